From an optimization exercise on the open Yosys and OpenROAD flow, aimed at a short achievable clock period and few clock cycles; shortcuts taken in it are not production practice. Function was checked by simulation only, so behaviour that the tests miss may differ from the original. The runs stand in the order in which they began. Some may have run side by side, so a run need not build on the results above it, and the first need not be the original design. The series may have gaps, and a smaller design here may also do less where the tests do not look. Power and IR drop assume default switching activity.

===== flow/config.mk =====
export PLATFORM = sky130hd
export DESIGN_NAME = cp216_core
export DESIGN_NICKNAME = cp216_core
export VERILOG_FILES = /design/flow/design.v
export SDC_FILE = /design/flow/constraint.sdc
export NUM_CORES = 4
export LEC_CHECK = 0
export CAP_MARGIN = 20
export CORE_MARGIN = 2
export CORE_UTILIZATION = 40
export PLACE_DENSITY = 0.6
export SLEW_MARGIN = 20

===== flow/constraint.sdc =====
create_clock -name core_clock -period 12.0 [get_ports {clk}]
set_input_delay 2.4000 -clock core_clock [delete_from_list [all_inputs] [get_ports {clk}]]
set_output_delay 2.4000 -clock core_clock [all_outputs]
set_load 0.01 [all_outputs]

===== flow/design.v =====
module cp216_decoder (
    input  wire [31:0] instr,
    output reg  [3:0]  op,
    output wire [3:0]  rd,
    output wire [3:0]  rn,
    output wire [7:0]  imm,
    output wire [4:0]  shamt,
    output wire [11:0] offset
);
    localparam OP_MOV = 4'd0,  OP_ADD = 4'd1,  OP_SUB = 4'd2,  OP_CMP = 4'd3,
               OP_AND = 4'd4,  OP_OR  = 4'd5,  OP_XOR = 4'd6,  OP_MUL = 4'd7,
               OP_MVN = 4'd8,  OP_TST = 4'd9,  OP_LSL = 4'd10, OP_LSR = 4'd11,
               OP_LDR = 4'd12, OP_STR = 4'd13, OP_UNK = 4'd15;
    assign rd     = instr[15:12];
    assign rn     = instr[19:16];
    assign imm    = instr[7:0];
    assign shamt  = instr[11:7];
    assign offset = instr[11:0];
    always @(*) begin
        if (instr[25]) begin
            case (instr[24:21])
                4'b1101: op = OP_MOV;
                4'b0100: op = OP_ADD;
                4'b0010: op = OP_SUB;
                4'b1010: op = OP_CMP;
                4'b0000: op = OP_AND;
                4'b1100: op = OP_OR;
                4'b0001: op = OP_XOR;
                4'b0110: op = OP_MUL;
                4'b1111: op = OP_MVN;
                4'b1000: op = OP_TST;
                4'b0011: begin
                    case (instr[6:5])
                        2'b00:   op = OP_LSL;
                        2'b01:   op = OP_LSR;
                        default: op = OP_UNK;
                    endcase
                end
                default: op = OP_UNK;
            endcase
        end else if (instr[27:26] == 2'b01) begin
            op = instr[20] ? OP_LDR : OP_STR;
        end else begin
            op = OP_UNK;
        end
    end
endmodule
module cp216_alu (
    input  wire [3:0]  op,
    input  wire [31:0] a,
    input  wire [7:0]  imm,
    input  wire [4:0]  shamt,
    output reg  [31:0] result,
    output reg         writes_rd,
    output reg         sets_flags
);
    localparam OP_MOV = 4'd0,  OP_ADD = 4'd1,  OP_SUB = 4'd2,  OP_CMP = 4'd3,
               OP_AND = 4'd4,  OP_OR  = 4'd5,  OP_XOR = 4'd6,  OP_MUL = 4'd7,
               OP_MVN = 4'd8,  OP_TST = 4'd9,  OP_LSL = 4'd10, OP_LSR = 4'd11;
    wire [31:0] b = {24'd0, imm};
    always @(*) begin
        writes_rd  = 1'b1;
        sets_flags = 1'b1;
        case (op)
            OP_MOV: result = b;
            OP_ADD: result = a + b;
            OP_SUB: result = a - b;
            OP_CMP: begin result = a - b; writes_rd = 1'b0; end
            OP_AND: result = a & b;
            OP_OR:  result = a | b;
            OP_XOR: result = a ^ b;
            OP_MUL: result = a * b;
            OP_MVN: result = ~b;
            OP_TST: begin result = a & b; writes_rd = 1'b0; end
            OP_LSL: result = a << shamt;
            OP_LSR: result = a >> shamt;
            default: begin
                result     = 32'd0;
                writes_rd  = 1'b0;
                sets_flags = 1'b0;
            end
        endcase
    end
endmodule
module cp216_regfile (
    input  wire        clk,
    input  wire        rst,
    input  wire        w_en,
    input  wire [3:0]  w_sel,
    input  wire [31:0] w_data,
    input  wire        pc_en,
    input  wire [31:0] pc_data,
    input  wire [3:0]  ra_sel,
    output wire [31:0] ra_data,
    input  wire [3:0]  rb_sel,
    output wire [31:0] rb_data,
    input  wire [3:0]  rc_sel,
    output wire [31:0] rc_data
);
    reg [31:0] regs [0:15];
    integer i;
    always @(posedge clk) begin
        if (rst) begin
            for (i = 0; i < 16; i = i + 1)
                regs[i] <= 32'd0;
        end else begin
            if (pc_en)
                regs[15] <= pc_data;
            if (w_en)
                regs[w_sel] <= w_data;
        end
    end
    assign ra_data = regs[ra_sel];
    assign rb_data = regs[rb_sel];
    assign rc_data = regs[rc_sel];
endmodule
module cp216_core (
    input  wire        clk,
    input  wire        rst,
    input  wire [31:0] image_len,
    output reg         mem_valid,
    output reg         mem_we,
    output reg  [11:0] mem_addr,
    output reg  [31:0] mem_wdata,
    input  wire        mem_ready,
    input  wire [31:0] mem_rdata,
    output reg  [2:0]  status,
    output wire [31:0] pc,
    output wire        flag_n,
    output wire        flag_z,
    input  wire [3:0]  dbg_sel,
    output wire [31:0] dbg_rdata
);
    localparam MEM_CAPACITY = 4096;
    localparam ST_RUNNING      = 3'd0,
               ST_HALT_NORMAL  = 3'd1,
               ST_HALT_UNKNOWN = 3'd2,
               ST_FAULT_MEM    = 3'd3,
               ST_FAULT_IMAGE  = 3'd4;
    localparam OP_LDR = 4'd12, OP_STR = 4'd13, OP_UNK = 4'd15;
    localparam S_FETCH = 2'd0, S_EXEC = 2'd1, S_MEM = 2'd2, S_DONE = 2'd3;
    reg [1:0]  state;
    reg [31:0] fpc;        
    reg [31:0] ir;         
    reg [11:0] ea;         
    reg        n_flag, z_flag;
    wire [3:0]  op;
    wire [3:0]  rd, rn;
    wire [7:0]  imm;
    wire [4:0]  shamt;
    wire [11:0] offset;
    cp216_decoder u_dec (
        .instr(ir), .op(op), .rd(rd), .rn(rn), .imm(imm),
        .shamt(shamt), .offset(offset)
    );
    reg         rf_w_en;
    reg  [3:0]  rf_w_sel;
    reg  [31:0] rf_w_data;
    reg         rf_pc_en;
    wire [31:0] rf_rn, rf_rd, rf_dbg;
    cp216_regfile u_rf (
        .clk(clk), .rst(rst),
        .w_en(rf_w_en), .w_sel(rf_w_sel), .w_data(rf_w_data),
        .pc_en(rf_pc_en), .pc_data(fpc),
        .ra_sel(rn), .ra_data(rf_rn),
        .rb_sel(rd), .rb_data(rf_rd),
        .rc_sel(dbg_sel), .rc_data(rf_dbg)
    );
    wire [31:0] op_a = (rn == 4'd15) ? fpc : rf_rn;
    wire [31:0] alu_result;
    wire        alu_writes_rd, alu_sets_flags;
    cp216_alu u_alu (
        .op(op), .a(op_a), .imm(imm), .shamt(shamt),
        .result(alu_result), .writes_rd(alu_writes_rd),
        .sets_flags(alu_sets_flags)
    );
    wire [32:0] ls_addr   = {1'b0, op_a} + {21'd0, offset};
    wire        ls_fault  = ls_addr > (MEM_CAPACITY - 4);
    wire        fetch_fault = fpc > (MEM_CAPACITY - 4);
    wire        exec_writes_pc = alu_writes_rd && (rd == 4'd15);
    wire [31:0] exec_next_fpc  = (exec_writes_pc ? alu_result : fpc) + 32'd4;
    wire [31:0] ldr_next_fpc   = ((rd == 4'd15) ? mem_rdata : fpc) + 32'd4;
    wire [31:0] str_next_fpc   = fpc + 32'd4;
    wire [31:0] mem_next_fpc   = (op == OP_LDR) ? ldr_next_fpc : str_next_fpc;
    always @(*) begin
        mem_valid = 1'b0;
        mem_we    = 1'b0;
        mem_addr  = fpc[11:0];
        mem_wdata = 32'd0;
        case (state)
            S_FETCH: begin
                mem_valid = !fetch_fault;
                mem_addr  = fpc[11:0];
            end
            S_MEM: begin
                mem_valid = 1'b1;
                mem_we    = (op == OP_STR);
                mem_addr  = ea;
                mem_wdata = rf_rd;    
            end
            default: ;
        endcase
    end
    always @(*) begin
        rf_w_en   = 1'b0;
        rf_w_sel  = rd;
        rf_w_data = alu_result;
        rf_pc_en  = 1'b0;
        case (state)
            S_EXEC: begin
                rf_pc_en  = 1'b1;                   
                rf_w_en   = alu_writes_rd;
                rf_w_data = alu_result;
            end
            S_MEM: begin
                rf_w_en   = (op == OP_LDR) && mem_ready;
                rf_w_data = mem_rdata;
            end
            default: ;
        endcase
    end
    always @(posedge clk) begin
        if (rst) begin
            state  <= S_FETCH;
            fpc    <= 32'd0;
            ir     <= 32'd0;
            ea     <= 12'd0;
            n_flag <= 1'b0;
            z_flag <= 1'b0;
            if (image_len > MEM_CAPACITY) begin
                status <= ST_FAULT_IMAGE;
                state  <= S_DONE;
            end else if (image_len == 32'd0) begin
                status <= ST_HALT_NORMAL;
                state  <= S_DONE;
            end else begin
                status <= ST_RUNNING;
            end
        end else begin
            case (state)
                S_FETCH: begin
                    if (fetch_fault) begin
                        status <= ST_FAULT_MEM;
                        state  <= S_DONE;
                    end else if (mem_ready) begin
                        ir    <= mem_rdata;
                        state <= S_EXEC;
                    end
                end
                S_EXEC: begin
                    if (alu_sets_flags) begin
                        n_flag <= alu_result[31];
                        z_flag <= (alu_result == 32'd0);
                    end
                    if (op == OP_LDR || op == OP_STR) begin
                        if (ls_fault) begin
                            status <= ST_FAULT_MEM;
                            state  <= S_DONE;
                        end else begin
                            ea    <= ls_addr[11:0];
                            state <= S_MEM;
                        end
                    end else begin
                        fpc <= exec_next_fpc;
                        if (op == OP_UNK) begin
                            status <= ST_HALT_UNKNOWN;
                            state  <= S_DONE;
                        end else if (exec_next_fpc >= image_len) begin
                            status <= ST_HALT_NORMAL;
                            state  <= S_DONE;
                        end else begin
                            state <= S_FETCH;
                        end
                    end
                end
                S_MEM: begin
                    if (mem_ready) begin
                        fpc <= mem_next_fpc;
                        if (mem_next_fpc >= image_len) begin
                            status <= ST_HALT_NORMAL;
                            state  <= S_DONE;
                        end else begin
                            state <= S_FETCH;
                        end
                    end
                end
                default: ;
            endcase
        end
    end
    assign pc        = fpc;
    assign flag_n    = n_flag;
    assign flag_z    = z_flag;
    assign dbg_rdata = rf_dbg;
endmodule

===== flow/run.sh =====
#!/bin/bash
# synth_recipe.tcl (not shown) runs the flow's synth.tcl, then flattens the netlist and writes it again
# the make line also repeats each setting of config.mk as NAME=value (left out here)
make -C /OpenROAD-flow-scripts/flow DESIGN_CONFIG=/design/flow/config.mk WORK_HOME=/design/flow/orfs CLKGATE_MAP_FILE= SYNTH_SCRIPT=/design/flow/synth_recipe.tcl finish

==> impl_results.md, run 1 <==
- Status: timing/DRC/antenna clean
- Tcrit/Tclk final: 0.940
- FF-to-FF End: status[0]
- Post-synth EDFFs: 517
- H-tree levels: 3
- Post-route cell area: around 62,000 sq um
- Kind of cell adding the most delay to the critical path: compound AO/OA/AOI/OAI gates
- Clk latency of the worst-skew pair: roughly 0.75 ns
- Avg Cell Area, Syn: about 9.8 sq um
- Worst slack, placed: 0.699 ns
- Antenna viol nets, final: 0
- Max cap viols: 0
- First-pass GRT wire length: 445 mm
- Compound-cell area share of the yosys netlist: 0.142
- Power per cell area: between 100 and 150 nW/um^2
- XOR/XNOR share of the synthesized area: 0.0225
- HPWL after DPL: between 200 and 250 mm
- CP Max Fanout: 83
- RSZ-0062 raised after global routing: false
- Post-synthesis adder-cell area fraction: 0.0953
- Worst Skew: just over 0.07 ns
- Vias in the first global route: 51,400
- Crit start category: flop
- Hold Path Class: reg2reg
- Bufs and invs on worst path: 2
- CP endpoint kind: flop
- Synth Register Bits: approximately 600
- Share of cells above drive strength 1: 0.174
- Slowest cell on crit path: a32oi_2
- Die area: approximately 140,000 sq um
- Crit-path max cell delay: 0.91 ns
- Largest family of logic cells by synthesized area: multiplexers
- I/O pin count: roughly 190
- Vias/cell: around 7
- Total power: 9.26 mW
- Mapped cell area: ~55,000 sq um
- Root Driver: clkbuf_16
- PortBufs: around 190
- Achievable Freq: 88.7 MHz
- Max-slew violations: 0
- Post-route DRC: 0
- Warnings, synthesis: 4
- Slew margin rel.: 0.176
- Critical Path AT: 11.67 ns
- R2R setup slack: 0.72 ns
- TNS Setup: 0 ns
- Max VDD drop: approximately 0.32 mV
- # setup viols final: 0
- Worst-Margin Slew: 1.23 ns
- Initial Util: 0.404
- Gate Count Post-Synth: 5,576
- Hold depth: 2
- DRT iter0 DRCs: approximately 9,000
- HP Start: z_flag
- Die width: 374 um
- CTS buffer count: 73
- CTS Buffer Depth: 3
- Synth Flop Type: edfxtp_1
- Total track usage: 0.464
- Overflow after GRT: 0
- Min cycle time layout: around 11 ns
- Hold Vio Cnt, Final: 0
- Post-place instance area: ~60,000 sq um
- Area Overhead vs Synth: 13.9%
- Crit path kind: reg2reg
- Rows: 135
- Leak: about 22 nW
- Sequential fraction of the synthesis area: 0.314
- WL final: between 300 and 400 mm
- Die Height: around 370 um
- Placeable core area: around 140,000 sq um
- Antenna violations before repair: 29
- Largest net degree at the start of global routing: 97
- Multiplexer area fraction after synthesis: 0.210
- FF-to-FF path depth: 31
- WL per Instance: 44.0 um
- Post-synth cell types: between 100 and 150
- Worst-path clk slew: approximately 0.06 ns
- Worst path required time: between 10 and 15 ns
- Final setup margin: between 0.7 and 0.8 ns
- Sink Count: 599
- Syn nets: 5,969
- Async SR Flop Fraction: 0
- Final design utilization: 0.460
- Simple-gate portion of the synthesized area: 0.164
- Routability cong.: 1.11
- CTS tree: done
- Hold endpoint: z_flag
- DR vias: ~54,000
- 1st-pass router iterations: 8
- Layout net count: between 6,000 and 7,000
-- registers in the layout, summed over array words and instances (netlist names), named ones only --
signal / count
status: 3
ea: 12
n_flag: 1
fpc: 32
z_flag: 1
u_rf.regs: 512
state: 2
ir: 28
-- logic make-up (layout without fill, tap and decap cells) --
kind of cell,after synthesis,in the layout
mux,719,719
compound gates,1136,1136
other cells,0,9
fa+ha+maj,322,322
buf+inv,694,903
xor+xnor,139,139
simple gates,1967,1967
flops,599,599
-- metal layers --
layer / up-vias / track usage / routed length (um) / part of all wire
met4: 26 / 0.265 / 22700 / 0.068
met3: 1001 / 0.156 / 44200 / 0.13
li1: 21300 / - / - / -
met2: 4661 / 0.666 / 139000 / 0.42
met1: 27300 / 0.611 / 127000 / 0.38
met5: - / 0 / 165 / 0.00050
-- how the worst max path moves through the flow --
| stage | endpoint | slack [ns] | cells after the start |
|---|---|---|---|
| after floorplan | state[1] | 2.44 | 43 |
| after global placement | status[0] | 0.69 | 31 |
| after detailed placement | status[2] | 0.70 | 45 |
| after CTS | status[1] | 0.68 | 45 |
| after global routing | status[1] | 0.1 | 46 |
| final | status[0] | 0.72 | 31 |
-- cell usage in the layout, fill, tap and decap left out, types with 72 or more instances in the layout --
cell type and n:
nor2_1 821, edfxtp_1 517, nand2_1 449, mux2i_1 350, mux4_2 339, buf_4 335, a21oi_1 256, inv_1 233
o21ai_0 181, clkdlybuf4s50_1 180, ha_1 163, fa_1 158, a22oi_1 157, nand3_1 150, nor4_1 114, xnor2_1 81
nor3_1 76, clkbuf_16 74, dfxtp_1 72
-- tightest hold or removal path, stage by stage, from the launching register on --
cell and delay [ns]:
dfxtp_1 0.33, nand2_1 0.06, a21oi_1 0.05
-- layout make-up --
class                   instances  area [sq um]
clock inverters                42           460
repair buffers                525          4460
clock buffers                  93          1970
multi-input cells            4283         35100
inverters                     243           912
flip-flops and latches        599         17200
fillers                     12800         73300
well taps                    1781          2230
diodes                          9          22.5
-- power by group --
group          switching, mW  internal (mW)  leakage, nW
clock                   1.02           1.27         1.18
combinational           3.04           1.33         15.1
sequential             0.198           2.40         6.02
total                   4.26           5.00         22.3
-- timing repair --
item | in CTS | in global routing
endpoints found under the setup margin | 0 | 4
hold buffers | 0 | 0
setup buffers | 0 | 1
gates resized for setup | 0 | 3
endpoints found under the hold margin | 0 | 0
-- Yosys cell counts, types with 81 or more instances --
library cell  instances  area share
dfxtp_1              82       0.030
nor4_1              121       0.014
mux2i_1             357       0.065
xnor2_1              81       0.013
o21ai_0             182       0.017
a22oi_1             157       0.022
clkbuf_1            301       0.021
nor2_1              830       0.057
ha_1                164       0.037
inv_1               235       0.016
a21oi_1             258       0.024
fa_1                158       0.058
nand3_1             155       0.014
nand2_1             478       0.033
mux4_2              339        0.14
edfxtp_1            517        0.28
nor3_1               85      0.0078
-- through the flow --
stage | hold slack [ns] | instances
3_5_place_dp | 0.483 | 7430
4_1_cts | 0.491 | 7565
6_report | 0.501 | 7575
3_3_place_gp | 0.476 | 7428
2_1_floorplan | 0.433 | 5576
5_1_grt | 0.538 | 7567
Testbench counts, summed over its fixed seeds: cycles 103,166.
==> run 2: changes to the inputs <==
==> flow/design.v (replaced) <==
module cp216_decoder (
    input  wire [31:0] instr,
    output wire        is_alu,      
    output wire        is_ldr,
    output wire        is_str,
    output wire        is_unk,
    output wire        writes_rd,   
    output reg  [3:0]  aop,         
    output wire [3:0]  rd,
    output wire [3:0]  rn,
    output wire [7:0]  imm,
    output wire [4:0]  shamt,
    output wire [11:0] offset
);
    localparam OP_MOV = 4'd0,  OP_ADD = 4'd1,  OP_SUB = 4'd2,  OP_CMP = 4'd3,
               OP_AND = 4'd4,  OP_OR  = 4'd5,  OP_XOR = 4'd6,  OP_MUL = 4'd7,
               OP_MVN = 4'd8,  OP_TST = 4'd9,  OP_LSL = 4'd10, OP_LSR = 4'd11,
               OP_UNK = 4'd15;
    assign rd     = instr[15:12];
    assign rn     = instr[19:16];
    assign imm    = instr[7:0];
    assign shamt  = instr[11:7];
    assign offset = instr[11:0];
    always @(*) begin
        case (instr[24:21])
            4'b1101: aop = OP_MOV;
            4'b0100: aop = OP_ADD;
            4'b0010: aop = OP_SUB;
            4'b1010: aop = OP_CMP;
            4'b0000: aop = OP_AND;
            4'b1100: aop = OP_OR;
            4'b0001: aop = OP_XOR;
            4'b0110: aop = OP_MUL;
            4'b1111: aop = OP_MVN;
            4'b1000: aop = OP_TST;
            4'b0011: aop = instr[6] ? OP_UNK : (instr[5] ? OP_LSR : OP_LSL);
            default: aop = OP_UNK;
        endcase
    end
    assign is_alu    = instr[25] && (aop != OP_UNK);
    assign is_ldr    = !instr[25] && (instr[27:26] == 2'b01) && instr[20];
    assign is_str    = !instr[25] && (instr[27:26] == 2'b01) && !instr[20];
    assign is_unk    = !is_alu && !is_ldr && !is_str;
    assign writes_rd = (aop != OP_CMP) && (aop != OP_TST);
endmodule
module cp216_alu (
    input  wire [3:0]  op,
    input  wire [31:0] a,
    input  wire [7:0]  imm,
    input  wire [4:0]  shamt,
    output reg  [31:0] result
);
    localparam OP_MOV = 4'd0,  OP_ADD = 4'd1,  OP_SUB = 4'd2,  OP_CMP = 4'd3,
               OP_AND = 4'd4,  OP_OR  = 4'd5,  OP_XOR = 4'd6,  OP_MUL = 4'd7,
               OP_MVN = 4'd8,  OP_TST = 4'd9,  OP_LSL = 4'd10, OP_LSR = 4'd11;
    wire [31:0] b = {24'd0, imm};
    always @(*) begin
        case (op)
            OP_MOV: result = b;
            OP_ADD: result = a + b;
            OP_SUB: result = a - b;
            OP_CMP: result = a - b;
            OP_AND: result = a & b;
            OP_OR:  result = a | b;
            OP_XOR: result = a ^ b;
            OP_MUL: result = a * b;
            OP_MVN: result = ~b;
            OP_TST: result = a & b;
            OP_LSL: result = a << shamt;
            OP_LSR: result = a >> shamt;
            default: result = 32'd0;
        endcase
    end
endmodule
module cp216_regfile (
    input  wire        clk,
    input  wire        rst,
    input  wire        w_en,
    input  wire [3:0]  w_sel,
    input  wire [31:0] w_data,
    input  wire        pc_en,
    input  wire [31:0] pc_data,
    input  wire [3:0]  ra_sel,
    output wire [31:0] ra_data,
    input  wire [3:0]  rb_sel,
    output wire [31:0] rb_data,
    input  wire [3:0]  rc_sel,
    output wire [31:0] rc_data,
    output wire [31:0] r15_data
);
    reg [31:0] regs [0:15];
    integer i;
    always @(posedge clk) begin
        if (rst) begin
            for (i = 0; i < 16; i = i + 1)
                regs[i] <= 32'd0;
        end else begin
            if (pc_en)
                regs[15] <= pc_data;
            if (w_en)
                regs[w_sel] <= w_data;
        end
    end
    assign ra_data = regs[ra_sel];
    assign rb_data = regs[rb_sel];
    assign rc_data = regs[rc_sel];
    assign r15_data = regs[15];
endmodule
module cp216_core (
    input  wire        clk,
    input  wire        rst,
    input  wire [31:0] image_len,
    output reg         mem_valid,
    output reg         mem_we,
    output reg  [11:0] mem_addr,
    output reg  [31:0] mem_wdata,
    input  wire        mem_ready,
    input  wire [31:0] mem_rdata,
    output reg  [2:0]  status,
    output wire [31:0] pc,
    output wire        flag_n,
    output wire        flag_z,
    input  wire [3:0]  dbg_sel,
    output wire [31:0] dbg_rdata
);
    localparam MEM_CAPACITY = 4096;
    localparam ST_RUNNING      = 3'd0,
               ST_HALT_NORMAL  = 3'd1,
               ST_HALT_UNKNOWN = 3'd2,
               ST_FAULT_MEM    = 3'd3,
               ST_FAULT_IMAGE  = 3'd4;
    wire running = (status == ST_RUNNING);
    reg  [31:0] faddr;     
    reg         redir;     
    reg         iv;        
    reg         iflt;      
    reg  [31:0] ir;        
    reg  [31:0] ipc;       
    reg         ihalt;     
    reg  [31:0] opa, opb;  
    reg         fwa, fwb;  
    reg  [31:0] res;       
    reg  [31:0] fpc_q;     
    reg         n_flag, z_flag;
    wire        e_alu, e_ldr, e_str, e_unk, e_wr;
    wire [3:0]  e_aop, e_rd, e_rn;
    wire [7:0]  e_imm;
    wire [4:0]  e_sh;
    wire [11:0] e_off;
    cp216_decoder u_dec (
        .instr(ir), .is_alu(e_alu), .is_ldr(e_ldr), .is_str(e_str),
        .is_unk(e_unk), .writes_rd(e_wr), .aop(e_aop), .rd(e_rd), .rn(e_rn),
        .imm(e_imm), .shamt(e_sh), .offset(e_off)
    );
    wire [31:0] a = fwa ? res : opa;
    wire [31:0] b = fwb ? res : opb;
    wire [31:0] alu_result;
    cp216_alu u_alu (
        .op(e_aop), .a(a), .imm(e_imm), .shamt(e_sh), .result(alu_result)
    );
    wire [32:0] ls_addr  = {1'b0, a} + {21'd0, e_off};
    wire        ls_fault = ls_addr > (MEM_CAPACITY - 4);
    wire e_mem    = running && iv && !iflt && (e_ldr || e_str);
    wire e_access = e_mem && !ls_fault;
    wire e_taken  = e_access && mem_ready;
    wire e_alubr  = iv && !iflt && e_alu && e_wr && (e_rd == 4'd15);
    wire e_stop   = iv && !iflt && !e_mem && (e_unk || e_alubr || ihalt);
    wire [31:0] f_word = mem_rdata;
    wire [3:0]  f_rn   = f_word[19:16];
    wire [3:0]  f_rd   = f_word[15:12];
    reg         rf_w_en;
    reg  [3:0]  rf_w_sel;
    reg  [31:0] rf_w_data;
    reg         rf_pc_en;
    wire [31:0] rf_rn, rf_rd, rf_dbg, rf_r15;
    cp216_regfile u_rf (
        .clk(clk), .rst(rst),
        .w_en(rf_w_en), .w_sel(rf_w_sel), .w_data(rf_w_data),
        .pc_en(rf_pc_en), .pc_data(ipc),
        .ra_sel(f_rn), .ra_data(rf_rn),
        .rb_sel(f_rd), .rb_data(rf_rd),
        .rc_sel(dbg_sel), .rc_data(rf_dbg),
        .r15_data(rf_r15)
    );
    always @(*) begin
        rf_w_en   = 1'b0;
        rf_w_sel  = e_rd;
        rf_w_data = alu_result;
        rf_pc_en  = 1'b0;
        if (running && iv && !iflt) begin
            if (e_mem) begin
                if (ls_fault) begin
                    rf_pc_en = 1'b1;
                end else if (mem_ready) begin
                    rf_pc_en  = 1'b1;
                    rf_w_en   = e_ldr;
                    rf_w_data = mem_rdata;
                end
            end else begin
                rf_pc_en = 1'b1;
                rf_w_en  = e_alu && e_wr;
            end
        end
    end
    wire [31:0] f_addr   = redir ? rf_r15 + 32'd4 : faddr;
    wire        f_fault  = f_addr > (MEM_CAPACITY - 4);
    wire        f_rhalt  = redir && (f_addr >= image_len);
    wire        f_go     = running && !(iv && (iflt || e_mem));
    wire [31:0] f_next   = f_addr + 32'd4;
    always @(*) begin
        mem_valid = running;
        mem_we    = 1'b0;
        mem_addr  = f_addr[11:0];
        mem_wdata = b;
        if (e_mem) begin
            mem_valid = !ls_fault;
            mem_we    = e_str;
            mem_addr  = ls_addr[11:0];
        end
    end
    always @(posedge clk) begin
        if (rst) begin
            faddr  <= 32'd0;
            redir  <= 1'b0;
            iv     <= 1'b0;
            iflt   <= 1'b0;
            ir     <= 32'd0;
            ipc    <= 32'd0;
            ihalt  <= 1'b0;
            opa    <= 32'd0;
            opb    <= 32'd0;
            fwa    <= 1'b0;
            fwb    <= 1'b0;
            res    <= 32'd0;
            fpc_q  <= 32'd0;
            n_flag <= 1'b0;
            z_flag <= 1'b0;
            if (image_len > MEM_CAPACITY)
                status <= ST_FAULT_IMAGE;
            else if (image_len == 32'd0)
                status <= ST_HALT_NORMAL;
            else
                status <= ST_RUNNING;
        end else if (running) begin
            if (iv) begin
                if (iflt) begin
                    status <= ST_FAULT_MEM;
                    fpc_q  <= ipc;
                end else if (e_mem) begin
                    if (ls_fault) begin
                        status <= ST_FAULT_MEM;
                        fpc_q  <= ipc;
                        iv     <= 1'b0;
                    end else if (mem_ready) begin
                        iv <= 1'b0;
                        if (e_ldr && e_rd == 4'd15) begin
                            redir <= 1'b1;
                        end else if (ihalt) begin
                            status <= ST_HALT_NORMAL;
                            fpc_q  <= faddr;
                        end
                    end
                end else begin
                    iv  <= 1'b0;
                    res <= alu_result;
                    if (e_alu) begin
                        n_flag <= alu_result[31];
                        z_flag <= (alu_result == 32'd0);
                    end
                    if (e_unk) begin
                        status <= ST_HALT_UNKNOWN;
                        fpc_q  <= faddr;
                    end else if (e_alubr) begin
                        redir <= 1'b1;
                    end else if (ihalt) begin
                        status <= ST_HALT_NORMAL;
                        fpc_q  <= faddr;
                    end
                end
            end
            if (f_go) begin
                if (f_rhalt) begin
                    status <= ST_HALT_NORMAL;
                    fpc_q  <= f_addr;
                end else if (mem_ready || f_fault) begin
                    if (redir) redir <= 1'b0;    
                    iv    <= !e_stop;
                    iflt  <= f_fault;
                    ir    <= f_word;
                    ipc   <= f_addr;
                    faddr <= f_next;
                    ihalt <= (f_next >= image_len);
                    opa   <= (f_rn == 4'd15) ? f_addr : rf_rn;
                    opb   <= (f_rd == 4'd15) ? f_addr : rf_rd;
                    fwa   <= iv && e_alu && e_wr && (e_rd == f_rn) && (f_rn != 4'd15);
                    fwb   <= iv && e_alu && e_wr && (e_rd == f_rd) && (f_rd != 4'd15);
                end
            end
        end
    end
    assign pc        = fpc_q;
    assign flag_n    = n_flag;
    assign flag_z    = z_flag;
    assign dbg_rdata = rf_dbg;
endmodule
==> run 2 against run 1 <==
Net effect: highest routed layer unchanged; combinational power is 49% lower; critical path type is now reg2out; critical path depth is 15 lower; routed wire length is 15% lower; clock power is 12% higher; power is 16% lower; utilization is 1.3 points lower; still clean; via count is 0.31% lower.
==> impl_results.md, run 2 <==
- HPWL after DPL: approximately 200 mm
- Hold Path Class: reg2reg
- Synth Register Bits: about 740
- Commonest non-fill, non-tap cell in the layout: nor2_1
- Kind of cell adding the most delay to the critical path: buffers and inverters
- Max VDD drop: between 0.1 and 0.15 mV
- TNS Setup: 0 ns
- Sequential fraction of the synthesis area: 0.335
- Worst-path clk slew: approximately 0.060 ns
- Routability cong.: between 1 and 1.5
- Power per cell area: around 120 nW/um^2
- Hold Vio Cnt, Final: 0
- First-pass GRT wire length: between 300 and 400 mm
- Die area: around 150,000 sq um
- Warnings, synthesis: 4
- Area leader, netlist: edfxtp_1
- Vias/cell: approximately 6.9
- Hold depth: 2
- Bufs and invs on worst path: 5
- CP cell instances: buf_4 -> mux2i_1 -> buf_4 -> clkinv_1 -> ha_1 -> nand4_1 -> a311o_1 -> a2111o_1 -> nor4_1 -> o221ai_1 -> or4_1 -> nor3_2 -> buf_4 -> nand2_1 -> o21ai_0 -> clkdlybuf4s50_1
- Vias in the first global route: between 50,000 and 60,000
- H-tree levels: 3
- Most flops, register: u_rf.regs
- Synth top area cells: edfxtp_1 (26%), mux4_2 (19%), dfxtp_1 (7.5%), nor2_1 (6.5%), fa_1 (5.3%)
- DR vias: 54,100
- Simple-gate portion of the synthesized area: 0.156
- Placed cells: ~7,700
- Share of cells above drive strength 1: 0.168
- Hold buffer count at cts: 0
- Mapped cell area: about 60,000 sq um
- Final design utilization: 0.447
- Synth cell count leaders: nor2_1 (1,026), edfxtp_1 (515), mux4_2 (497)
- Root Driver: clkbuf_16
- Share of the synthesized area in the top cell type: 0.260
- Hold slack: 0.463 ns
- RR Startpoint: fwa
- Gate Count Post-Synth: between 5,000 and 6,000
- Initial Util: 0.402
- Worst path most repeated cell: buf_4
- Largest net degree at the start of global routing: 91
- Sink Count: between 700 and 800
- Achievable Freq: around 100 MHz
- FF-to-FF End: u_rf.regs[15][29]
- R2R setup slack: ~3.3 ns
- Commonest non-fill, non-tap cells in the layout: nor2_1 (1,023), edfxtp_1 (515), mux4_2 (497)
- Final non-filler cell total: around 8,000
- Die width: 389 um
- Crit-path max cell delay: a little over 0.6 ns
- Critical Path AT: 7.26 ns
- WL final: 282 mm
- Tcrit/Tclk final: 0.805
- CP endpoint kind: output port
- Crit path kind: reg2out
- Post-synthesis adder-cell area fraction: 0.0863
- Die Height: slightly below 400 um
- Status: timing/DRC/antenna clean
- CP startpoint: fwa
- Crit start category: flop
- Placeable core area: roughly 150,000 sq um
- Min cycle time layout: 9.66 ns
- Rows: between 100 and 150
- PortBufs: 185
- Post-synth cell types: 89
- Antenna viol nets, final: 0
- Leak: roughly 24 nW
- Worst-Margin Slew: 1.26 ns
- Largest family of logic cells by synthesized area: multiplexers
- CP Max Fanout: 67
- Total track usage: 0.363
- Setup crit end: mem_valid
- Crit. path cell count: 16
- I/O pin count: roughly 190
- WL per Instance: 36.1 um
- Area Overhead vs Synth: 11.1%
- Async SR Flop Fraction: 0
- Synth Flop Type: edfxtp_1
- Max cap viols: 0
- Post-synth EDFFs: between 500 and 600
- FF-to-FF path depth: 22
- Antenna violations before repair: 25
- RSZ-0062 raised after global routing: false
- Slew margin rel.: 0.155
- Overflow after GRT: 0
- Worst path required time: between 9 and 10 ns
- DRT iter0 DRCs: about 8,600
- CTS Buffer Depth: 3
- Post-route DRC: 0
- Cts repair resizes: 0
- Postcts setup bufs: 0
- # setup viols final: 0
- Max-slew violations: 0
- CTS buffer count: between 80 and 90
- Most common cell in the synthesized netlist: nor2_1
- Slowest cell on crit path: dfxtp_4
- Multiplexer area fraction after synthesis: 0.226
- Avg Cell Area, Syn: roughly 10 sq um
- CTS tree: done
- 1st-pass router iterations: 8
- Layout net count: between 6,000 and 7,000
- Worst Skew: 0.0592 ns
- Compound-cell area share of the yosys netlist: 0.129
- XOR/XNOR share of the synthesized area: 0.0152
- Largest register FFs: around 500
- Clk latency of the worst-skew pair: slightly above 0.7 ns
- Syn nets: approximately 6,200
==> run 2: cells by family (layout without fill, tap and decap cells) <==
family | Yosys count | count (layout)
simple gates | 2066 | 2066
other cells | 0 | 12
fa+ha+maj | 315 | 315
flops | 737 | 737
compound gates | 1150 | 1150
xor+xnor | 103 | 103
buf+inv | 780 | 794
mux | 704 | 704
==> run 2: cell type report <==
| class | count | area (sq um) |
|---|---|---|
| fillers | 14000 | 81700 |
| multi-input cells | 4338 | 36700 |
| flip-flops and latches | 737 | 19900 |
| repair buffers | 376 | 3270 |
| well taps | 1930 | 2410 |
| clock buffers | 109 | 2240 |
| inverters | 273 | 1020 |
| clock inverters | 36 | 402 |
| diodes | 12 | 30.0 |
==> run 2: worst min path at each step <==
stage	start	endpoint	slack, ns
global placement	ir[27]	ir[27]	0.44
CTS	ir[27]	ir[27]	0.46
finish	ir[27]	ir[27]	0.46
floorplan	opb[5]	opb[5]	0.43
global route	opa[19]	opa[19]	0.48
detailed placement	ir[27]	ir[27]	0.46
==> run 2: power by group <==
group	switching (mW)	internal, mW
Sequential	0.117	2.82
Clock	1.15	1.41
Combinational	1.50	0.746
==> run 2: per-stage QoR <==
stage | cell area (sq um) | setup WS [ns] | power (mW)
2_1_floorplan | 59400 | 4.82 | 4.22
3_3_place_gp | 63300 | 3.28 | 5.11
3_5_place_dp | 63300 | 3.23 | 5.12
4_1_cts | 65900 | 2.45 | 7.65
5_1_grt | 66000 | 2.11 | 7.93
6_report | 66000 | 2.34 | 7.75
==> run 2: per-layer routing <==
layer / up-vias / global-route usage / share of wire
met5: - / 0 / 0.00078
met4: 28 / 0.177 / 0.059
met3: 844 / 0.121 / 0.15
met2: 4296 / 0.532 / 0.42
met1: 27100 / 0.482 / 0.37
li1: 21800 / - / -
==> run 2: worst reg2reg max path, stage by stage, from the launching register on <==
cell,delay [ns]
dfxtp_4,0.62
buf_4,0.58
mux2i_4,0.59
clkinv_1,0.44
ha_1,0.46
fa_1,0.50
fa_1,0.50
fa_1,0.49
inv_1,0.05
fa_1,0.47
inv_1,0.04
ha_1,0.35
o211a_1,0.20
o311ai_0,0.13
buf_4,0.19
a21oi_1,0.19
nor2_1,0.14
o21ai_0,0.38
a21boi_0,0.16
o2111ai_1,0.25
nand4_1,0.51
mux2i_2,1.07
o21ai_0,0.15
Testbench counts for the RTL of run 2, summed over its fixed seeds: cycles 58,034.
==> run 3: changes to the inputs <==
--- a/flow/design.v
+++ b/flow/design.v
@@ -55,4 +55,5 @@
                OP_MVN = 4'd8,  OP_TST = 4'd9,  OP_LSL = 4'd10, OP_LSR = 4'd11;
     wire [31:0] b = {24'd0, imm};
+    wire [31:0] mul_result = a * b;
     always @(*) begin
         case (op)
@@ -64,5 +65,5 @@
             OP_OR:  result = a | b;
             OP_XOR: result = a ^ b;
-            OP_MUL: result = a * b;
+            OP_MUL: result = 32'd0;    
             OP_MVN: result = ~b;
             OP_TST: result = a & b;
@@ -71,4 +72,6 @@
             default: result = 32'd0;
         endcase
+        if (op == OP_MUL)
+            result = mul_result;
     end
 endmodule
@@ -104,5 +107,16 @@
     assign ra_data = regs[ra_sel];
     assign rb_data = regs[rb_sel];
-    assign rc_data = regs[rc_sel];
+    reg [31:0] sh [0:15];
+    always @(posedge clk)
+        for (i = 0; i < 16; i = i + 1)
+            sh[i] <= rst ? 32'd0 : regs[i];
+    wire [15:0] rc_hot = 16'd1 << rc_sel;
+    reg  [31:0] rc_or;
+    always @(*) begin
+        rc_or = 32'd0;
+        for (i = 0; i < 16; i = i + 1)
+            rc_or = rc_or | (sh[i] & {32{rc_hot[i]}});
+    end
+    assign rc_data = rc_or;
     assign r15_data = regs[15];
 endmodule
@@ -130,17 +144,36 @@
                ST_FAULT_MEM    = 3'd3,
                ST_FAULT_IMAGE  = 3'd4;
-    wire running = (status == ST_RUNNING);
+    localparam CI = 6;               
+    localparam CN = 1 << CI;         
+    localparam CT = 10 - CI;         
+    localparam PW = 40;              
+    reg  [2:0] st;         
+    reg  running;          
     reg  [31:0] faddr;     
     reg         redir;     
+    reg          c_v   [0:CN-1];
+    reg [CT-1:0] c_tag [0:CN-1];
+    reg [31:0]   c_dat [0:CN-1];
+    reg  [9:0]  pf_w;      
+    reg         pf_go;     
+    reg  [31:0] bp_pc;     
+    reg  [31:0] bp_tgt;    
+    reg  [31:0] bp_tgt4;   
+    reg         bp_v;      
+    wire        bp_ok = bp_v && (bp_tgt[1:0] == 2'b00) &&
+                        (bp_tgt <= MEM_CAPACITY - 8) && (bp_tgt4 < image_len);
     reg         iv;        
     reg         iflt;      
     reg  [31:0] ir;        
     reg  [31:0] ipc;       
-    reg         ihalt;     
+    reg         ipred;     
+    reg         ijmp;      
     reg  [31:0] opa, opb;  
+    reg  [12:0] ioff3;     
     reg         fwa, fwb;  
     reg  [31:0] res;       
     reg  [31:0] fpc_q;     
-    reg         n_flag, z_flag;
+    reg  [31:0] flag_res;  
+    reg         flag_set;  
     wire        e_alu, e_ldr, e_str, e_unk, e_wr;
     wire [3:0]  e_aop, e_rd, e_rn;
@@ -153,18 +186,33 @@
         .imm(e_imm), .shamt(e_sh), .offset(e_off)
     );
-    wire [31:0] a = fwa ? res : opa;
     wire [31:0] b = fwb ? res : opb;
-    wire [31:0] alu_result;
-    cp216_alu u_alu (
-        .op(e_aop), .a(a), .imm(e_imm), .shamt(e_sh), .result(alu_result)
+    wire [31:0] alu_o, alu_r;
+    cp216_alu u_alu_o (
+        .op(e_aop), .a(opa), .imm(e_imm), .shamt(e_sh), .result(alu_o)
     );
-    wire [32:0] ls_addr  = {1'b0, a} + {21'd0, e_off};
-    wire        ls_fault = ls_addr > (MEM_CAPACITY - 4);
-    wire e_mem    = running && iv && !iflt && (e_ldr || e_str);
-    wire e_access = e_mem && !ls_fault;
-    wire e_taken  = e_access && mem_ready;
-    wire e_alubr  = iv && !iflt && e_alu && e_wr && (e_rd == 4'd15);
-    wire e_stop   = iv && !iflt && !e_mem && (e_unk || e_alubr || ihalt);
-    wire [31:0] f_word = mem_rdata;
+    cp216_alu u_alu_r (
+        .op(e_aop), .a(res), .imm(e_imm), .shamt(e_sh), .result(alu_r)
+    );
+    wire [31:0] alu_result = fwa ? alu_r : alu_o;
+    wire [12:0] ea_o     = {1'b0, opa[11:0]} + {1'b0, e_off};
+    wire [12:0] cy_o     = {1'b0, opa[11:0]} + {1'b0, ioff3[11:0]};
+    wire        flt_o    = (opa[31:12] != 20'd0) || ioff3[12] || cy_o[12];
+    wire [12:0] ea_r     = {1'b0, res[11:0]} + {1'b0, e_off};
+    wire [12:0] cy_r     = {1'b0, res[11:0]} + {1'b0, ioff3[11:0]};
+    wire        flt_r    = (res[31:12] != 20'd0) || ioff3[12] || cy_r[12];
+    wire [12:0] ls_addr  = fwa ? ea_r : ea_o;
+    wire        ls_fault = fwa ? flt_r : flt_o;
+    wire [9:0]  ls_w0    = ls_addr[11:2];
+    wire [9:0]  ls_w1    = ls_addr[11:2] + 10'd1;
+    wire        ls_two   = (ls_addr[1:0] != 2'b00);
+    wire e_act    = running && iv && !iflt;
+    wire ihalt    = (faddr >= image_len);
+    wire e_mem    = e_act && (e_ldr || e_str);
+    wire e_ldpc   = e_ldr && (e_rd == 4'd15);
+    wire e_alubr  = e_alu && e_wr && (e_rd == 4'd15);
+    wire e_pred   = e_act && ipred;
+    wire e_done   = !e_mem || mem_ready;
+    wire e_wreg   = e_act && ((e_alu && e_wr) || (e_ldr && !ls_fault && mem_ready));
+    reg  [31:0] f_word;
     wire [3:0]  f_rn   = f_word[19:16];
     wire [3:0]  f_rd   = f_word[15:12];
@@ -188,5 +236,5 @@
         rf_w_data = alu_result;
         rf_pc_en  = 1'b0;
-        if (running && iv && !iflt) begin
+        if (e_act) begin
             if (e_mem) begin
                 if (ls_fault) begin
@@ -203,59 +251,132 @@
         end
     end
-    wire [31:0] f_addr   = redir ? rf_r15 + 32'd4 : faddr;
+    wire [31:0] f_addr   = redir       ? rf_r15 + 32'd4 :
+                           (iv && ipred) ? bp_tgt4 : faddr;
     wire        f_fault  = f_addr > (MEM_CAPACITY - 4);
     wire        f_rhalt  = redir && (f_addr >= image_len);
-    wire        f_go     = running && !(iv && (iflt || e_mem));
-    wire [31:0] f_next   = f_addr + 32'd4;
+    wire        f_jmp    = f_word[25] && (f_word[24:21] == 4'b0100) &&
+                           (f_word[19:16] == 4'd15) && (f_word[15:12] == 4'd15);
+    wire [12:0] f_jtgt   = {1'b0, f_addr[11:0]} + {5'd0, f_word[7:0]} + 13'd4;
+    wire [31:0] f_next   = f_jmp ? {19'd0, f_jtgt} : f_addr + 32'd4;
+    wire [CI-1:0] f_idx  = f_addr[CI+1:2];
+    wire [CT-1:0] f_tag  = f_addr[11:CI+2];
+    wire        f_align  = (f_addr[1:0] == 2'b00);
+    wire        f_hit    = f_align && c_v[f_idx] && (c_tag[f_idx] == f_tag);
+    wire        f_stclash = e_mem && e_str &&
+                            ((f_addr[11:2] == ls_w0) || (ls_two && f_addr[11:2] == ls_w1));
+    wire        f_cache  = e_mem || pf_go;
+    always @(*) f_word = f_cache ? c_dat[f_idx] : mem_rdata;
+    wire [31:0] f_opa    = (f_rn == 4'd15) ? f_addr : rf_rn;
+    wire        f_slot   = !iv || (!iflt && e_done);
+    wire        f_take   = running && f_slot && (f_cache ? f_hit : mem_ready);
+    wire [9:0]  pf_d     = pf_w - faddr[11:2];
+    wire        pf_in    = (pf_d != 10'd0) && (pf_d < PW);
+    wire        pf_reset = (pf_d == 10'd0) || (pf_d >= 10'd2 * PW);
+    wire        pf_fill  = running && pf_go && !e_mem && mem_ready;
+    wire        e_pred_ok = e_pred && (mem_rdata == bp_tgt);
+    wire        e_stop   = e_act &&
+                           (e_mem ? (ls_fault || (e_ldpc ? !e_pred_ok : ihalt))
+                                  : (e_unk || (e_alubr && !ijmp) || ihalt));
     always @(*) begin
         mem_valid = running;
-        mem_we    = 1'b0;
-        mem_addr  = f_addr[11:0];
+        mem_we    = e_mem && e_str && !ls_fault;
+        mem_addr  = e_mem ? ls_addr[11:0] : pf_go ? {pf_w, 2'b00} : f_addr[11:0];
         mem_wdata = b;
-        if (e_mem) begin
-            mem_valid = !ls_fault;
-            mem_we    = e_str;
-            mem_addr  = ls_addr[11:0];
+    end
+    wire        fd_f = running && !e_mem && !pf_go && f_align && !(iv && iflt);
+    wire        fd_p = running && !e_mem && pf_go;
+    always @(posedge clk) begin
+        if (fd_f) begin
+            c_tag[f_idx] <= f_tag;
+            c_dat[f_idx] <= mem_rdata;
+        end
+        if (fd_p) begin
+            c_tag[pf_w[CI-1:0]] <= pf_w[9:CI];
+            c_dat[pf_w[CI-1:0]] <= mem_rdata;
+        end
+    end
+    integer k;
+    always @(posedge clk) begin
+        if (rst) begin
+            for (k = 0; k < CN; k = k + 1)
+                c_v[k] <= 1'b0;
+        end else begin
+            if (fd_f)
+                c_v[f_idx] <= mem_ready;
+            if (fd_p)
+                c_v[pf_w[CI-1:0]] <= mem_ready;
+            if (e_mem && e_str && !ls_fault && mem_ready) begin
+                if (c_tag[ls_w0[CI-1:0]] == ls_w0[9:CI])
+                    c_v[ls_w0[CI-1:0]] <= 1'b0;
+                if (ls_two && c_tag[ls_w1[CI-1:0]] == ls_w1[9:CI])
+                    c_v[ls_w1[CI-1:0]] <= 1'b0;
+            end
         end
     end
     always @(posedge clk) begin
         if (rst) begin
-            faddr  <= 32'd0;
-            redir  <= 1'b0;
-            iv     <= 1'b0;
-            iflt   <= 1'b0;
-            ir     <= 32'd0;
-            ipc    <= 32'd0;
-            ihalt  <= 1'b0;
-            opa    <= 32'd0;
-            opb    <= 32'd0;
-            fwa    <= 1'b0;
-            fwb    <= 1'b0;
-            res    <= 32'd0;
-            fpc_q  <= 32'd0;
-            n_flag <= 1'b0;
-            z_flag <= 1'b0;
-            if (image_len > MEM_CAPACITY)
-                status <= ST_FAULT_IMAGE;
-            else if (image_len == 32'd0)
-                status <= ST_HALT_NORMAL;
-            else
-                status <= ST_RUNNING;
+            faddr   <= 32'd0;
+            redir   <= 1'b0;
+            iv      <= 1'b0;
+            iflt    <= 1'b0;
+            ir      <= 32'd0;
+            ipc     <= 32'd0;
+            ipred   <= 1'b0;
+            ijmp    <= 1'b0;
+            opa     <= 32'd0;
+            ioff3   <= 13'd0;
+            opb     <= 32'd0;
+            fwa     <= 1'b0;
+            fwb     <= 1'b0;
+            res     <= 32'd0;
+            fpc_q   <= 32'd0;
+            flag_res <= 32'd0;
+            flag_set <= 1'b0;
+            bp_pc   <= 32'd0;
+            bp_tgt  <= 32'd0;
+            bp_tgt4 <= 32'd0;
+            bp_v    <= 1'b0;
+            pf_w    <= 10'd1;
+            pf_go   <= 1'b0;
+            if (image_len > MEM_CAPACITY) begin
+                st  <= ST_FAULT_IMAGE;
+                running <= 1'b0;
+            end else if (image_len == 32'd0) begin
+                st  <= ST_HALT_NORMAL;
+                running <= 1'b0;
+            end else begin
+                st  <= ST_RUNNING;
+                running <= 1'b1;
+            end
         end else if (running) begin
+            if (pf_reset)
+                pf_w <= faddr[11:2] + 10'd1;
+            else if (pf_fill)
+                pf_w <= pf_w + 10'd1;
+            pf_go <= f_hit && pf_in;
             if (iv) begin
                 if (iflt) begin
-                    status <= ST_FAULT_MEM;
+                    st <= ST_FAULT_MEM;
+                    running <= 1'b0;
                     fpc_q  <= ipc;
                 end else if (e_mem) begin
                     if (ls_fault) begin
-                        status <= ST_FAULT_MEM;
+                        st <= ST_FAULT_MEM;
+                        running <= 1'b0;
                         fpc_q  <= ipc;
                         iv     <= 1'b0;
                     end else if (mem_ready) begin
-                        iv <= 1'b0;
-                        if (e_ldr && e_rd == 4'd15) begin
-                            redir <= 1'b1;
+                        iv  <= 1'b0;
+                        res <= mem_rdata;
+                        if (e_ldpc) begin
+                            bp_pc   <= ipc;
+                            bp_tgt  <= mem_rdata;
+                            bp_tgt4 <= mem_rdata + 32'd4;
+                            bp_v    <= 1'b1;
+                            if (!(e_pred_ok && f_take))
+                                redir <= 1'b1;
                         end else if (ihalt) begin
-                            status <= ST_HALT_NORMAL;
+                            st <= ST_HALT_NORMAL;
+                            running <= 1'b0;
                             fpc_q  <= faddr;
                         end
@@ -265,41 +386,55 @@
                     res <= alu_result;
                     if (e_alu) begin
-                        n_flag <= alu_result[31];
-                        z_flag <= (alu_result == 32'd0);
+                        flag_res <= alu_result;
+                        flag_set <= 1'b1;
                     end
                     if (e_unk) begin
-                        status <= ST_HALT_UNKNOWN;
+                        st <= ST_HALT_UNKNOWN;
+                        running <= 1'b0;
                         fpc_q  <= faddr;
-                    end else if (e_alubr) begin
+                    end else if (e_alubr && !ijmp) begin
                         redir <= 1'b1;
                     end else if (ihalt) begin
-                        status <= ST_HALT_NORMAL;
+                        st <= ST_HALT_NORMAL;
+                        running <= 1'b0;
                         fpc_q  <= faddr;
                     end
                 end
             end
-            if (f_go) begin
-                if (f_rhalt) begin
-                    status <= ST_HALT_NORMAL;
-                    fpc_q  <= f_addr;
-                end else if (mem_ready || f_fault) begin
-                    if (redir) redir <= 1'b0;    
-                    iv    <= !e_stop;
-                    iflt  <= f_fault;
-                    ir    <= f_word;
-                    ipc   <= f_addr;
-                    faddr <= f_next;
-                    ihalt <= (f_next >= image_len);
-                    opa   <= (f_rn == 4'd15) ? f_addr : rf_rn;
-                    opb   <= (f_rd == 4'd15) ? f_addr : rf_rd;
-                    fwa   <= iv && e_alu && e_wr && (e_rd == f_rn) && (f_rn != 4'd15);
-                    fwb   <= iv && e_alu && e_wr && (e_rd == f_rd) && (f_rd != 4'd15);
-                end
+            if (f_rhalt) begin
+                st <= ST_HALT_NORMAL;
+                running <= 1'b0;
+                fpc_q  <= f_addr;
+            end
+            if (f_take) begin
+                if (redir) redir <= 1'b0;    
+                if (f_stclash) redir <= 1'b1;
+                iv    <= !e_stop && !f_stclash;
+                iflt  <= f_fault;
+                ir    <= f_word;
+                ipc   <= f_addr;
+                faddr <= f_next;
+                ijmp  <= f_jmp;
+                ipred <= bp_ok && !f_fault && !(e_act && e_ldpc) &&
+                         (f_addr == bp_pc) && !f_word[25] &&
+                         (f_word[27:26] == 2'b01) && f_word[20] &&
+                         (f_word[15:12] == 4'd15);
+                opa   <= f_opa;
+                ioff3 <= {1'b0, f_word[11:0]} + 13'd3;
+                opb   <= (f_rd == 4'd15) ? f_addr : rf_rd;
+                fwa   <= e_wreg && (e_rd == f_rn) && (f_rn != 4'd15);
+                fwb   <= e_wreg && (e_rd == f_rd) && (f_rd != 4'd15);
             end
         end
     end
+    always @(posedge clk)
+        if (rst)
+            status <= (image_len > MEM_CAPACITY) ? ST_FAULT_IMAGE :
+                      (image_len == 32'd0)       ? ST_HALT_NORMAL : ST_RUNNING;
+        else
+            status <= st;
     assign pc        = fpc_q;
-    assign flag_n    = n_flag;
-    assign flag_z    = z_flag;
+    assign flag_n    = flag_res[31];
+    assign flag_z    = flag_set && (flag_res == 32'd0);
     assign dbg_rdata = rf_dbg;
 endmodule
==> flow/flow/run.sh (new file) <==
#!/bin/bash
# Layout: the standard flow (standard.sh), run in three parts. After
# synthesis and floorplan, placement, CTS and global routing run with
# repair_timing asked for more setup slack than the clock period needs
# (SETUP_SLACK_MARGIN), on the worst TNS_END_PERCENT of endpoints, so that it
# shortens the critical paths. The clock period and constraints are the standard flow's.
# ORFS writes each step's log under orfs/logs/; make's output for each part
# goes to flow_<part>.log here.
set -uo pipefail
bash standard.sh synth floorplan > flow_1_synth_floorplan.log 2>&1 || exit 1
export SETUP_SLACK_MARGIN=6.5
export TNS_END_PERCENT=10
bash standard.sh place cts > flow_2_place_cts.log 2>&1 || exit 1
bash standard.sh finish > flow_3_route_finish.log 2>&1
==> flow/standard.sh (new file) <==
#!/bin/bash
# synth_recipe.tcl (not shown) runs the flow's synth.tcl, then flattens the netlist and writes it again
# the make line also repeats each setting of config.mk as NAME=value (left out here)
make -C /OpenROAD-flow-scripts/flow DESIGN_CONFIG=/design/flow/config.mk WORK_HOME=/design/flow/orfs CLKGATE_MAP_FILE= SYNTH_SCRIPT=/design/flow/synth_recipe.tcl "${@:-finish}"
--- a/flow/config.mk
+++ b/flow/config.mk
@@ -7,4 +7,6 @@
 export LEC_CHECK = 0
 export CAP_MARGIN = 20
+export CELL_PAD_IN_SITES_DETAIL_PLACEMENT = 1
+export CELL_PAD_IN_SITES_GLOBAL_PLACEMENT = 2
 export CORE_MARGIN = 2
 export CORE_UTILIZATION = 40
removed: flow/run.sh
==> run 3 against run 2 <==
Net effect: non-clock buffer count up 1160; sequential power grew to 4.5 times the previous value; first-iteration DRC count grew 130%; sequential share of layout area rose by 13 points; final area grew to 3.4 times the previous value; final cell count grew to 2.9 times the previous value; clock skew is 0.045 ns higher; global-route usage grew 4.5 points; synthesized cell count rose to 2.7 times the previous value; utilization is 4.4 points higher; fmax grew 45%; clock power rose to 4.8 times the previous value; critical endpoint is now dbg_rdata[31].
==> impl_results.md, run 3 <==
- Commonest non-fill, non-tap cell in the layout: edfxtp_1
- Crit start category: input pin
- # setup viols final: 0
- Share of cells above drive strength 1: 0.233
- Hold Path Class: reg2reg
- Worst path most repeated cell: buf_12
- HPWL after DPL: between 500 and 600 mm
- Area leader, netlist: edfxtp_1
- Worst-Margin Slew: roughly 1.3 ns
- Warnings, synthesis: 5
- Mapped cell area: 183,000 sq um
- Min cycle time layout: 6.65 ns
- TNS Setup: 0 ns
- DR vias: around 150k
- CP Max Fanout: 7
- Sequential fraction of the synthesis area: 0.525
- Post-route DRC: 0
- Synth top area cells: edfxtp_1 (42%), dfxtp_1 (10%), mux4_2 (7.3%), nand2_1 (3.9%), fa_1 (3.4%)
- Layout net count: 17,300
- CP cell instances: buf_12 -> nand2b_4 -> nor2_4 -> buf_12 -> buf_16 -> a22o_1 -> a221oi_2 -> nand4_1 -> buf_2
- Synth Flop Type: edfxtp_1
- 1st-pass router iterations: 10
- Root Driver: clkbuf_16
- Vias/cell: approximately 6.6
- Syn nets: around 17,000
- Worst path required time: ~9.6 ns
- Regs by FF count: c_dat x1792, u_rf.regs x512, u_rf.sh x512
- Most flops, register: c_dat
- Power per cell area: ~120 nW/um^2
- Total power: approximately 27 mW
- FF-to-FF path depth: 21
- Clk latency of the worst-skew pair: between 1 and 1.5 ns
- Vias in the first global route: 150,000
- Routability cong.: roughly 0.94
- Rows: 248
- Async SR Flop Fraction: 0
- Antenna viol nets, final: 0
- Avg Cell Area, Syn: between 10 and 15 sq um
- Placed cells: ~21,000
- Overflow after GRT: 0
- Bufs and invs on worst path: 4
- Hold Vio Cnt, Final: 0
- Max cap viols: 0
- CTS Buffer Depth: 4
- First-pass GRT wire length: ~1300 mm
- H-tree levels: 5
- CTS tree: done
- Hold depth: 2
- Crit. path cell count: 9
- Synth cell count leaders: edfxtp_1 (2,563), nand2_1 (1,913), nor2_1 (1,309)
- Achievable Freq: between 150 and 200 MHz
- Slowest cell on crit path: nand4_1
- Sink Count: 3,518
- Die area: 463,000 sq um
- Die Height: 680 um
- Worst slack, placed: ~3.1 ns
- Synth Register Bits: about 3,500
- WL final: about 980 mm
- Gate Count Post-Synth: approximately 16,000
- Slew margin rel.: 0.129
- CP endpoint kind: output port
- Worst-path clk slew: approximately 0.060 ns
- Post-synth EDFFs: 2,563
- Final non-filler cell total: about 23,000
- PortBufs: 185
- Area Overhead vs Synth: 22.3%
- Status: timing/DRC/antenna clean
- Final setup margin: 5.35 ns
- Crit-path max cell delay: about 0.45 ns
- Max VDD drop: ~0.18 mV
- Antenna violations before repair: a little over 80
- Largest register FFs: ~1,800
- I/O pin count: 186
- Kind of cell adding the most delay to the critical path: buffers and inverters
- Tcrit/Tclk final: 0.554
- Leak: 79.4 nW
- Die width: between 600 and 700 um
- Total track usage: 0.409
- DRT iter0 DRCs: 19,600
- Fillers: about 46,000
- Post-synth cell types: 124
- Critical Path AT: around 4.3 ns
- Placeable core area: between 400,000 and 500,000 sq um
- Crit path kind: in2out
- Largest net degree at the start of global routing: about 180
- RSZ-0062 raised after global routing: true
- Initial Util: 0.401
- Max-slew violations: 0
- Share of the synthesized area in the top cell type: 0.421
- CTS buffer count: 394
- WL per Instance: 42.9 um
- Commonest non-fill, non-tap cells in the layout: edfxtp_1 (2,563), nand2_1 (1,853), nor2_1 (1,094)
- Most common cell in the synthesized netlist: edfxtp_1
- Worst Skew: roughly 0.10 ns
==> run 3: metrics by stage <==
step                instance area, sq um  utilization  hold WS (ns)
floorplan                         183000            -         0.429
global placement                  193000        0.423         0.443
detailed placement                193000        0.423         0.452
CTS                               218000        0.478         0.461
global route                      224000        0.491         0.485
finish                            224000        0.491         0.466
==> run 3: cells by family (layout without fill, tap and decap cells) <==
family / Yosys count / count (layout) / synth area share
flops: 3518 / 3518 / 0.525
xor+xnor: 344 / 346 / 0.0168
simple gates: 5294 / 5307 / 0.134
mux: 1275 / 1275 / 0.111
fa+ha+maj: 652 / 652 / 0.0574
buf+inv: 1696 / 2732 / 0.0395
other cells: 0 / 55 / 0
compound gates: 3055 / 3067 / 0.116
==> run 3: final cells by class <==
| class | instances | area (sq um) | area share |
|---|---|---|---|
| well taps | 6000 | 7510 | 0.0336 |
| flip-flops and latches | 3518 | 96200 | 0.430 |
| inverters | 452 | 1990 | 0.00889 |
| repair inverters | 7 | 101 | 0.000453 |
| diodes | 55 | 138 | 0.000615 |
| repair buffers | 1536 | 17800 | 0.0795 |
| multi-input cells | 10600 | 87000 | 0.389 |
| clock inverters | 206 | 1990 | 0.00890 |
| clock buffers | 531 | 11000 | 0.0491 |
==> run 3: final timing paths <==
path | start | end | slack [ns]
max reg2reg | u_rf.regs[15][3] | opb[2] | 5.53
min reg2reg | opb[13] | opb[13] | 0.47
max | dbg_sel[3] | dbg_rdata[31] | 5.35
min | opb[13] | opb[13] | 0.47
==> run 3: routing by layer <==
layer / global-route usage / share of wire / up-vias
met3: 0.0674 / 0.089 / 2436
met1: 0.535 / 0.39 / 80000
met2: 0.624 / 0.44 / 9212
met4: 0.276 / 0.084 / 16
li1: - / - / 60500
met5: 0 / 0.00011 / -
==> run 3: timing repair <==
item                                    in CTS  in global routing
pin swaps                                  359                244
hold buffers                                 0                  0
endpoints found under the setup margin    3147               2460
setup buffers                              402                259
gates resized for setup                   1425                647
gates cloned                                97                 42
endpoints found under the hold margin        0                  0
==> run 3: power by group <==
| part | internal (mW) | total, mW | switching (mW) |
|---|---|---|---|
| Sequential | 13.1 | 13.2 | 0.0925 |
| Combinational | 0.324 | 1.18 | 0.858 |
| Clock | 7.07 | 12.4 | 5.36 |
==> run 3: worst min-delay path, stage by stage (launching register included) <==
cell and delay [ns]:
dfxtp_1 0.31, nand3_1 0.06, o21ai_1 0.05
Testbench counts for the RTL of run 3, summed over its fixed seeds: cycles 47,340.
==> run 4: changes to the inputs <==
--- a/flow/design.v
+++ b/flow/design.v
@@ -49,4 +49,5 @@
     input  wire [7:0]  imm,
     input  wire [4:0]  shamt,
+    input  wire [14:0] booth,     
     output reg  [31:0] result
 );
@@ -55,5 +56,6 @@
                OP_MVN = 4'd8,  OP_TST = 4'd9,  OP_LSL = 4'd10, OP_LSR = 4'd11;
     wire [31:0] b = {24'd0, imm};
-    wire [31:0] mul_result = a * b;
+    wire [31:0] mul_result;
+    cp216_mul u_mul (.a(a), .booth(booth), .p(mul_result));
     always @(*) begin
         case (op)
@@ -76,4 +78,49 @@
     end
 endmodule
+module cp216_booth (
+    input  wire [7:0]  y,
+    output reg  [14:0] b
+);
+    wire [10:0] yx = {2'b00, y, 1'b0};    
+    integer i;
+    always @(*) begin
+        for (i = 0; i < 5; i = i + 1) begin
+            b[i]      = yx[2*i+1] ^ yx[2*i];
+            b[5 + i]  = (yx[2*i+2] & ~yx[2*i+1] & ~yx[2*i]) |
+                        (~yx[2*i+2] & yx[2*i+1] & yx[2*i]);
+            b[10 + i] = yx[2*i+2];
+        end
+    end
+endmodule
+module cp216_mul (
+    input  wire [31:0] a,
+    input  wire [14:0] booth,
+    output wire [31:0] p
+);
+    reg  [31:0] pp [0:4];
+    reg  [31:0] corr;
+    reg  [31:0] m;
+    integer i;
+    always @(*) begin
+        corr = 32'd0;
+        for (i = 0; i < 5; i = i + 1) begin
+            m     = ({32{booth[i]}} & a) | ({32{booth[5 + i]}} & {a[30:0], 1'b0});
+            pp[i] = (booth[10 + i] ? ~m : m) << (2 * i);
+            corr[2*i] = booth[10 + i];
+        end
+    end
+    function [63:0] csa;
+        input [31:0] x, y2, z;
+        begin
+            csa[31:0]  = x ^ y2 ^ z;
+            csa[63:32] = {((x & y2) | (x & z) | (y2 & z)), 1'b0} ;
+        end
+    endfunction
+    wire [63:0] l1a = csa(pp[0], pp[1], pp[2]);
+    wire [63:0] l1b = csa(pp[3], pp[4], corr);
+    wire [63:0] l2a = csa(l1a[31:0], l1a[63:32], l1b[31:0]);
+    wire [63:0] l3a = csa(l2a[31:0], l2a[63:32], l1b[63:32]);
+    assign p = l3a[31:0] + l3a[63:32];
+endmodule
 module cp216_regfile (
     input  wire        clk,
@@ -108,7 +155,25 @@
     assign rb_data = regs[rb_sel];
     reg [31:0] sh [0:15];
-    always @(posedge clk)
-        for (i = 0; i < 16; i = i + 1)
-            sh[i] <= rst ? 32'd0 : regs[i];
+    reg        sw_en, sp_en;
+    reg [3:0]  sw_sel;
+    reg [31:0] sw_data, sp_data;
+    always @(posedge clk) begin
+        sw_en   <= !rst && w_en;
+        sp_en   <= !rst && pc_en;
+        sw_sel  <= w_sel;
+        sw_data <= w_data;
+        sp_data <= pc_data;
+    end
+    always @(posedge clk) begin
+        if (rst) begin
+            for (i = 0; i < 16; i = i + 1)
+                sh[i] <= 32'd0;
+        end else begin
+            if (sp_en)
+                sh[15] <= sp_data;
+            if (sw_en)
+                sh[sw_sel] <= sw_data;
+        end
+    end
     wire [15:0] rc_hot = 16'd1 << rc_sel;
     reg  [31:0] rc_or;
@@ -171,4 +236,5 @@
     reg  [31:0] opa, opb;  
     reg  [12:0] ioff3;     
+    reg  [14:0] ibooth;    
     reg         fwa, fwb;  
     reg  [31:0] res;       
@@ -189,8 +255,10 @@
     wire [31:0] alu_o, alu_r;
     cp216_alu u_alu_o (
-        .op(e_aop), .a(opa), .imm(e_imm), .shamt(e_sh), .result(alu_o)
+        .op(e_aop), .a(opa), .imm(e_imm), .shamt(e_sh), .booth(ibooth),
+        .result(alu_o)
     );
     cp216_alu u_alu_r (
-        .op(e_aop), .a(res), .imm(e_imm), .shamt(e_sh), .result(alu_r)
+        .op(e_aop), .a(res), .imm(e_imm), .shamt(e_sh), .booth(ibooth),
+        .result(alu_r)
     );
     wire [31:0] alu_result = fwa ? alu_r : alu_o;
@@ -268,4 +336,6 @@
     always @(*) f_word = f_cache ? c_dat[f_idx] : mem_rdata;
     wire [31:0] f_opa    = (f_rn == 4'd15) ? f_addr : rf_rn;
+    wire [14:0] f_booth;
+    cp216_booth u_booth (.y(f_word[7:0]), .b(f_booth));
     wire        f_slot   = !iv || (!iflt && e_done);
     wire        f_take   = running && f_slot && (f_cache ? f_hit : mem_ready);
@@ -326,4 +396,5 @@
             opa     <= 32'd0;
             ioff3   <= 13'd0;
+            ibooth  <= 15'd0;
             opb     <= 32'd0;
             fwa     <= 1'b0;
@@ -422,4 +493,5 @@
                 opa   <= f_opa;
                 ioff3 <= {1'b0, f_word[11:0]} + 13'd3;
+                ibooth <= f_booth;
                 opb   <= (f_rd == 4'd15) ? f_addr : rf_rd;
                 fwa   <= e_wreg && (e_rd == f_rn) && (f_rn != 4'd15);
--- a/flow/flow/run.sh
+++ b/flow/flow/run.sh
@@ -4,8 +4,11 @@
 # repair_timing asked for more setup slack than the clock period needs
 # (SETUP_SLACK_MARGIN), on the worst TNS_END_PERCENT of endpoints, so that it
-# shortens the critical paths. The clock period and constraints are the standard flow's.
+# shortens the critical paths. The global router gets less of met1/met2
+# (flow/fastroute.tcl) to ease detailed routing. The clock period and
+# constraints are the standard flow's.
 # ORFS writes each step's log under orfs/logs/; make's output for each part
 # goes to flow_<part>.log here.
 set -uo pipefail
+export FASTROUTE_TCL="$(pwd)/flow/fastroute.tcl"
 bash standard.sh synth floorplan > flow_1_synth_floorplan.log 2>&1 || exit 1
 export SETUP_SLACK_MARGIN=6.5
==> flow/flow/fastroute.tcl (new file) <==
# Global routing layers as the platform's fastroute.tcl sets them, but with
# less of met1 and met2 offered to the global router, so that signal routes
# go up to met3/met4 and leave room for pin access on the lower layers.
set_global_routing_layer_adjustment $::env(MIN_ROUTING_LAYER)-$::env(MAX_ROUTING_LAYER) 0.2
set_global_routing_layer_adjustment met1 0.6
set_global_routing_layer_adjustment met2 0.35

set_routing_layers -clock $::env(MIN_CLK_ROUTING_LAYER)-$::env(MAX_ROUTING_LAYER)
set_routing_layers -signal $::env(MIN_ROUTING_LAYER)-$::env(MAX_ROUTING_LAYER)
--- a/flow/config.mk
+++ b/flow/config.mk
@@ -11,4 +11,4 @@
 export CORE_MARGIN = 2
 export CORE_UTILIZATION = 40
-export PLACE_DENSITY = 0.6
+export PLACE_DENSITY = 0.5
 export SLEW_MARGIN = 20
==> run 4 against run 3 <==
Net effect: via count rose by 0.37%; final area increased by 3.5%; first-iteration DRC count shrank 56%; critical path depth unchanged; global-route usage grew 12 points; area after synthesis is 3.9% higher; worst setup slack gained 0.19 ns; final cell count is 2.6% higher; die area up 3.8%; power is 2.1% higher; clock power about the same; largest cell class unchanged.
==> impl_results.md, run 4 <==
- I/O pin count: 186
- Overflow after GRT: 0
- CTS buffer count: 401
- Status: timing/DRC/antenna clean
- RR Startpoint: ibooth[2]
- Commonest non-fill, non-tap cell in the layout: edfxtp_1
- Commonest non-fill, non-tap cells in the layout: edfxtp_1 (3,075), nand2_1 (1,598), nor2_1 (1,205)
- Synth Flop Type: edfxtp_1
- Most flops, register: c_dat
- Post-route DRC: 0
- Hold Vio Cnt, Final: 0
- Total track usage: 0.529
- Clk latency of the worst-skew pair: between 1 and 1.5 ns
- PortBufs: roughly 190
- CP startpoint: dbg_sel[3]
- Max-slew violations: 0
- Min cycle time layout: 6.46 ns
- Initial Util: 0.401
- First-pass GRT wire length: 1350 mm
- Gate Count Post-Synth: about 16,000
- R2R setup slack: about 5.7 ns
- DRT iter0 DRCs: between 8,000 and 9,000
- Layout net count: 17,500
- Hold endpoint: u_rf.sp_data[8]
- Async SR Flop Fraction: 0
- Leak: around 82 nW
- Crit-path max cell delay: 0.33 ns
- 1st-pass router iterations: 6
- Final non-filler cell total: approximately 24,000
- Hold slack: between 0.3 and 0.4 ns
- WL per Instance: roughly 43 um
- CTS Buffer Depth: 4
- Post-synth cell types: approximately 130
- Slowest cell on crit path: a221oi_2
- Placed cells: 22,000
- Largest register FFs: between 1,500 and 2,000
- FF-to-FF End: u_rf.regs[8][30]
- Worst path required time: between 9 and 10 ns
- Routability cong.: just over 1
- Crit start category: input pin
- Worst path most repeated cell: buf_12
- CP endpoint kind: output port
- Sequential fraction of the synthesis area: 0.541
- Rows: approximately 250
- Worst-path clk slew: 0.06 ns
- Hold buffer count at cts: 0
- H-tree levels: 5
- Avg Cell Area, Syn: around 12 sq um
- CTS tree: done
- Vias/cell: between 6 and 7
- Synth top area cells: edfxtp_1 (49%), mux4_2 (5.9%), dfxtp_1 (5.5%), mux2i_1 (4.2%), nand2_1 (3.3%)
- Syn nets: between 15,000 and 20,000
- Die width: between 600 and 700 um
- Largest net degree at the start of global routing: ~110
- WL final: between 1000 and 1500 mm
- FF-to-FF path depth: 26
- Area Overhead vs Synth: 21.8%
- Post-route cell area: 232,000 sq um
- Post-synth EDFFs: approximately 3,000
- Vias in the first global route: between 150k and 200k
- Synth Register Bits: around 3,600
- Root Driver: clkbuf_16
- Tcrit/Tclk final: 0.539
- Hold Path Class: reg2reg
- Regs by FF count: c_dat x1792, u_rf.regs x512, u_rf.sh x512
- Synth cell count leaders: edfxtp_1 (3,075), nand2_1 (1,650), nor2_1 (1,401)
- Die area: between 400,000 and 500,000 sq um
- HP Start: ipc[8]
- Crit path kind: in2out
- Mapped cell area: between 150,000 and 200,000 sq um
- RSZ-0062 raised after global routing: true
- Worst slack, placed: between 2 and 3 ns
- Slew margin rel.: 0.181
- Max cap viols: 0
- Post-place instance area: around 200,000 sq um
- Worst Skew: between 0.1 and 0.15 ns
- Placeable core area: 474,000 sq um
- Antenna viol nets, final: 0
- Most common cell in the synthesized netlist: edfxtp_1
- Hold depth: 0
- Share of the synthesized area in the top cell type: 0.486
- Die Height: just under 700 um
- DR vias: between 150k and 200k
- Final setup margin: between 5 and 6 ns
- # setup viols final: 0
- TNS Setup: 0 ns
- Sink Count: about 3,600
- Warnings, synthesis: 7
- Antenna violations before repair: around 110
- Max VDD drop: 0.129 mV
- Worst-Margin Slew: 1.22 ns
- Share of cells above drive strength 1: 0.219
- CP cell instances: buf_12 -> nand2b_4 -> buf_12 -> nor2_4 -> buf_12 -> buf_16 -> a221oi_2 -> nand4_1 -> buf_2
- Area leader, netlist: edfxtp_1
- Power per cell area: between 100 and 150 nW/um^2
- HPWL after DPL: approximately 610 mm
- Achievable Freq: about 150 MHz
- Critical Path AT: between 4 and 5 ns
- CP Max Fanout: 9
-- run 4: where the power goes --
| group | switching, mW | total, mW | internal (mW) |
|---|---|---|---|
| registers | 0.0637 | 13.7 | 13.6 |
| clock network | 5.46 | 12.6 | 7.12 |
| logic | 0.827 | 1.11 | 0.285 |
-- run 4: layout make-up --
cell class                 instances  area [sq um]
timing repair inverter             9          83.8
antenna                          106           265
clock buffer                     534         10800
sequential                      3595        103000
fill                           48000        242000
multi-input combinational      10800         86700
clock inverter                   204          2280
tap                             6247          7820
timing repair buffer            1558         18700
inverter                         470          1950
-- run 4: per-stage QoR --
stage	utilization	total power, mW
global placement	0.423	14.9
detailed placement	0.423	14.9
floorplan	-	14.3
global route	0.488	28.0
CTS	0.478	27.4
finish	0.489	27.4
-- run 4: timing repair --
| action | in CTS | in global routing |
|---|---|---|
| pin swaps | 289 | 194 |
| setup endpoints to repair | 3430 | 2262 |
| cloned | 108 | 39 |
| setup buffers | 416 | 178 |
| gates resized for setup | 1549 | 497 |
-- run 4: routing by layer --
metal,track usage,wire [um],vias up
met5,0.0446,3850,-
met4,0.376,109000,158
met3,0.383,194000,4125
met2,0.682,396000,12100
met1,0.729,299000,73800
li1,-,-,62600
-- run 4: critical path: cells and delay by family --
kind	cells	cell delay (ns)
compound gates	1	0.33
simple gates	3	0.53
buf+inv	5	0.79
-- run 4: worst max path at each step --
stage	slack (ns)	depth (start not counted)	to
after floorplan	4.50	32	c_v[40]
after global placement	2.93	18	opa[14]
after detailed placement	2.82	23	c_v[12]
after CTS	5.61	7	dbg_rdata[21]
after global routing	5.50	9	dbg_rdata[27]
final	5.54	9	dbg_rdata[9]
-- run 4: logic make-up after synthesis --
| kind of cell | share of synthesized area |
|---|---|
| compound gates | 0.119 |
| xor+xnor | 0.0271 |
| fa+ha+maj | 0.0420 |
| buf+inv | 0.0407 |
| flops | 0.541 |
| mux | 0.107 |
| simple gates | 0.124 |
Testbench counts for the RTL of run 4, summed over its fixed seeds: cycles 47,340.
==> run 5: changes to the inputs <==
--- a/flow/design.v
+++ b/flow/design.v
@@ -217,4 +217,6 @@
     reg  [31:0] faddr;     
     reg         redir;     
+    reg  [31:0] tgt4;
+    reg         rpre;      
     reg          c_v   [0:CN-1];
     reg [CT-1:0] c_tag [0:CN-1];
@@ -319,5 +321,5 @@
         end
     end
-    wire [31:0] f_addr   = redir       ? rf_r15 + 32'd4 :
+    wire [31:0] f_addr   = redir       ? tgt4 :
                            (iv && ipred) ? bp_tgt4 : faddr;
     wire        f_fault  = f_addr > (MEM_CAPACITY - 4);
@@ -330,5 +332,9 @@
     wire [CT-1:0] f_tag  = f_addr[11:CI+2];
     wire        f_align  = (f_addr[1:0] == 2'b00);
-    wire        f_hit    = f_align && c_v[f_idx] && (c_tag[f_idx] == f_tag);
+    reg         sti_v, sti_two;
+    reg  [9:0]  sti_w0, sti_w1;
+    wire        f_sti    = sti_v && ((f_addr[11:2] == sti_w0) ||
+                                     (sti_two && f_addr[11:2] == sti_w1));
+    wire        f_hit    = f_align && c_v[f_idx] && (c_tag[f_idx] == f_tag) && !f_sti;
     wire        f_stclash = e_mem && e_str &&
                             ((f_addr[11:2] == ls_w0) || (ls_two && f_addr[11:2] == ls_w1));
@@ -339,5 +345,5 @@
     cp216_booth u_booth (.y(f_word[7:0]), .b(f_booth));
     wire        f_slot   = !iv || (!iflt && e_done);
-    wire        f_take   = running && f_slot && (f_cache ? f_hit : mem_ready);
+    wire        f_take   = running && !rpre && f_slot && (f_cache ? f_hit : mem_ready);
     wire [9:0]  pf_d     = pf_w - faddr[11:2];
     wire        pf_in    = (pf_d != 10'd0) && (pf_d < PW);
@@ -376,16 +382,24 @@
             if (fd_p)
                 c_v[pf_w[CI-1:0]] <= mem_ready;
-            if (e_mem && e_str && !ls_fault && mem_ready) begin
-                if (c_tag[ls_w0[CI-1:0]] == ls_w0[9:CI])
-                    c_v[ls_w0[CI-1:0]] <= 1'b0;
-                if (ls_two && c_tag[ls_w1[CI-1:0]] == ls_w1[9:CI])
-                    c_v[ls_w1[CI-1:0]] <= 1'b0;
+            if (sti_v) begin
+                if (c_tag[sti_w0[CI-1:0]] == sti_w0[9:CI])
+                    c_v[sti_w0[CI-1:0]] <= 1'b0;
+                if (sti_two && c_tag[sti_w1[CI-1:0]] == sti_w1[9:CI])
+                    c_v[sti_w1[CI-1:0]] <= 1'b0;
             end
         end
     end
     always @(posedge clk) begin
+        sti_v   <= !rst && e_mem && e_str && !ls_fault && mem_ready;
+        sti_w0  <= ls_w0;
+        sti_w1  <= ls_w1;
+        sti_two <= ls_two;
+    end
+    always @(posedge clk) begin
         if (rst) begin
             faddr   <= 32'd0;
             redir   <= 1'b0;
+            rpre    <= 1'b0;
+            tgt4    <= 32'd0;
             iv      <= 1'b0;
             iflt    <= 1'b0;
@@ -426,4 +440,9 @@
                 pf_w <= pf_w + 10'd1;
             pf_go <= f_hit && pf_in;
+            if (rpre) begin                   
+                rpre  <= 1'b0;
+                redir <= 1'b1;
+                tgt4  <= rf_r15 + 32'd4;
+            end
             if (iv) begin
                 if (iflt) begin
@@ -444,4 +463,5 @@
                             bp_tgt  <= mem_rdata;
                             bp_tgt4 <= mem_rdata + 32'd4;
+                            tgt4    <= mem_rdata + 32'd4;
                             bp_v    <= 1'b1;
                             if (!(e_pred_ok && f_take))
@@ -465,5 +485,5 @@
                         fpc_q  <= faddr;
                     end else if (e_alubr && !ijmp) begin
-                        redir <= 1'b1;
+                        rpre  <= 1'b1;
                     end else if (ihalt) begin
                         st <= ST_HALT_NORMAL;
@@ -480,5 +500,8 @@
             if (f_take) begin
                 if (redir) redir <= 1'b0;    
-                if (f_stclash) redir <= 1'b1;
+                if (f_stclash) begin
+                    redir <= 1'b1;
+                    tgt4  <= faddr;           
+                end
                 iv    <= !e_stop && !f_stclash;
                 iflt  <= f_fault;
==> run 5 against run 4 <==
Net effect: first-iteration DRC count shrank 7.5%; clock skew grew 0.0043 ns; final area shrank 1.5%; non-clock buffer count shrank 174; final cell count shrank 0.31%; fmax shrank 1.7%; flip-flop and latch count grew 55; critical endpoint is now flag_z; highest routed layer unchanged; area after synthesis grew 0.11%; clock power is essentially flat; sequential power is essentially flat.
==> impl_results.md, run 5 <==
- Synth cell count leaders: edfxtp_1 (3,075), nand2_1 (1,635), nor2_1 (1,440)
- Max cap viols: 0
- Vias in the first global route: roughly 170k
- Clk latency of the worst-skew pair: between 1 and 1.5 ns
- Layout net count: about 17,000
- Total track usage: 0.517
- RSZ-0062 raised after global routing: true
- Clock power share: 0.456
- Synth Register Bits: about 3,700
- Total power: between 20 and 30 mW
- Max-slew violations: 0
- TNS Setup: 0 ns
- Share of cells above drive strength 1: 0.205
- CTS tree: done
- Crit start category: flop
- Slew margin rel.: 0.136
- Min cycle time layout: 6.57 ns
- Achievable Freq: about 150 MHz
- Regs by FF count: c_dat x1792, u_rf.regs x512, u_rf.sh x512
- Gate Count Post-Synth: 16,300
- Die area: around 480,000 sq um
- Root Driver: clkbuf_16
- Worst-path clk slew: roughly 0.050 ns
- Mapped cell area: between 150,000 and 200,000 sq um
- Vias/cell: between 6 and 7
- Area leader, netlist: edfxtp_1
- Antenna violations before repair: 89
- 1st-pass router iterations: 6
- Die width: just under 700 um
- Post-route DRC: 0
- Final design utilization: 0.481
- H-tree levels: 5
- DR vias: 150,000
- Sequential fraction of the synthesis area: 0.546
- Worst-Margin Slew: 1.29 ns
- Overflow after GRT: 0
- Sequential Power Share: 0.505
- CP Max Fanout: 2
- Hold slack: about 0.46 ns
- Syn nets: approximately 17,000
- Routability cong.: between 1 and 1.5
- CTS buffer count: just over 400
- Max VDD drop: ~0.16 mV
- Hold Vio Cnt, Final: 0
- HPWL after DPL: just under 600 mm
- Status: timing/DRC/antenna clean
- Sw Pwr: about 6.3 mW
- Warnings, synthesis: 7
- Initial Util: 0.401
- Most common cell in the synthesized netlist: edfxtp_1
- PortBufs: approximately 190
- DRT iter0 DRCs: approximately 8,000
- Commonest non-fill, non-tap cell in the layout: edfxtp_1
- WL per Instance: 41.2 um
- Most flops, register: c_dat
- Critical Path AT: roughly 4.2 ns
- Largest net degree at the start of global routing: between 100 and 150
- CP endpoint kind: output port
- # setup viols final: 0
- Commonest non-fill, non-tap cells in the layout: edfxtp_1 (3,075), nand2_1 (1,596), nor2_1 (1,244)
- Crit path kind: reg2out
- Sink Count: between 3,000 and 4,000
- Worst path required time: around 9.6 ns
- Avg Cell Area, Syn: around 12 sq um
- Comb power frac: 0.039
- Synth top area cells: edfxtp_1 (49%), dfxtp_1 (6.0%), mux4_2 (5.1%), mux2i_1 (4.1%), nand2_1 (3.2%)
- Power per cell area: approximately 120 nW/um^2
- Die Height: between 600 and 700 um
- WL final: 968 mm
- Area Overhead vs Synth: 19.9%
- Largest register FFs: between 1,500 and 2,000
- Async SR Flop Fraction: 0
- Post-synth EDFFs: ~3,100
- Post-synth cell types: ~110
- Tcrit/Tclk final: 0.548
- Internal: between 20 and 25 mW
- I/O pin count: between 150 and 200
- Antenna viol nets, final: 0
- First-pass GRT wire length: between 1000 and 1500 mm
- Post-place instance area: 201,000 sq um
- Post-route cell area: 228,000 sq um
- Share of the synthesized area in the top cell type: 0.485
- Hold Path Class: reg2reg
- Leak: between 80 and 90 nW
- Synth Flop Type: edfxtp_1
- Placeable core area: 474,000 sq um
- Switching power share of the total: 0.230
- CTS Buffer Depth: 4
- Rows: between 200 and 300
- Worst Skew: between 0.1 and 0.15 ns
==> run 5: timing repair <==
| action | CTS | global route |
|---|---|---|
| pin swaps | 351 | 85 |
| setup buffers | 412 | 61 |
| resized for setup | 1361 | 214 |
| hold buffers | 0 | 0 |
| endpoints found under the setup margin | 2899 | 1262 |
| cloned | 113 | 11 |
| hold endpoints to repair | 0 | 0 |
==> run 5: worst max-delay path, cell delays in order (launching register included) <==
cell             delay [ns]
dfxtp_1                0.31
nor4_1                 0.90
nand4_1                0.20
nor3_2                 1.08
clkdlybuf4s50_1        0.74
==> run 5: metal layers <==
| layer | vias to the layer above | part of all wire | track usage |
|---|---|---|---|
| met4 | 106 | 0.11 | 0.385 |
| met3 | 4207 | 0.18 | 0.354 |
| li1 | 62300 | - | - |
| met1 | 72900 | 0.30 | 0.707 |
| met5 | - | 0.0016 | 0.0141 |
| met2 | 10800 | 0.41 | 0.683 |
==> run 5: layout make-up <==
| class | count | area (sq um) |
|---|---|---|
| clock inverters | 227 | 2170 |
| multi-input cells | 10900 | 85000 |
| fillers | 48300 | 246000 |
| inverters | 470 | 1900 |
| clock buffers | 536 | 11000 |
| repair buffers | 1384 | 16100 |
| repair inverters | 7 | 86.3 |
| diodes | 58 | 145 |
| well taps | 6247 | 7820 |
| flip-flops and latches | 3650 | 104000 |
==> run 5: power groups by stage <==
stage	Combinational, mW	Sequential, mW	Clock [mW]
after floorplan	0.426	14.1	0
after global placement	0.941	14.1	0
after detailed placement	0.965	14.2	0
after CTS	1.04	13.9	12.7
after global routing	1.12	13.9	13.1
final	1.07	13.9	12.6
==> run 5: logic make-up after synthesis <==
logic type	share of synthesized area
flops	0.546
xor+xnor	0.0266
compound gates	0.122
fa+ha+maj	0.0419
simple gates	0.119
buf+inv	0.0384
mux	0.106
==> run 5: metrics by stage <==
step | setup slack (ns) | std cells
after floorplan | 4.28 | 16300
after global placement | 2.81 | 22100
after detailed placement | 3.56 | 22100
after CTS | 5.47 | 23400
after global routing | 5.43 | 23400
final | 5.43 | 23500
==> run 5: worst paths after layout <==
path / slack, ns / from / end / depth (start not counted)
setup reg to reg: 5.64 / ibooth[2] / u_rf.regs[15][30] / 28
hold / removal: 0.46 / flag_set / flag_set / 2
hold reg to reg: 0.46 / flag_set / flag_set / 2
setup / recovery: 5.43 / flag_res[4] / flag_z / 4
Testbench counts for the RTL of run 5, summed over its fixed seeds: cycles 47,361.
==> run 6: changes to the inputs <==
--- a/flow/config.mk
+++ b/flow/config.mk
@@ -10,5 +10,5 @@
 export CELL_PAD_IN_SITES_GLOBAL_PLACEMENT = 2
 export CORE_MARGIN = 2
-export CORE_UTILIZATION = 40
-export PLACE_DENSITY = 0.5
+export CORE_UTILIZATION = 48
+export PLACE_DENSITY = 0.72
 export SLEW_MARGIN = 20
==> run 6 against run 5 <==
Net effect: first-iteration DRC count up 28%; register-to-register slack is essentially flat; utilization is 10 points higher; non-clock buffer count grew 69; sequential power is essentially flat; final area is 1.1% higher; final cell count is 3.8% lower.
==> impl_results.md, run 6 <==
- Status: timing/DRC/antenna clean
- Gate Count Post-Synth: 16,300
- Hold depth: 2
- PortBufs: roughly 190
- Vias/cell: 7.10
- Die Height: between 600 and 700 um
- Root Driver: clkbuf_16
- Tcrit/Tclk final: 0.560
- Most flops, register: c_dat
- Multi-input logic area: 86,800 sq um
- Slowest cell on crit path: nand4_1
- Hold endpoint: bp_pc[12]
- Register area: about 100,000 sq um
- Share of cells above drive strength 1: 0.223
- First-pass GRT wire length: 1360 mm
- HP Start: bp_pc[12]
- Critical Path AT: about 4.3 ns
- Most common cell in the synthesized netlist: edfxtp_1
- Worst path required time: 9.60 ns
- Hold Vio Cnt, Final: 0
- Worst Skew: between 0.1 and 0.15 ns
- HPWL after DPL: 564 mm
- Slew margin rel.: 0.146
- Die width: around 630 um
- Share of the synthesized area in the top cell type: 0.485
- Post-synth cell types: between 100 and 150
- Vias in the first global route: ~180k
- CTS tree: done
- CTS Buffer Depth: 4
- Synth cell count leaders: edfxtp_1 (3,075), nand2_1 (1,635), nor2_1 (1,440)
- Mapped cell area: around 190,000 sq um
- 1st-pass router iterations: 8
- Routability cong.: between 1 and 1.5
- Fillers: a little under 40,000
- Sequential fraction of the synthesis area: 0.546
- Clk latency of the worst-skew pair: between 1 and 1.5 ns
- Synth Register Bits: 3,650
- RSZ-0062 raised after global routing: true
- CP endpoint kind: output port
- Total track usage: 0.633
- Area Overhead vs Synth: 21.2%
- Antenna violations before repair: about 130
- Min cycle time layout: 6.71 ns
- Antenna viol nets, final: 0
- Worst-Margin Slew: 1.28 ns
- Warnings, synthesis: 7
- Async SR Flop Fraction: 0
- WL final: approximately 1000 mm
- Achievable Freq: 149 MHz
- Layout net count: around 17,000
- # setup viols final: 0
- CP cell instances: buf_12 -> nand2b_4 -> nor2_4 -> buf_12 -> a22o_1 -> a221oi_4 -> nand4_1 -> buf_2
- Post-synth EDFFs: 3,075
- Worst path most repeated cell: buf_12
- Max cap viols: 0
- Placeable core area: just under 400,000 sq um
- Power per cell area: approximately 120 nW/um^2
- CTS buffer count: 389
- Regs by FF count: c_dat x1792, u_rf.regs x512, u_rf.sh x512
- Largest register FFs: 1,792
- H-tree levels: 5
- Area leader, netlist: edfxtp_1
- Post-route DRC: 0
- Leak: approximately 82 nW
- Overflow after GRT: 0
- Initial Util: 0.481
- Commonest non-fill, non-tap cells in the layout: edfxtp_1 (3,075), nand2_1 (1,588), nor2_1 (1,212)
- Hold buffer count at cts: 0
- DRT iter0 DRCs: between 10,000 and 15,000
- DR vias: 160,000
- Max-slew violations: 0
- Crit-path max cell delay: approximately 0.42 ns
- Sink Count: 3,650
- Crit start category: input pin
- Total power: 27.8 mW
- Largest net degree at the start of global routing: 74
- R2R setup slack: between 5 and 6 ns
- Synth Flop Type: edfxtp_1
- Max VDD drop: about 0.17 mV
- Die area: roughly 400,000 sq um
- Worst-path clk slew: 0.06 ns
- Avg Cell Area, Syn: between 10 and 15 sq um
- WL per Instance: between 40 and 50 um
- FF-to-FF End: u_rf.regs[4][30]
- Hold Path Class: reg2reg
- Syn nets: about 17,000
- CP Max Fanout: 6
- Synth top area cells: edfxtp_1 (49%), dfxtp_1 (6.0%), mux4_2 (5.1%), mux2i_1 (4.1%), nand2_1 (3.2%)
- Crit path kind: in2out
- I/O pin count: between 150 and 200
- Commonest non-fill, non-tap cell in the layout: edfxtp_1
- TNS Setup: 0 ns
- FF-to-FF path depth: 26
- Rows: around 230
- RR Startpoint: ibooth[7]
==> run 6: changes by cell type in the layout (fill, tap and decap cells not counted), moves of 18 or more <==
cell	change
buf_12	+22
a211oi_2	+22
buf_4	-21
a22oi_2	+26
a211oi_1	-22
a22oi_1	-26
xnor2_1	-18
nor2_1	-32
a221oi_1	-18
clkbuf_1	-32
diode_2	+84
==> run 6: how the worst max path moves through the flow <==
stage                from               end  slack [ns]
6_report       dbg_sel[1]      dbg_rdata[9]        5.29
3_5_place_dp        ipred         faddr[11]        3.37
4_1_cts        dbg_sel[1]      dbg_rdata[8]        5.54
5_1_grt        dbg_sel[1]      dbg_rdata[9]        5.29
2_1_floorplan       ir[7]  u_rf.regs[0][30]        4.28
3_3_place_gp        redir           opa[12]        2.87
==> run 6: critical path, delay by kind of cell <==
family | cells | cell delay [ns]
simple gates | 3 | 0.73
compound gates | 2 | 0.62
buf+inv | 3 | 0.56
==> run 6: stage by stage <==
stage	utilization	cells	hold slack (ns)	worst slack, ns	instance area (sq um)
floorplan	-	16300	0.329	4.28	190000
global placement	0.504	21000	0.442	2.87	199000
detailed placement	0.505	21000	0.462	3.37	200000
CTS	0.570	22200	0.467	5.54	225000
global route	0.583	22500	0.484	5.29	230000
finish	0.583	22600	0.469	5.29	231000
==> run 6: logic make-up (layout without fill, tap and decap cells) <==
family                   Yosys count  count (layout)  synth area share
XOR/XNOR                         566             566            0.0266
buffers and inverters           1802            2647            0.0384
multiplexers                    1457            1457             0.106
flip-flops                      3650            3650             0.546
other                              0             142                 0
AO/OA/AOI/OAI                   3428            3442             0.122
adder cells (fa/ha/maj)          545             545            0.0419
AND/OR/NAND/NOR                 4899            4901             0.119
==> run 6: cell type report <==
| type | count | area share |
|---|---|---|
| flip-flops and latches | 3650 | 0.451 |
| multi-input cells | 10900 | 0.376 |
| repair buffers | 1453 | 0.0769 |
| clock buffers | 482 | 0.0449 |
| well taps | 5242 | 0.0285 |
| clock inverters | 229 | 0.0113 |
| inverters | 470 | 0.00834 |
| diodes | 142 | 0.00154 |
| repair inverters | 13 | 0.000934 |
==> run 6: layer usage <==
metal | GRT usage | share of wire
met5 | 0.100 | 0.0072
met4 | 0.569 | 0.13
met3 | 0.498 | 0.20
met2 | 0.779 | 0.39
met1 | 0.764 | 0.27
==> run 6: timing repair <==
action / in CTS / in global routing
gates resized for setup: 1528 / 578
pin swaps: 334 / 266
cloned: 133 / 30
endpoints found under the setup margin: 3490 / 2612
setup buffers: 345 / 189
==> run 6: power by group <==
group / leakage (nW) / switching [mW] / total, mW / internal, mW
Combinational: 41.5 / 0.818 / 1.13 / 0.311
Clock: 6.30 / 5.70 / 12.8 / 7.07
Sequential: 33.8 / 0.0836 / 13.9 / 13.8

separate check: timing with driven ports:
No port has a modelled driver above. Below, the same layouts with a new extraction and two added sets of constraints. Step 1 assumes that a clkbuf_16 drives the clock port and a buf_2 every other input. Step 2 adds t to the input delays and takes it off the output delays; t is the mean of the earliest and latest rising clock arrival at the registers after step 1. Input paths then give back, and output paths get back, about the clock's delay inside the block. Slacks: ideal / step 1 / step 2; pairs: ideal / step 1.
| run | t, ns | setup WS [ns] | hold slack, ns | worst setup path after step 2 | worst slew at a driven data input, ns |
|---|---|---|---|---|---|
| run 1 | 0.808 | 0.725 / 0.725 / 0.725 | 0.501 / 0.501 / 0.501 | register to register | 0.13 |
| run 2 | 0.776 | 2.340 / 2.257 / 3.033 | 0.463 / 0.463 / 0.463 | register to output | 0.07 |
| run 3 | 1.133 | 5.348 / 5.279 / 4.784 | 0.466 / 0.466 / 0.466 | input to register | 0.31 |
| run 4 | 1.158 | 5.536 / 5.476 / 5.139 | 0.400 / 0.400 / 0.400 | input to register | 0.16 |
| run 5 | 1.127 | 5.426 / 5.299 / 5.374 | 0.465 / 0.465 / 0.465 | input to output | 0.36 |
| run 6 | 1.140 | 5.286 / 5.195 / 5.195 | 0.469 / 0.469 / 0.469 | input to output | 0.25 |
After both steps every run listed still meets setup and hold. The setup slack of run 3, which loses most, moves by -0.069 ns with the drivers and by -0.564 ns with both steps.
